From an optimization exercise on the open Yosys and OpenROAD flow, aimed at a short achievable clock period and few clock cycles; shortcuts taken in it are not production practice.
RTL that was checked went through simulation tests only; none was proved equivalent to the original.
Runs are listed by start time; runs that overlapped did not see each other's results, and the first one shown may already differ from the original design.
Some runs may be left out. An edit can pass the tests and still lose a function that they never use.
No functional check of the RTL was part of run 3.
Power and IR drop assume default switching activity.

==> flow/design.v <==
module pacal_core (
    input  wire        clk,
    input  wire        rst,           
    input  wire        load_en,
    input  wire [1:0]  load_sel,      
    input  wire [3:0]  load_addr,
    input  wire [15:0] load_data,
    input  wire        run,
    input  wire        stop,
    input  wire [3:0]  irq_req,       
    input  wire [3:0]  irq_mask,
    input  wire        irq_enable,
    input  wire        key_avail,
    input  wire [3:0]  key_data,
    output wire        key_pop,
    output wire        char_valid,
    output wire [3:0]  char_data,
    output wire        running,
    output wire [2:0]  fault,
    input  wire [4:0]  dbg_addr,
    output reg  [3:0]  dbg_data
);
    localparam ROM_SIZE   = 2;
    localparam RAM_SIZE   = 10;
    localparam KEY_STATUS = 4'd13;
    localparam KEY_DATA   = 4'd14;
    localparam CHAR_OUT   = 4'd15;
    localparam F_NONE     = 3'd0;
    localparam F_UNKNOWN  = 3'd1;
    localparam F_UNDER    = 3'd2;
    localparam F_OVER     = 3'd3;
    localparam F_RETRANGE = 3'd4;
    localparam F_IRET     = 3'd5;
    reg [15:0] imem [0:15];
    reg [4:0]  prog_len;
    reg [3:0]  rom  [0:ROM_SIZE-1];
    reg [3:0]  ram  [0:RAM_SIZE-1];
    reg [3:0]  regs [0:3];
    reg [3:0]  pc;
    reg        flag_c, flag_z;
    reg [3:0]  stack [0:15];
    reg [4:0]  sp;
    reg [3:0]  irq_status;
    reg        in_handler;
    reg [3:0]  saved_pc;
    reg [1:0]  saved_flags;           
    reg        run_q;
    reg [2:0]  fault_q;
    reg [3:0]  fault_pc;
    reg        f_valid, d_valid, x_valid;
    reg [3:0]  f_pc, d_pc, x_pc;
    reg [15:0] f_w, d_w, x_w;
    reg        f_end, d_end, x_end;
    reg [3:0]  x_opa, x_opb;          
    assign running = run_q;
    assign fault   = fault_q;
    function legal_word;
        input [15:0] w;
        reg [3:0] op;
        reg       m;
        reg [2:0] f;
        reg [1:0] ra, rb;
        reg [3:0] imm;
        begin
            op  = w[15:12];
            m   = w[11];
            f   = w[10:8];
            ra  = w[7:6];
            rb  = w[5:4];
            imm = w[3:0];
            case (op)
                4'h0: legal_word = (w == 16'h0000);
                4'h1, 4'h2, 4'h3, 4'h4, 4'h5, 4'h6, 4'h7, 4'h8, 4'h9, 4'hA:
                    legal_word = (f == 3'b000) && (m ? (rb == 2'b00) : (imm == 4'h0));
                4'hB, 4'hD:
                    legal_word = (f == 3'b000) && (ra == 2'b00) && (m ? (rb == 2'b00) : (imm == 4'h0));
                4'hC:
                    legal_word = (f <= 3'b010) && (ra == 2'b00) && (m ? (rb == 2'b00) : (imm == 4'h0));
                4'hE:
                    legal_word = (w == 16'hE000) || (w == 16'hE100);
                default:  
                    legal_word = (w == 16'hF000) || ((w & 16'hFFFC) == 16'hF100);
            endcase
        end
    endfunction
    function [1:0] src_regs;
        input [15:0] w;
        input        is_end;
        reg [3:0] op;
        reg       m;
        begin
            op = w[15:12];
            m  = w[11];
            if (is_end || !legal_word(w))
                src_regs = 2'b00;
            else case (op)
                4'h1, 4'h2, 4'h3, 4'h4, 4'h5, 4'h6, 4'h7, 4'hA:
                    src_regs = m ? 2'b10 : 2'b11;
                4'h8, 4'h9, 4'hB, 4'hC, 4'hD:
                    src_regs = m ? 2'b00 : 2'b01;
                default:
                    src_regs = 2'b00;
            endcase
        end
    endfunction
    function writes_ra;
        input [15:0] w;
        input        is_end;
        reg [3:0] op;
        begin
            op = w[15:12];
            if (is_end || !legal_word(w))
                writes_ra = 1'b0;
            else case (op)
                4'h1, 4'h2, 4'h3, 4'h4, 4'h5, 4'h6, 4'h8, 4'h9: writes_ra = 1'b1;
                default: writes_ra = 1'b0;
            endcase
        end
    endfunction
    wire [3:0] x_op  = x_w[15:12];
    wire       x_m   = x_w[11];
    wire [2:0] x_f   = x_w[10:8];
    wire [1:0] x_ra  = x_w[7:6];
    wire [3:0] x_imm = x_w[3:0];
    wire       x_legal = legal_word(x_w);
    wire [3:0] x_b   = x_m ? x_imm : x_opb;    
    wire [4:0] add_s = {1'b0, x_opa} + {1'b0, x_b};
    wire [4:0] sub_s = {1'b0, x_opa} + {1'b0, ~x_b} + 5'd1;
    wire [7:0] mul_p = x_opa * x_b;
    reg  [3:0] alu_r;
    reg        alu_c, alu_z;
    always @(*) begin
        alu_r = 4'h0;
        alu_c = 1'b0;
        case (x_op)
            4'h1: begin alu_r = add_s[3:0]; alu_c = add_s[4]; end
            4'h2, 4'h7: begin alu_r = sub_s[3:0]; alu_c = ~sub_s[4]; end
            4'h3: begin alu_r = mul_p[3:0]; alu_c = (mul_p > 8'd15); end
            4'h4: alu_r = x_opa & x_b;
            4'h5: alu_r = x_opa | x_b;
            4'h6: alu_r = x_opa ^ x_b;
            default: ;
        endcase
        alu_z = (x_op == 4'h3) ? (mul_p == 8'd0) : (alu_r == 4'h0);
    end
    reg [3:0] bus_rdata;
    always @(*) begin
        if (x_b == KEY_STATUS)
            bus_rdata = {3'b000, key_avail};
        else if (x_b == KEY_DATA)
            bus_rdata = key_avail ? key_data : 4'h0;
        else if (x_b == CHAR_OUT)
            bus_rdata = 4'h0;
        else if (x_b < ROM_SIZE)
            bus_rdata = rom[x_b[0]];
        else if (x_b < ROM_SIZE + RAM_SIZE)
            bus_rdata = ram[x_b - ROM_SIZE];
        else
            bus_rdata = 4'h0;
    end
    reg x_cond;
    always @(*) begin
        case (x_f)
            3'b000:  x_cond = flag_z;
            3'b001:  x_cond = ~flag_z;
            default: x_cond = flag_c;
        endcase
    end
    wire [3:0] stack_top = stack[sp[3:0] - 4'd1];
    reg        x_fault_any;
    reg [2:0]  x_fault_code;
    reg        x_halt;
    reg        x_taken;
    reg [3:0]  x_target;
    always @(*) begin
        x_fault_any  = 1'b0;
        x_fault_code = F_NONE;
        x_halt       = 1'b0;
        x_taken      = 1'b0;
        x_target     = x_b;
        if (x_end) begin
            x_halt = 1'b1;
        end else if (!x_legal) begin
            x_fault_any  = 1'b1;
            x_fault_code = F_UNKNOWN;
        end else begin
            case (x_op)
                4'hB: x_taken = 1'b1;
                4'hC: x_taken = x_cond;
                4'hD: begin
                    if (sp == 5'd16) begin
                        x_fault_any  = 1'b1;
                        x_fault_code = F_OVER;
                    end else
                        x_taken = 1'b1;
                end
                4'hE: begin
                    if (x_f == 3'b000) begin
                        if (sp == 5'd0) begin
                            x_fault_any  = 1'b1;
                            x_fault_code = F_UNDER;
                        end else if ({1'b0, stack_top} >= prog_len) begin
                            x_fault_any  = 1'b1;
                            x_fault_code = F_RETRANGE;
                        end else begin
                            x_taken  = 1'b1;
                            x_target = stack_top;
                        end
                    end else begin
                        if (!in_handler) begin
                            x_fault_any  = 1'b1;
                            x_fault_code = F_IRET;
                        end else begin
                            x_taken  = 1'b1;
                            x_target = saved_pc;
                        end
                    end
                end
                4'hF: x_halt = (x_f == 3'b000);
                default: ;
            endcase
        end
    end
    wire [3:0] armed      = irq_status & irq_mask;
    wire       irq_take   = run_q && irq_enable && !in_handler && (armed != 4'h0);
    wire [1:0] irq_line   = armed[0] ? 2'd0 : armed[1] ? 2'd1 : armed[2] ? 2'd2 : 2'd3;
    wire [3:0] oldest_pc  = x_valid ? x_pc : d_valid ? d_pc : f_valid ? f_pc : pc;
    wire       tick       = run_q && !stop;
    wire       x_exec     = tick && !irq_take && x_valid;
    wire       x_retire   = x_exec && !x_fault_any && !x_halt && !x_taken;
    wire [1:0] d_srcs     = src_regs(d_w, d_end);
    wire       hazard     = d_valid && x_retire && writes_ra(x_w, x_end) &&
                            ((d_srcs[1] && (d_w[7:6] == x_ra)) ||
                             (d_srcs[0] && (d_w[5:4] == x_ra)));
    wire       is_load    = x_legal && !x_end && (x_op == 4'h9);
    wire       is_store   = x_legal && !x_end && (x_op == 4'hA);
    assign key_pop    = x_retire && is_load && (x_b == KEY_DATA) && key_avail;
    assign char_valid = x_retire && is_store && (x_b == CHAR_OUT);
    assign char_data  = x_opa;
    integer i;
    always @(posedge clk) begin
        if (rst) begin
            for (i = 0; i < 4; i = i + 1) regs[i] <= 4'h0;
            for (i = 0; i < RAM_SIZE; i = i + 1) ram[i] <= 4'h0;
            prog_len    <= 5'd0;
            pc          <= 4'h0;
            flag_c      <= 1'b0;
            flag_z      <= 1'b0;
            sp          <= 5'd0;
            irq_status  <= 4'h0;
            in_handler  <= 1'b0;
            saved_pc    <= 4'h0;
            saved_flags <= 2'b00;
            run_q       <= 1'b0;
            fault_q     <= F_NONE;
            fault_pc    <= 4'h0;
            f_valid     <= 1'b0;
            d_valid     <= 1'b0;
            x_valid     <= 1'b0;
        end else begin
            irq_status <= irq_status | irq_req;
            if (!run_q) begin
                if (load_en) begin
                    case (load_sel)
                        2'd0: imem[load_addr] <= load_data;
                        2'd1: if (load_addr < ROM_SIZE) rom[load_addr[0]] <= load_data[3:0];
                        2'd2: begin
                            prog_len <= load_data[4:0];
                            pc       <= 4'h0;
                        end
                        default: ;
                    endcase
                end else if (run) begin
                    run_q    <= 1'b1;
                    fault_q  <= F_NONE;
                    fault_pc <= 4'h0;
                end
            end else if (stop) begin
                run_q   <= 1'b0;
                pc      <= oldest_pc;
                f_valid <= 1'b0;
                d_valid <= 1'b0;
                x_valid <= 1'b0;
            end else if (irq_take) begin
                saved_pc    <= oldest_pc;
                saved_flags <= {flag_c, flag_z};
                in_handler  <= 1'b1;
                irq_status  <= (irq_status & ~(4'b0001 << irq_line)) | irq_req;
                pc          <= {irq_line, 2'b00};
                f_valid     <= 1'b0;
                d_valid     <= 1'b0;
                x_valid     <= 1'b0;
            end else begin
                if (x_valid && x_fault_any) begin
                    fault_q  <= x_fault_code;
                    fault_pc <= x_pc;
                    run_q    <= 1'b0;
                    pc       <= x_pc;
                    f_valid  <= 1'b0;
                    d_valid  <= 1'b0;
                    x_valid  <= 1'b0;
                end else if (x_valid && x_halt) begin
                    run_q   <= 1'b0;
                    pc      <= x_pc;
                    f_valid <= 1'b0;
                    d_valid <= 1'b0;
                    x_valid <= 1'b0;
                end else if (x_valid && x_taken) begin
                    pc      <= x_target;
                    f_valid <= 1'b0;
                    d_valid <= 1'b0;
                    x_valid <= 1'b0;
                    case (x_op)
                        4'hD: begin
                            stack[sp[3:0]] <= x_pc + 4'd1;
                            sp <= sp + 5'd1;
                        end
                        4'hE: begin
                            if (x_f == 3'b000)
                                sp <= sp - 5'd1;
                            else begin
                                flag_c     <= saved_flags[1];
                                flag_z     <= saved_flags[0];
                                in_handler <= 1'b0;
                            end
                        end
                        default: ;
                    endcase
                end else begin
                    if (x_valid) begin
                        case (x_op)
                            4'h1, 4'h2, 4'h3, 4'h4, 4'h5, 4'h6: begin
                                regs[x_ra] <= alu_r;
                                flag_c     <= alu_c;
                                flag_z     <= alu_z;
                            end
                            4'h7: begin
                                flag_c <= alu_c;
                                flag_z <= alu_z;
                            end
                            4'h8: regs[x_ra] <= x_b;
                            4'h9: regs[x_ra] <= bus_rdata;
                            4'hA: begin
                                if (x_b >= ROM_SIZE && x_b < ROM_SIZE + RAM_SIZE &&
                                    x_b != KEY_STATUS && x_b != KEY_DATA && x_b != CHAR_OUT)
                                    ram[x_b - ROM_SIZE] <= x_opa;
                            end
                            4'hF: irq_status <= irq_status | irq_req | (4'b0001 << x_imm[1:0]);
                            default: ;
                        endcase
                    end
                    if (hazard) begin
                        x_valid <= 1'b0;
                    end else begin
                        x_valid <= d_valid;
                        x_pc    <= d_pc;
                        x_w     <= d_w;
                        x_end   <= d_end;
                        x_opa   <= regs[d_w[7:6]];
                        x_opb   <= regs[d_w[5:4]];
                        d_valid <= f_valid;
                        d_pc    <= f_pc;
                        d_w     <= f_w;
                        d_end   <= f_end;
                        f_valid <= 1'b1;
                        f_pc    <= pc;
                        f_w     <= imem[pc];
                        f_end   <= ({1'b0, pc} >= prog_len);
                        pc      <= pc + 4'd1;
                    end
                end
            end
        end
    end
    always @(*) begin
        dbg_data = 4'h0;
        if (!dbg_addr[4]) begin
            if (dbg_addr[3:0] < ROM_SIZE)
                dbg_data = rom[dbg_addr[0]];
            else if (dbg_addr[3:0] < ROM_SIZE + RAM_SIZE)
                dbg_data = ram[dbg_addr[3:0] - ROM_SIZE];
        end else begin
            case (dbg_addr[3:0])
                4'd0, 4'd1, 4'd2, 4'd3: dbg_data = regs[dbg_addr[1:0]];
                4'd4:  dbg_data = {2'b00, flag_c, flag_z};
                4'd5:  dbg_data = pc;
                4'd6:  dbg_data = fault_pc;
                4'd7:  dbg_data = sp[3:0];
                4'd8:  dbg_data = {3'b000, sp[4]};
                4'd9:  dbg_data = (sp == 5'd0) ? 4'h0 : stack_top;
                4'd10: dbg_data = irq_status;
                4'd11: dbg_data = {3'b000, in_handler};
                4'd12: dbg_data = saved_pc;
                4'd13: dbg_data = {2'b00, saved_flags};
                default: dbg_data = 4'h0;
            endcase
        end
    end
endmodule
==> flow/run.sh <==
#!/bin/bash
# synth_recipe.tcl (not shown) runs the flow's synth.tcl, then flattens the netlist and writes it again
# the make line also repeats each setting of config.mk as NAME=value (left out here)
make -C /OpenROAD-flow-scripts/flow DESIGN_CONFIG=/design/flow/config.mk WORK_HOME=/design/flow/orfs CLKGATE_MAP_FILE= SYNTH_SCRIPT=/design/flow/synth_recipe.tcl finish
==> flow/config.mk <==
export PLATFORM = sky130hd
export DESIGN_NAME = pacal_core
export DESIGN_NICKNAME = pacal_core
export VERILOG_FILES = /design/flow/design.v
export SDC_FILE = /design/flow/constraint.sdc
export NUM_CORES = 4
export LEC_CHECK = 0
export CAP_MARGIN = 20
export CORE_MARGIN = 2
export CORE_UTILIZATION = 40
export SLEW_MARGIN = 20
==> flow/constraint.sdc <==
create_clock -name core_clock -period 10.0 [get_ports {clk}]
set_input_delay 2.0000 -clock core_clock [delete_from_list [all_inputs] [get_ports {clk}]]
set_output_delay 2.0000 -clock core_clock [all_outputs]
set_load 0.01 [all_outputs]
==> results by group, run 1 <==
Cells and area
  – Post-route insts no fill: ~2,500
  – Area Growth Syn to Fin: 13.7%
  – Fin area: 27,300 um^2
  – Share of layout cells above drive strength 1: 17.3%
  – Final nets: ~1,800
  – Layout Utilization: 46.2%
  – Fill count: 5,225

Placed design
  – Pre-CTS setup slack: 2.19 ns
  – Hpwl dp: around 42 mm
  – Dpl cell area: ~26,000 um^2
  – I/O Buffers: 59
  – RD Place Congestion: 0.936
  – Dpl cells: 2,399

Logic synthesis
  – Dominant synthesized flop cell: edfxtp_1
  – Synth async-reset ratio: 0%
  – Post-synth top area share: between 50% and 60%
  – Cell count after synthesis: ~1,600
  – Yosys cell types: 87
  – Seq/Total Area, Yosys: 63.0%
  – Cell Area, Synth: between 20,000 and 25,000 um^2
  – Syn Nets: approximately 1,700
  – Synth Warn #: 1
  – Post-synth EDFFs: 479
  – Yosys reg bits: slightly above 500
  – Mean Syn Cell Area: ~15 um^2
  – Top cells by area, synth: edfxtp_1 60%, mux4_2 13%, dfxtp_1 3.2%
  – Cell taking the most area after synthesis: edfxtp_1

Detailed routing
  – Vias per cell: 5.84
  – Final WL: roughly 60 mm
  – Vias: around 15,000
  – 1st-pass router iterations: 5
  – Final ANT Viol Nets: 0
  – Drt wl/cell: between 20 and 25 um
  – Detailed router's first-iteration violation count: approximately 1,300
  – DR DRC count: 0

STA
  – Worst Skew: roughly 0.017 ns
  – # setup viols final: 0
  – Final slew viol count: 0
  – Hold violation total from the final report: 0
  – Worst-margin pin slew: around 1.1 ns
  – Unrepaired setup endpoints after global routing: false
  – Minimum clock period: 8.61 ns
  – Final hold slack: roughly 0.42 ns
  – Rel. slew slack: roughly 27%
  – Final worst slack: around 1.4 ns
  – Crit share post-route: a little under nine tenths
  – Total negative slack: 0 ns
  – Fmax: about 120 MHz

Setup path
  – Max incr delay on CP: 0.75 ns
  – Setup CP Type: flip-flop to output pin
  – Critical path origin: sp[0]
  – CP Data Required Time: 8.00 ns
  – Setup crit end kind: output pin
  – Critical Path AT: about 6.6 ns
  – Crit Path Max Fanout: 22
  – R2R cell count: 16
  – Reg-to-Reg Start: sp[0]
  – Startpoint types: flip-flop
  – Cell Chain, Critical Path: buf_4 > inv_1 > ha_1 > mux4_2 > mux4_2 > inv_1 > ha_1 > nand2b_1 > a2111oi_0 > or4b_1 > a21oi_1 > or3_1 > nor2_1 > nand2_1 > nor3_1 > clkdlybuf4s50_1
  – Reg2reg end: stack[3][1]
  – Flop2flop setup slack: 3.00 ns
  – Slowest cell on crit path: ha_1

Hold path
  – Hold Path Class: flip-flop to flip-flop
  – Hold Path Sink: d_w[7]
  – Hold Startpoint: f_w[7]
  – WHS Path Cells: 0

CTS
  – H-tree depth: 2
  – Post-CTS Setup Inserts: 0
  – Clk root buf: clkbuf_16
  – CTS tree: done
  – CTS clk-pin slew, worst paths: 0.06 ns
  – Num Clock Sinks: around 520
  – Post-cts resize count: 0
  – Clk buf depth: 3
  – CTS Buf Count: 53
  – Hold_buf cts: 0
  – Worst-Skew Late Latency: between 0.6 and 0.7 ns

Global route
  – Initial antenna violation count: 0
  – First-pass GRT wire length: around 92 mm
  – Total global routing overflow: 0
  – Grt peak-use layer: met2
  – Grt met3 use: under 10%
  – GR Layer Usage met1: about a quarter
  – Met2 Track Usage GR: between 30% and 40%
  – Largest net degree at the start of global routing: 71
  – Vias in the first global route: 14,600
  – Tot GR Track Use: about a fifth

Floorplanning
  – Die Span Y: about 250 um
  – Core Rows: 89
  – Core Footprint: between 50,000 and 60,000 um^2
  – Io pins: 60
  – Starting density of the core: approximately two fifths
  – Die Width: between 200 and 250 um
  – Die area: slightly above 60,000 um^2

Power
  – Leak pwr: between 8 and 9 nW
  – Total Power: 4.63 mW
  – PwrDens: 169 nW/um^2
  – Max IR drop VDD: between 100 and 150 uV

Flow run
  – Max Cap Viol: 0

Outcome
  – Status: no timing/DRC/antenna violations
## cells in the final DEF (no fill, tap or decap), types with 36 or more instances in the layout
| cell | instances |
|---|---|
| clkdlybuf4s50_1 | 57 |
| ha_1 | 44 |
| edfxtp_1 | 479 |
| nand2_1 | 130 |
| inv_1 | 45 |
| nor2_1 | 128 |
| dfxtp_1 | 36 |
| a21oi_1 | 65 |
| clkbuf_16 | 53 |
| mux2i_1 | 40 |
| mux4_2 | 134 |
## area by class of cell
cell class | count | area (um^2) | share of cell area (%)
Clock inverter | 34 | 388 | 1.42
Inverter | 48 | 180 | 0.659
Antenna cell | 1 | 2.50 | 0.00915
Timing Repair Buffer | 92 | 831 | 3.04
Tap cell | 773 | 967 | 3.54
Clock buffer | 64 | 1370 | 5.00
Sequential cell | 518 | 15200 | 55.5
Multi-Input combinational cell | 968 | 8440 | 30.9
## per-layer routing
metal	part of all wire, %	wire length, um
met1	42	25400
met2	49	30000
met3	6.5	3980
met4	2.4	1470
met5	0	0
## cells in the mapped netlist, drive strengths merged (4+ instances only)
library cell	number
mux4	134
nor4	16
nand2b	22
nand3	25
nand3b	6
nand4	4
a311oi	9
xor2	11
nor3	43
fa	7
nor2b	14
and2	18
and3	33
or4	4
o22ai	10
ha	44
a22oi	6
a221oi	5
o21a	4
o21ai	23
nor3b	4
clkbuf	61
a31o	11
nand2	131
a21o	15
xnor2	13
buf	29
or3	11
edfxtp	479
a211oi	12
nor2	140
mux2i	42
dfxtp	39
a21oi	65
a221o	5
o221ai	4
a31oi	25
inv	46
## state kept, by name (all words and copies together), names as in the netlist, 5 cells and up, named ones only
register and cells:
d_w 16, f_w 16, imem 256, prog_len 5, ram 64, regs 16, rom 8, sp 5
stack 64, x_w 16
## worst max path at each step
stage,endpoint,slack (ns),cells after the start
2_1_floorplan,d_end,2.66,18
3_3_place_gp,char_valid,2.31,16
3_5_place_dp,char_valid,2.19,16
4_1_cts,char_valid,1.53,16
5_1_grt,char_valid,1.09,16
6_report,char_valid,1.39,16
## logic make-up after synthesis
logic type,share of synthesized area (%)
AO/OA/AOI/OAI,6.50
XOR/XNOR,0.874
adder cells (fa/ha/maj),2.91
buffers and inverters,2.24
flip-flops,63.0
multiplexers,14.3
AND/OR/NAND/NOR,10.1
## power by group
group          switching, mW  internal, mW  leakage (nW)
clock network          0.838          1.16         0.842
registers             0.0213          2.38          4.65
logic                  0.126         0.104          3.38
## worst max-delay path, delay by kind of cell, from the launching register on
family	cells	cell delay, ns
compound gates	2	0.75
fa+ha+maj	2	0.97
mux	2	0.91
buf+inv	4	1.29
simple gates	6	1.73
flops	1	0.30
Testbench counts, summed over its fixed seeds: cycles 37,429.
==> run 2: changes to the inputs <==
==> flow/design.v (replaced) <==
module pacal_core (
    input  wire        clk,
    input  wire        rst,           
    input  wire        load_en,
    input  wire [1:0]  load_sel,      
    input  wire [3:0]  load_addr,
    input  wire [15:0] load_data,
    input  wire        run,
    input  wire        stop,
    input  wire [3:0]  irq_req,       
    input  wire [3:0]  irq_mask,
    input  wire        irq_enable,
    input  wire        key_avail,
    input  wire [3:0]  key_data,
    output wire        key_pop,
    output wire        char_valid,
    output wire [3:0]  char_data,
    output wire        running,
    output wire [2:0]  fault,
    input  wire [4:0]  dbg_addr,
    output reg  [3:0]  dbg_data
);
    localparam ROM_SIZE   = 2;
    localparam RAM_SIZE   = 10;
    localparam KEY_STATUS = 4'd13;
    localparam KEY_DATA   = 4'd14;
    localparam CHAR_OUT   = 4'd15;
    localparam F_NONE     = 3'd0;
    localparam F_UNKNOWN  = 3'd1;
    localparam F_UNDER    = 3'd2;
    localparam F_OVER     = 3'd3;
    localparam F_RETRANGE = 3'd4;
    localparam F_IRET     = 3'd5;
    reg [15:0] imem [0:15];
    reg [4:0]  prog_len;
    reg [3:0]  rom  [0:ROM_SIZE-1];
    reg [3:0]  ram  [0:RAM_SIZE-1];
    reg [3:0]  regs [0:3];
    reg [3:0]  pc;
    reg        flag_c, flag_z;
    reg [3:0]  stack [0:15];
    reg [4:0]  sp;
    reg [3:0]  irq_status;
    reg        in_handler;
    reg [3:0]  saved_pc;
    reg [1:0]  saved_flags;           
    reg        run_q;
    reg [2:0]  fault_q;
    reg [3:0]  fault_pc;
    assign running = run_q;
    assign fault   = fault_q;
    function legal_word;
        input [15:0] w;
        reg [3:0] op;
        reg       m;
        reg [2:0] f;
        reg [1:0] ra, rb;
        reg [3:0] imm;
        begin
            op  = w[15:12];
            m   = w[11];
            f   = w[10:8];
            ra  = w[7:6];
            rb  = w[5:4];
            imm = w[3:0];
            case (op)
                4'h0: legal_word = (w == 16'h0000);
                4'h1, 4'h2, 4'h3, 4'h4, 4'h5, 4'h6, 4'h7, 4'h8, 4'h9, 4'hA:
                    legal_word = (f == 3'b000) && (m ? (rb == 2'b00) : (imm == 4'h0));
                4'hB, 4'hD:
                    legal_word = (f == 3'b000) && (ra == 2'b00) && (m ? (rb == 2'b00) : (imm == 4'h0));
                4'hC:
                    legal_word = (f <= 3'b010) && (ra == 2'b00) && (m ? (rb == 2'b00) : (imm == 4'h0));
                4'hE:
                    legal_word = (w == 16'hE000) || (w == 16'hE100);
                default:  
                    legal_word = (w == 16'hF000) || ((w & 16'hFFFC) == 16'hF100);
            endcase
        end
    endfunction
    wire [3:0]  pc1   = pc + 4'd1;
    wire [15:0] w1    = imem[pc];
    wire        end1  = ({1'b0, pc} >= prog_len);
    wire [3:0]  op1   = w1[15:12];
    wire        m1    = w1[11];
    wire [2:0]  f1    = w1[10:8];
    wire [1:0]  ra1   = w1[7:6];
    wire [1:0]  rb1   = w1[5:4];
    wire [3:0]  imm1  = w1[3:0];
    wire        legal1 = legal_word(w1);
    wire [3:0]  a1    = regs[ra1];
    wire [3:0]  b1    = m1 ? imm1 : regs[rb1];
    wire [4:0] add_s = {1'b0, a1} + {1'b0, b1};
    wire [4:0] sub_s = {1'b0, a1} - {1'b0, b1};
    wire [7:0] mul_p = a1 * b1;
    reg  [3:0] alu_r;
    reg        alu_c, alu_z;
    always @(*) begin
        alu_r = 4'h0;
        alu_c = 1'b0;
        case (op1)
            4'h1: begin alu_r = add_s[3:0]; alu_c = add_s[4]; end
            4'h2, 4'h7: begin alu_r = sub_s[3:0]; alu_c = sub_s[4]; end
            4'h3: begin alu_r = mul_p[3:0]; alu_c = (mul_p[7:4] != 4'h0); end
            4'h4: alu_r = a1 & b1;
            4'h5: alu_r = a1 | b1;
            4'h6: alu_r = a1 ^ b1;
            default: ;
        endcase
        alu_z = (op1 == 4'h3) ? ((a1 == 4'h0) || (b1 == 4'h0)) : (alu_r == 4'h0);
    end
    reg [3:0] bus_rdata;
    always @(*) begin
        if (b1 == KEY_STATUS)
            bus_rdata = {3'b000, key_avail};
        else if (b1 == KEY_DATA)
            bus_rdata = key_avail ? key_data : 4'h0;
        else if (b1 < ROM_SIZE)
            bus_rdata = rom[b1[0]];
        else if (b1 < ROM_SIZE + RAM_SIZE)
            bus_rdata = ram[b1 - ROM_SIZE];
        else
            bus_rdata = 4'h0;
    end
    reg cond1;
    always @(*) begin
        case (f1)
            3'b000:  cond1 = flag_z;
            3'b001:  cond1 = ~flag_z;
            default: cond1 = flag_c;
        endcase
    end
    wire [3:0] stack_top = stack[sp[3:0] - 4'd1];
    wire ok1      = !end1 && legal1;
    wire is_alu1  = ok1 && (op1 >= 4'h1) && (op1 <= 4'h6);
    wire is_cmp1  = ok1 && (op1 == 4'h7);
    wire is_mov1  = ok1 && (op1 == 4'h8);
    wire is_ld1   = ok1 && (op1 == 4'h9);
    wire is_st1   = ok1 && (op1 == 4'hA);
    wire is_nop1  = ok1 && (op1 == 4'h0);
    wire is_jmp1  = ok1 && (op1 == 4'hB);
    wire is_jcc1  = ok1 && (op1 == 4'hC);
    wire is_call1 = ok1 && (op1 == 4'hD);
    wire is_ret1  = ok1 && (op1 == 4'hE) && !w1[8];
    wire is_iret1 = ok1 && (op1 == 4'hE) &&  w1[8];
    wire is_hlt1  = ok1 && (op1 == 4'hF) && !w1[8];
    wire is_irq1  = ok1 && (op1 == 4'hF) &&  w1[8];
    wire simple1  = is_alu1 | is_cmp1 | is_mov1 | is_ld1 | is_st1 | is_nop1;
    wire wflags1  = is_alu1 | is_cmp1;
    wire new_c    = wflags1 ? alu_c : flag_c;
    wire new_z    = wflags1 ? alu_z : flag_z;
    wire [15:0] w2    = imem[pc1];
    wire        end2  = ({1'b0, pc1} >= prog_len);
    wire        hlt2  = end2 || (w2 == 16'hF000);
    wire        jmp2  = !end2 && (w2[15:4] == 12'hB80);
    wire        jcc2  = !end2 && (w2[15:10] == 6'b110010) && (w2[9:8] != 2'b11) && (w2[7:4] == 4'h0);
    reg cond2;
    always @(*) begin
        case (w2[9:8])
            2'b00:   cond2 = new_z;
            2'b01:   cond2 = ~new_z;
            default: cond2 = new_c;
        endcase
    end
    wire [3:0] pc2 = pc1 + 4'd1;
    wire [3:0] armed    = irq_status & irq_mask;
    wire       irq_take = irq_enable && !in_handler && (armed != 4'h0);
    wire [1:0] irq_line = armed[0] ? 2'd0 : armed[1] ? 2'd1 : armed[2] ? 2'd2 : 2'd3;
    wire       exec     = run_q && !stop && !irq_take;
    wire       wr_ram   = (b1 >= ROM_SIZE) && (b1 < ROM_SIZE + RAM_SIZE);
    assign key_pop    = exec && is_ld1 && (b1 == KEY_DATA) && key_avail;
    assign char_valid = exec && is_st1 && (b1 == CHAR_OUT);
    assign char_data  = a1;
    integer i;
    always @(posedge clk) begin
        if (rst) begin
            for (i = 0; i < 4; i = i + 1) regs[i] <= 4'h0;
            for (i = 0; i < RAM_SIZE; i = i + 1) ram[i] <= 4'h0;
            prog_len    <= 5'd0;
            pc          <= 4'h0;
            flag_c      <= 1'b0;
            flag_z      <= 1'b0;
            sp          <= 5'd0;
            irq_status  <= 4'h0;
            in_handler  <= 1'b0;
            saved_pc    <= 4'h0;
            saved_flags <= 2'b00;
            run_q       <= 1'b0;
            fault_q     <= F_NONE;
            fault_pc    <= 4'h0;
        end else begin
            irq_status <= irq_status | irq_req;
            if (!run_q) begin
                if (load_en) begin
                    case (load_sel)
                        2'd0: imem[load_addr] <= load_data;
                        2'd1: if (load_addr < ROM_SIZE) rom[load_addr[0]] <= load_data[3:0];
                        2'd2: begin
                            prog_len <= load_data[4:0];
                            pc       <= 4'h0;
                        end
                        default: ;
                    endcase
                end else if (run) begin
                    run_q    <= 1'b1;
                    fault_q  <= F_NONE;
                    fault_pc <= 4'h0;
                end
            end else if (stop) begin
                run_q <= 1'b0;
            end else if (irq_take) begin
                saved_pc    <= pc;
                saved_flags <= {flag_c, flag_z};
                in_handler  <= 1'b1;
                irq_status  <= (irq_status & ~(4'b0001 << irq_line)) | irq_req;
                pc          <= {irq_line, 2'b00};
            end else if (end1 || is_hlt1) begin
                run_q <= 1'b0;
            end else if (!legal1) begin
                fault_q  <= F_UNKNOWN;
                fault_pc <= pc;
                run_q    <= 1'b0;
            end else if (simple1) begin
                if (is_alu1) regs[ra1] <= alu_r;
                if (is_mov1) regs[ra1] <= b1;
                if (is_ld1)  regs[ra1] <= bus_rdata;
                if (is_st1 && wr_ram) ram[b1 - ROM_SIZE] <= a1;
                flag_c <= new_c;
                flag_z <= new_z;
                if (hlt2) begin
                    pc    <= pc1;
                    run_q <= 1'b0;
                end else if (jmp2 || (jcc2 && cond2)) begin
                    pc <= w2[3:0];
                end else if (jcc2) begin
                    pc <= pc2;
                end else begin
                    pc <= pc1;
                end
            end else if (is_jmp1 || is_jcc1) begin
                if (is_jmp1 || cond1) begin
                    pc <= b1;
                end else if (hlt2) begin
                    pc    <= pc1;
                    run_q <= 1'b0;
                end else begin
                    pc <= pc1;
                end
            end else if (is_call1) begin
                if (sp == 5'd16) begin
                    fault_q  <= F_OVER;
                    fault_pc <= pc;
                    run_q    <= 1'b0;
                end else begin
                    stack[sp[3:0]] <= pc1;
                    sp <= sp + 5'd1;
                    pc <= b1;
                end
            end else if (is_ret1) begin
                if (sp == 5'd0) begin
                    fault_q  <= F_UNDER;
                    fault_pc <= pc;
                    run_q    <= 1'b0;
                end else if ({1'b0, stack_top} >= prog_len) begin
                    fault_q  <= F_RETRANGE;
                    fault_pc <= pc;
                    run_q    <= 1'b0;
                end else begin
                    sp <= sp - 5'd1;
                    pc <= stack_top;
                end
            end else if (is_iret1) begin
                if (!in_handler) begin
                    fault_q  <= F_IRET;
                    fault_pc <= pc;
                    run_q    <= 1'b0;
                end else if (irq_enable && (armed != 4'h0)) begin
                    flag_c     <= saved_flags[1];
                    flag_z     <= saved_flags[0];
                    irq_status <= (irq_status | irq_req) & ~(4'b0001 << irq_line);
                    pc         <= {irq_line, 2'b00};
                end else begin
                    flag_c     <= saved_flags[1];
                    flag_z     <= saved_flags[0];
                    in_handler <= 1'b0;
                    pc         <= saved_pc;
                end
            end else begin
                if (irq_enable && !in_handler && irq_mask[imm1[1:0]]) begin
                    saved_pc    <= pc1;
                    saved_flags <= {flag_c, flag_z};
                    in_handler  <= 1'b1;
                    irq_status  <= (irq_status | irq_req) & ~(4'b0001 << imm1[1:0]);
                    pc          <= {imm1[1:0], 2'b00};
                end else begin
                    irq_status <= irq_status | irq_req | (4'b0001 << imm1[1:0]);
                    if (hlt2) begin
                        pc    <= pc1;
                        run_q <= 1'b0;
                    end else begin
                        pc <= pc1;
                    end
                end
            end
        end
    end
    always @(*) begin
        dbg_data = 4'h0;
        if (!dbg_addr[4]) begin
            if (dbg_addr[3:0] < ROM_SIZE)
                dbg_data = rom[dbg_addr[0]];
            else if (dbg_addr[3:0] < ROM_SIZE + RAM_SIZE)
                dbg_data = ram[dbg_addr[3:0] - ROM_SIZE];
        end else begin
            case (dbg_addr[3:0])
                4'd0, 4'd1, 4'd2, 4'd3: dbg_data = regs[dbg_addr[1:0]];
                4'd4:  dbg_data = {2'b00, flag_c, flag_z};
                4'd5:  dbg_data = pc;
                4'd6:  dbg_data = fault_pc;
                4'd7:  dbg_data = sp[3:0];
                4'd8:  dbg_data = {3'b000, sp[4]};
                4'd9:  dbg_data = (sp == 5'd0) ? 4'h0 : stack_top;
                4'd10: dbg_data = irq_status;
                4'd11: dbg_data = {3'b000, in_handler};
                4'd12: dbg_data = saved_pc;
                4'd13: dbg_data = {2'b00, saved_flags};
                default: dbg_data = 4'h0;
            endcase
        end
    end
endmodule
--- a/flow/config.mk
+++ b/flow/config.mk
@@ -7,2 +7,3 @@
 export LEC_CHECK = 0
+export ABC_CLOCK_PERIOD_IN_PS = 3000
 export CAP_MARGIN = 20
@@ -10,2 +11,3 @@
 export CORE_UTILIZATION = 40
+export SETUP_SLACK_MARGIN = 5
 export SLEW_MARGIN = 20
==> run 2 against run 1 <==
  * Maximum frequency up 41%
  * Critical path depth down 1
  * Sequential cell count fell by 71
  * Routed wire length is 24% higher
  * Setup slack better by 2.5 ns
  * Via count is 17% higher
  * Synthesized area down 0.31%
  * Clock power is 6% lower
  * Combinational power grew to 2.9 times the previous value
  * Clock-buffer cell count shrank 4
  * Synthesized cell count rose by 7.3%
  * Largest cell class unchanged
  * Largest power group unchanged
  * Highest routed layer unchanged
==> results by group, run 2 <==
CTS
  – Clk root buf: clkbuf_16
  – CTS clk-pin slew, worst paths: approximately 0.06 ns
  – Worst-Skew Late Latency: between 0.6 and 0.7 ns
  – CTS tree: done
  – Hold_buf cts: 0
  – CTS Buf Count: 49
  – Num Clock Sinks: between 400 and 500
  – Clk buf depth: 3
  – H-tree depth: 2

Global route
  – Largest net degree at the start of global routing: 54
  – Total global routing overflow: 0
  – First-pass GRT wire length: about 110 mm
  – Vias in the first global route: 16,700
  – Initial antenna violation count: 1
  – Tot GR Track Use: between 20% and 30%

Logic synthesis
  – Top-count cell post-synth: edfxtp_1
  – Post-synth EDFFs: 408
  – Synth Warn #: 1
  – Cell Area, Synth: 24,000 um^2
  – Synth cell count leaders: 408 x edfxtp_1, 212 x nor2_1, 181 x mux4_2
  – Synth async-reset ratio: 0%
  – Syn Nets: 1,846
  – Yosys reg bits: 447
  – Top cells by area, synth: edfxtp_1 51%, mux4_2 17%, nor2_1 3.3%
  – Yosys cell types: 92
  – Cell taking the most area after synthesis: edfxtp_1
  – Seq/Total Area, Yosys: 54.3%
  – Post-synth top area share: between 50% and 60%
  – Dominant synthesized flop cell: edfxtp_1
  – Mean Syn Cell Area: ~14 um^2
  – Cell count after synthesis: between 1,500 and 2,000

Cells and area
  – Max FFs per register: between 200 and 300
  – Layout Utilization: between 40 and 50%
  – Final nets: approximately 2,000
  – Area Growth Syn to Fin: 22.7%
  – Commonest non-fill, non-tap cells in the layout: 408 x edfxtp_1, 184 x nor2_1, 181 x mux4_2
  – Share of layout cells above drive strength 1: between 30% and 40%
  – Post-route insts no fill: ~2,700
  – # diodes: 0
  – Commonest non-fill, non-tap cell in the layout: edfxtp_1
  – Fin area: between 20,000 and 30,000 um^2
  – Top reg by flops: imem

STA
  – Final worst slack: roughly 3.9 ns
  – Rel. slew slack: 22.2%
  – Hold violation total from the final report: 0
  – Fmax: roughly 160 MHz
  – # setup viols final: 0
  – Minimum clock period: around 6.1 ns
  – Crit share post-route: roughly three fifths
  – Final slew viol count: 0
  – Worst Skew: ~0.040 ns
  – Total negative slack: 0 ns
  – Worst-margin pin slew: roughly 1.2 ns
  – Unrepaired setup endpoints after global routing: true
  – Final hold slack: ~0.46 ns

Detailed routing
  – Final WL: roughly 76 mm
  – 1st-pass router iterations: 6
  – Final ANT Viol Nets: 0
  – Vias per cell: approximately 6.2
  – Drt wl/cell: roughly 28 um
  – Vias: between 15,000 and 20,000
  – DR DRC count: 0
  – Detailed router's first-iteration violation count: slightly below 2,000

Power
  – Max IR drop VDD: between 100 and 150 uV
  – Sw frac: 25.5%
  – Total Power: 4.59 mW
  – Power Internal: between 3 and 4 mW
  – Leak pwr: between 9 and 10 nW
  – Flop pwr share: roughly 45%
  – Power share of the combinational group: ~14%
  – PwrDens: approximately 160 nW/um^2
  – Switching power total: roughly 1.2 mW
  – Clock network fraction of total power: roughly two fifths

Placed design
  – I/O Buffers: 59
  – RD Place Congestion: 0.965
  – Dpl cells: about 2,500
  – Dpl cell area: ~26,000 um^2
  – Hpwl dp: 49.0 mm
  – Pre-CTS setup slack: ~2.9 ns

Floorplanning
  – Die area: 61,900 um^2
  – Die Span Y: around 250 um
  – Die Width: approximately 250 um
  – Starting density of the core: between 40% and 50%
  – Core Rows: between 80 and 90
  – Core Footprint: slightly below 60,000 um^2
  – Io pins: 60

Setup path
  – Setup crit end kind: output pin
  – Startpoint types: flip-flop
  – Critical Path AT: ~4.1 ns
  – Setup CP Type: flip-flop to output pin
  – CP Data Required Time: around 8.0 ns
  – Crit Path Max Fanout: 6

Hold path
  – Hold Path Class: flip-flop to flip-flop
  – Hold Startpoint: fault_q[2]

Flow run
  – Max Cap Viol: 0

Outcome
  – Status: no timing/DRC/antenna violations
run 2: changes by cell type after synthesis, moves of 14 or more:
cell,delta
nor2b_1,+14
edfxtp_1,-71
nand2_1,-16
o21ai_0,+14
nand3_1,+20
and3_1,-27
nor2_1,+72
mux4_2,+47
a21oi_1,+14
run 2: path summary, 6_finish.rpt:
check	to	slack, ns	cells past startpoint
worst max register to register	pc[0]	3.99	26
worst min-delay path	fault_q[2]	0.46	2
worst max-delay path	char_valid	3.91	15
worst min register to register	fault_q[2]	0.46	2
run 2: kinds of logic after synthesis:
logic type / share of synthesized area [%]
multiplexers: 20.0
XOR/XNOR: 0.918
buffers and inverters: 2.92
AO/OA/AOI/OAI: 7.64
adder cells (fa/ha/maj): 3.19
flip-flops: 54.3
AND/OR/NAND/NOR: 11.0
run 2: metal layers:
metal  GRT usage, %  wire length [um]  vias up
li1               -                 -     7251
met1           32.4             30700     8660
met2           38.7             35600      931
met3           4.37              6270      176
met4           9.00              2920        0
met5              0                 0        -
run 2: area by class of cell:
class                   instances  area, um^2
flip-flops and latches        447       13000
clock inverters                32         405
clock buffers                  60        1270
inverters                      55         244
repair buffers                226        2420
well taps                     773         967
multi-input cells            1144       11100
fillers                      4942       29700
run 2: power groups by stage:
stage / logic (mW) / registers, mW / clock network (mW)
after CTS: 0.603 / 2.06 / 1.90
after detailed placement: 0.498 / 2.10 / 0
final: 0.658 / 2.06 / 1.88
after global placement: 0.492 / 2.10 / 0
after global routing: 0.693 / 2.06 / 1.97
after floorplan: 0.339 / 2.09 / 0
run 2: worst max-delay path: stages (launching register included):
cell and delay [ns]:
dfxtp_4 0.39, buf_12 0.13, mux4_2 0.50, a22oi_2 0.38, nand3_4 0.19, buf_4 0.18, buf_4 0.12, nor4_1 0.23
a21oi_1 0.10, nor4_2 0.31, or2_4 0.20, nand3_4 0.10, nor2_4 0.15, nand3_4 0.12, nor2_4 0.13, clkdlybuf4s15_2 0.23
run 2: timing repair:
| item | in CTS | in global routing |
|---|---|---|
| pin swaps | 38 | 38 |
| gates resized for setup | 180 | 93 |
| gates cloned | 10 | 0 |
| endpoints found under the setup margin | 240 | 199 |
| setup buffers | 80 | 38 |
Testbench counts for the RTL of run 2, summed over its fixed seeds: cycles 17,950.
==> run 3: changes to the inputs <==
==> flow/design.v (replaced) <==
module pacal_core (
    input  wire        clk,
    input  wire        rst,           
    input  wire        load_en,
    input  wire [1:0]  load_sel,      
    input  wire [3:0]  load_addr,
    input  wire [15:0] load_data,
    input  wire        run,
    input  wire        stop,
    input  wire [3:0]  irq_req,       
    input  wire [3:0]  irq_mask,
    input  wire        irq_enable,
    input  wire        key_avail,
    input  wire [3:0]  key_data,
    output wire        key_pop,
    output wire        char_valid,
    output wire [3:0]  char_data,
    output wire        running,
    output wire [2:0]  fault,
    input  wire [4:0]  dbg_addr,
    output reg  [3:0]  dbg_data
);
    localparam ROM_SIZE   = 2;
    localparam RAM_SIZE   = 10;
    localparam KEY_STATUS = 4'd13;
    localparam KEY_DATA   = 4'd14;
    localparam CHAR_OUT   = 4'd15;
    localparam F_NONE     = 3'd0;
    localparam F_UNKNOWN  = 3'd1;
    localparam F_UNDER    = 3'd2;
    localparam F_OVER     = 3'd3;
    localparam F_RETRANGE = 3'd4;
    localparam F_IRET     = 3'd5;
    localparam P_ALU = 0, P_CMP = 1, P_MOV = 2, P_LD = 3, P_ST = 4, P_NOP = 5,
               P_JMPI = 6, P_JCCI = 7, P_HLT = 8, P_LEGAL = 9,
               P_ADD = 10, P_SUB = 11, P_MUL = 12, P_AND = 13, P_OR = 14, P_XOR = 15,
               P_RA = 16, P_RB = 20, P_IMM = 24, P_FZ = 28, P_FNZ = 29, P_FC = 30,
               P_TGT = 31, PDW = 47;
    reg [15:0]    imem [0:15];
    reg [PDW-1:0] pd   [0:15];        
    reg [4:0]     prog_len;
    reg [15:0]    endm;               
    reg [3:0]     rom  [0:ROM_SIZE-1];
    reg [3:0]     ram  [0:RAM_SIZE-1];
    reg [3:0]     regs [0:3];
    reg [3:0]     pc;
    reg [15:0]    pc_oh;              
    reg           flag_c, flag_z;
    reg [3:0]     stack [0:15];
    reg [4:0]     sp;
    reg [3:0]     irq_status;
    reg           in_handler;
    reg [3:0]     saved_pc;
    reg [1:0]     saved_flags;        
    reg           run_q;
    reg [2:0]     fault_q;
    reg [3:0]     fault_pc;
    reg           kav_q;              
    reg [3:0]     kdat_q;
    reg           popped_q;           
    reg [3:0]     mask_q;             
    reg           en_q;
    assign running = run_q;
    assign fault   = fault_q;
    function legal_word;
        input [15:0] w;
        reg [3:0] op;
        reg       m;
        reg [2:0] f;
        reg [1:0] ra, rb;
        reg [3:0] imm;
        begin
            op  = w[15:12];
            m   = w[11];
            f   = w[10:8];
            ra  = w[7:6];
            rb  = w[5:4];
            imm = w[3:0];
            case (op)
                4'h0: legal_word = (w == 16'h0000);
                4'h1, 4'h2, 4'h3, 4'h4, 4'h5, 4'h6, 4'h7, 4'h8, 4'h9, 4'hA:
                    legal_word = (f == 3'b000) && (m ? (rb == 2'b00) : (imm == 4'h0));
                4'hB, 4'hD:
                    legal_word = (f == 3'b000) && (ra == 2'b00) && (m ? (rb == 2'b00) : (imm == 4'h0));
                4'hC:
                    legal_word = (f <= 3'b010) && (ra == 2'b00) && (m ? (rb == 2'b00) : (imm == 4'h0));
                4'hE:
                    legal_word = (w == 16'hE000) || (w == 16'hE100);
                default:  
                    legal_word = (w == 16'hF000) || ((w & 16'hFFFC) == 16'hF100);
            endcase
        end
    endfunction
    function [PDW-1:0] predecode;
        input [15:0] w;
        reg [3:0] op;
        reg       lg;
        reg [PDW-1:0] p;
        begin
            op = w[15:12];
            lg = legal_word(w);
            p = {PDW{1'b0}};
            p[P_LEGAL] = lg;
            p[P_ALU]   = lg && (op >= 4'h1) && (op <= 4'h6);
            p[P_CMP]   = lg && (op == 4'h7);
            p[P_MOV]   = lg && (op == 4'h8);
            p[P_LD]    = lg && (op == 4'h9);
            p[P_ST]    = lg && (op == 4'hA);
            p[P_NOP]   = lg && (op == 4'h0);
            p[P_JMPI]  = lg && (op == 4'hB) && w[11];
            p[P_JCCI]  = lg && (op == 4'hC) && w[11];
            p[P_HLT]   = lg && (op == 4'hF) && !w[8];
            p[P_ADD]   = (op == 4'h1);
            p[P_SUB]   = (op == 4'h2) || (op == 4'h7);
            p[P_MUL]   = (op == 4'h3);
            p[P_AND]   = (op == 4'h4);
            p[P_OR]    = (op == 4'h5);
            p[P_XOR]   = (op == 4'h6);
            p[P_RA +: 4] = 4'b0001 << w[7:6];
            p[P_RB +: 4] = w[11] ? 4'b0000 : (4'b0001 << w[5:4]);
            p[P_IMM +: 4] = w[11] ? w[3:0] : 4'h0;
            p[P_FZ]    = (w[9:8] == 2'b00);
            p[P_FNZ]   = (w[9:8] == 2'b01);
            p[P_FC]    = w[9];
            p[P_TGT +: 16] = 16'h0001 << w[3:0];
            predecode = p;
        end
    endfunction
    function [15:0] onehot;
        input [3:0] x;
        begin
            onehot = 16'h0001 << x;
        end
    endfunction
    wire [3:0]  r0 = regs[0], r1 = regs[1], r2 = regs[2], r3 = regs[3];
    wire [47:0] cells = {ram[9], ram[8], ram[7], ram[6], ram[5], ram[4],
                         ram[3], ram[2], ram[1], ram[0], rom[1], rom[0]};
    function [3:0] rsel;
        input [3:0] oh;
        input [3:0] x0, x1, x2, x3;
        begin
            rsel = ({4{oh[0]}} & x0) | ({4{oh[1]}} & x1) |
                   ({4{oh[2]}} & x2) | ({4{oh[3]}} & x3);
        end
    endfunction
    function [3:0] bus_read;
        input [3:0]  adr;
        input        kav;
        input [3:0]  kdat;
        input [47:0] cl;
        begin
            if (adr == KEY_STATUS)
                bus_read = {3'b000, kav};
            else if (adr == KEY_DATA)
                bus_read = kav ? kdat : 4'h0;
            else if (adr < ROM_SIZE + RAM_SIZE)
                bus_read = cl[adr*4 +: 4];
            else
                bus_read = 4'h0;
        end
    endfunction
    function [5:0] alu;
        input [PDW-1:0] p;
        input [3:0] a;
        input [3:0] b;
        reg [4:0] s, d;
        reg [7:0] m;
        reg [3:0] r;
        reg       c, z;
        begin
            s = {1'b0, a} + {1'b0, b};
            d = {1'b0, a} - {1'b0, b};
            m = a * b;
            r = ({4{p[P_ADD]}} & s[3:0]) | ({4{p[P_SUB]}} & d[3:0]) |
                ({4{p[P_MUL]}} & m[3:0]) | ({4{p[P_AND]}} & (a & b)) |
                ({4{p[P_OR]}}  & (a | b)) | ({4{p[P_XOR]}} & (a ^ b));
            c = (p[P_ADD] & s[4]) | (p[P_SUB] & d[4]) | (p[P_MUL] & (m[7:4] != 4'h0));
            z = (p[P_ADD] & (s[3:0] == 4'h0)) | (p[P_SUB] & (a == b)) |
                (p[P_MUL] & ((a == 4'h0) | (b == 4'h0))) |
                (p[P_AND] & ((a & b) == 4'h0)) | (p[P_OR] & ((a | b) == 4'h0)) |
                (p[P_XOR] & (a == b));
            alu = {c, z, r};
        end
    endfunction
    function cond_of;
        input [PDW-1:0] p;
        input           c, z;
        begin
            cond_of = (p[P_FZ] & z) | (p[P_FNZ] & ~z) | (p[P_FC] & c);
        end
    endfunction
    wire [15:0] ohA = pc_oh;
    wire [15:0] ohB = {pc_oh[14:0], pc_oh[15]};
    wire [15:0] ohC = {pc_oh[13:0], pc_oh[15:14]};
    wire [15:0] ohD = {pc_oh[12:0], pc_oh[15:13]};
    wire [3:0]  pcB = pc + 4'd1;
    wire [3:0]  pcC = pc + 4'd2;
    wire [3:0]  pcD = pc + 4'd3;
    reg [PDW-1:0] pA, pB, pC;
    reg [15:0]    wA;
    integer j;
    always @(*) begin
        pA = {PDW{1'b0}};
        pB = {PDW{1'b0}};
        pC = {PDW{1'b0}};
        wA = 16'h0;
        for (j = 0; j < 16; j = j + 1) begin
            pA = pA | ({PDW{ohA[j]}} & pd[j]);
            pB = pB | ({PDW{ohB[j]}} & pd[j]);
            pC = pC | ({PDW{ohC[j]}} & pd[j]);
            wA = wA | ({16{ohA[j]}} & imem[j]);
        end
    end
    wire endA = |(ohA & endm);
    wire endB = |(ohB & endm);
    wire endC = |(ohC & endm);
    wire        okA   = !endA && pA[P_LEGAL];
    wire        simA  = !endA && (pA[P_ALU] | pA[P_CMP] | pA[P_MOV] | pA[P_LD] | pA[P_ST] | pA[P_NOP]);
    wire [3:0]  aA    = rsel(pA[P_RA +: 4], r0, r1, r2, r3);
    wire [3:0]  bA    = rsel(pA[P_RB +: 4], r0, r1, r2, r3) | pA[P_IMM +: 4];
    wire [5:0]  xA    = alu(pA, aA, bA);
    wire [3:0]  ldA   = bus_read(bA, kav_q, kdat_q, cells);
    wire        memA  = pA[P_LD] | pA[P_ST];
    wire        wregA = pA[P_ALU] | pA[P_MOV] | pA[P_LD];
    wire [3:0]  resA  = ({4{pA[P_ALU]}} & xA[3:0]) | ({4{pA[P_MOV]}} & bA) | ({4{pA[P_LD]}} & ldA);
    wire        wflA  = pA[P_ALU] | pA[P_CMP];
    wire        cA    = wflA ? xA[5] : flag_c;
    wire        zA    = wflA ? xA[4] : flag_z;
    wire        stallA = popped_q && pA[P_LD];
    wire [3:0]  opA     = wA[15:12];
    wire        is_jmpA = okA && (opA == 4'hB);
    wire        is_jccA = okA && (opA == 4'hC);
    wire        is_callA= okA && (opA == 4'hD);
    wire        is_retA = okA && (opA == 4'hE) && !wA[8];
    wire        is_iretA= okA && (opA == 4'hE) &&  wA[8];
    wire        condA   = cond_of(pA, flag_c, flag_z);
    wire [3:0] stack_top = stack[sp[3:0] - 4'd1];
    wire        faB   = wregA && |(pA[P_RA +: 4] & pB[P_RA +: 4]);
    wire        fbB   = wregA && |(pA[P_RA +: 4] & pB[P_RB +: 4]);
    wire [3:0]  aB    = faB ? resA : rsel(pB[P_RA +: 4], r0, r1, r2, r3);
    wire [3:0]  rvB   = fbB ? resA : rsel(pB[P_RB +: 4], r0, r1, r2, r3);
    wire [3:0]  bB    = (|pB[P_RB +: 4] ? rvB : 4'h0) | pB[P_IMM +: 4];
    wire [5:0]  xB    = alu(pB, aB, bB);
    wire [3:0]  ldB   = bus_read(bB, kav_q, kdat_q, cells);
    wire        memB  = pB[P_LD] | pB[P_ST];
    wire        wregB = pB[P_ALU] | pB[P_MOV] | pB[P_LD];
    wire [3:0]  resB  = ({4{pB[P_ALU]}} & xB[3:0]) | ({4{pB[P_MOV]}} & bB) | ({4{pB[P_LD]}} & ldB);
    wire        wflB  = pB[P_ALU] | pB[P_CMP];
    wire        cB    = wflB ? xB[5] : cA;
    wire        zB    = wflB ? xB[4] : zA;
    wire        simB  = !endB && (pB[P_ALU] | pB[P_CMP] | pB[P_MOV] | pB[P_LD] | pB[P_ST] | pB[P_NOP]) &&
                        !(memA && memB) && !(popped_q && pB[P_LD]);
    wire        stopB = endB || pB[P_HLT];
    wire        brB   = !endB && (pB[P_JMPI] || pB[P_JCCI]);
    wire        tkB   = pB[P_JMPI] || cond_of(pB, cA, zA);
    wire        stopC = endC || pC[P_HLT];
    wire        brC   = !endC && (pC[P_JMPI] || pC[P_JCCI]);
    wire        tkC   = pC[P_JMPI] || cond_of(pC, cB, zB);
    wire [3:0] armed    = irq_status & mask_q;
    wire       irq_take = en_q && !in_handler && (armed != 4'h0);
    wire [1:0] irq_line = armed[0] ? 2'd0 : armed[1] ? 2'd1 : armed[2] ? 2'd2 : 2'd3;
    wire       exec     = run_q && !stop && !irq_take && !stallA;
    wire       exA      = exec && simA;           
    wire       exB      = exA && simB;            
    wire       ramA     = (bA >= ROM_SIZE) && (bA < ROM_SIZE + RAM_SIZE);
    wire       ramB     = (bB >= ROM_SIZE) && (bB < ROM_SIZE + RAM_SIZE);
    wire       popA     = pA[P_LD] && (bA == KEY_DATA) && kav_q;
    wire       popB     = pB[P_LD] && (bB == KEY_DATA) && kav_q;
    assign key_pop    = (exA && popA) || (exB && popB);
    assign char_valid = (exA && pA[P_ST] && (bA == CHAR_OUT)) ||
                        (exB && pB[P_ST] && (bB == CHAR_OUT));
    assign char_data  = pA[P_ST] ? aA : aB;
    integer i;
    always @(posedge clk) begin
        kav_q    <= key_avail;
        kdat_q   <= key_data;
        mask_q   <= irq_mask;
        en_q     <= irq_enable;
        popped_q <= key_pop;
        if (rst) begin
            for (i = 0; i < 4; i = i + 1) regs[i] <= 4'h0;
            for (i = 0; i < RAM_SIZE; i = i + 1) ram[i] <= 4'h0;
            prog_len    <= 5'd0;
            endm        <= 16'hFFFF;
            pc          <= 4'h0;
            pc_oh       <= 16'h0001;
            flag_c      <= 1'b0;
            flag_z      <= 1'b0;
            sp          <= 5'd0;
            irq_status  <= 4'h0;
            in_handler  <= 1'b0;
            saved_pc    <= 4'h0;
            saved_flags <= 2'b00;
            run_q       <= 1'b0;
            fault_q     <= F_NONE;
            fault_pc    <= 4'h0;
        end else begin
            irq_status <= irq_status | irq_req;
            if (!run_q) begin
                if (load_en) begin
                    case (load_sel)
                        2'd0: begin
                            imem[load_addr] <= load_data;
                            pd[load_addr]   <= predecode(load_data);
                        end
                        2'd1: if (load_addr < ROM_SIZE) rom[load_addr[0]] <= load_data[3:0];
                        2'd2: begin
                            prog_len <= load_data[4:0];
                            for (i = 0; i < 16; i = i + 1)
                                endm[i] <= (i >= load_data[4:0]);
                            pc       <= 4'h0;
                            pc_oh    <= 16'h0001;
                        end
                        default: ;
                    endcase
                end else if (run) begin
                    run_q    <= 1'b1;
                    fault_q  <= F_NONE;
                    fault_pc <= 4'h0;
                end
            end else if (stop) begin
                run_q <= 1'b0;
            end else if (irq_take) begin
                saved_pc    <= pc;
                saved_flags <= {flag_c, flag_z};
                in_handler  <= 1'b1;
                irq_status  <= (irq_status & ~(4'b0001 << irq_line)) | irq_req;
                pc          <= {irq_line, 2'b00};
                pc_oh       <= onehot({irq_line, 2'b00});
            end else if (stallA) begin
            end else if (endA || pA[P_HLT]) begin
                run_q <= 1'b0;
            end else if (!pA[P_LEGAL]) begin
                fault_q  <= F_UNKNOWN;
                fault_pc <= pc;
                run_q    <= 1'b0;
            end else if (simA) begin
                if (wregA) regs[wA[7:6]] <= resA;
                if (pA[P_ST] && ramA) ram[bA - ROM_SIZE] <= aA;
                if (simB) begin
                    if (wregB) regs[{pB[P_RA+3] | pB[P_RA+2], pB[P_RA+3] | pB[P_RA+1]}] <= resB;
                    if (pB[P_ST] && ramB) ram[bB - ROM_SIZE] <= aB;
                    flag_c <= cB;
                    flag_z <= zB;
                    if (stopC) begin
                        pc    <= pcC;
                        pc_oh <= ohC;
                        run_q <= 1'b0;
                    end else if (brC && tkC) begin
                        pc    <= pC[P_IMM +: 4];
                        pc_oh <= pC[P_TGT +: 16];
                    end else if (brC) begin
                        pc    <= pcD;
                        pc_oh <= ohD;
                    end else begin
                        pc    <= pcC;
                        pc_oh <= ohC;
                    end
                end else begin
                    flag_c <= cA;
                    flag_z <= zA;
                    if (stopB) begin
                        pc    <= pcB;
                        pc_oh <= ohB;
                        run_q <= 1'b0;
                    end else if (brB && tkB) begin
                        pc    <= pB[P_IMM +: 4];
                        pc_oh <= pB[P_TGT +: 16];
                    end else if (brB && stopC) begin
                        pc    <= pcC;
                        pc_oh <= ohC;
                        run_q <= 1'b0;
                    end else if (brB) begin
                        pc    <= pcC;
                        pc_oh <= ohC;
                    end else begin
                        pc    <= pcB;
                        pc_oh <= ohB;
                    end
                end
            end else if (is_jmpA || is_jccA) begin
                if (is_jmpA || condA) begin
                    pc    <= bA;
                    pc_oh <= onehot(bA);
                end else if (stopB) begin
                    pc    <= pcB;
                    pc_oh <= ohB;
                    run_q <= 1'b0;
                end else begin
                    pc    <= pcB;
                    pc_oh <= ohB;
                end
            end else if (is_callA) begin
                if (sp == 5'd16) begin
                    fault_q  <= F_OVER;
                    fault_pc <= pc;
                    run_q    <= 1'b0;
                end else begin
                    stack[sp[3:0]] <= pcB;
                    sp    <= sp + 5'd1;
                    pc    <= bA;
                    pc_oh <= onehot(bA);
                end
            end else if (is_retA) begin
                if (sp == 5'd0) begin
                    fault_q  <= F_UNDER;
                    fault_pc <= pc;
                    run_q    <= 1'b0;
                end else if ({1'b0, stack_top} >= prog_len) begin
                    fault_q  <= F_RETRANGE;
                    fault_pc <= pc;
                    run_q    <= 1'b0;
                end else begin
                    sp    <= sp - 5'd1;
                    pc    <= stack_top;
                    pc_oh <= onehot(stack_top);
                end
            end else if (is_iretA) begin
                if (!in_handler) begin
                    fault_q  <= F_IRET;
                    fault_pc <= pc;
                    run_q    <= 1'b0;
                end else if (en_q && (armed != 4'h0)) begin
                    flag_c     <= saved_flags[1];
                    flag_z     <= saved_flags[0];
                    irq_status <= (irq_status | irq_req) & ~(4'b0001 << irq_line);
                    pc         <= {irq_line, 2'b00};
                    pc_oh      <= onehot({irq_line, 2'b00});
                end else begin
                    flag_c     <= saved_flags[1];
                    flag_z     <= saved_flags[0];
                    in_handler <= 1'b0;
                    pc         <= saved_pc;
                    pc_oh      <= onehot(saved_pc);
                end
            end else begin
                if (en_q && !in_handler && mask_q[wA[1:0]]) begin
                    saved_pc    <= pcB;
                    saved_flags <= {flag_c, flag_z};
                    in_handler  <= 1'b1;
                    irq_status  <= (irq_status | irq_req) & ~(4'b0001 << wA[1:0]);
                    pc          <= {wA[1:0], 2'b00};
                    pc_oh       <= onehot({wA[1:0], 2'b00});
                end else begin
                    irq_status <= irq_status | irq_req | (4'b0001 << wA[1:0]);
                    pc    <= pcB;
                    pc_oh <= ohB;
                    if (stopB)
                        run_q <= 1'b0;
                end
            end
        end
    end
    always @(*) begin
        dbg_data = 4'h0;
        if (!dbg_addr[4]) begin
            if (dbg_addr[3:0] < ROM_SIZE)
                dbg_data = rom[dbg_addr[0]];
            else if (dbg_addr[3:0] < ROM_SIZE + RAM_SIZE)
                dbg_data = ram[dbg_addr[3:0] - ROM_SIZE];
        end else begin
            case (dbg_addr[3:0])
                4'd0, 4'd1, 4'd2, 4'd3: dbg_data = regs[dbg_addr[1:0]];
                4'd4:  dbg_data = {2'b00, flag_c, flag_z};
                4'd5:  dbg_data = pc;
                4'd6:  dbg_data = fault_pc;
                4'd7:  dbg_data = sp[3:0];
                4'd8:  dbg_data = {3'b000, sp[4]};
                4'd9:  dbg_data = (sp == 5'd0) ? 4'h0 : stack_top;
                4'd10: dbg_data = irq_status;
                4'd11: dbg_data = {3'b000, in_handler};
                4'd12: dbg_data = saved_pc;
                4'd13: dbg_data = {2'b00, saved_flags};
                default: dbg_data = 4'h0;
            endcase
        end
    end
endmodule
==> run 3 against run 2 <==
  * Synthesized cell count rose to 2.5 times the previous value
  * Clock-buffer cell count rose by 91
  * Total power rose by 130%
  * Maximum frequency fell by 29%
  * Register-to-register slack got worse by 2.6 ns
  * First-iteration DRC count rose to 4.0 times the previous value
  * Routed wire length rose to 3.0 times the previous value
  * Synthesized area rose by 130%
  * Global-route usage rose by 7.2 points
  * Worst hold slack got worse by 0.0052 ns
  * Via count rose to 2.7 times the previous value
  * Largest cell class unchanged
==> results by group, run 3 <==
Outcome
  – Status: no timing/DRC/antenna violations

Detailed routing
  – Vias: around 46,000
  – Final ANT Viol Nets: 0
  – Drt wl/cell: between 30 and 40 um
  – Vias per cell: 7.04
  – Final WL: roughly 230 mm
  – Detailed router's first-iteration violation count: between 7,000 and 8,000
  – DR DRC count: 0
  – 1st-pass router iterations: 9

Global route
  – Initial antenna violation count: 4
  – Tot GR Track Use: between 30% and 40%
  – Vias in the first global route: 44,100
  – Total global routing overflow: 0
  – First-pass GRT wire length: between 300 and 400 mm
  – Largest net degree at the start of global routing: 71

Logic synthesis
  – Syn Nets: around 4,500
  – Top-count cell post-synth: edfxtp_1
  – Cell count after synthesis: 4,407
  – Post-synth EDFFs: ~1,000
  – Synth Warn #: 1
  – Yosys cell types: 110
  – Post-synth top area share: between 50% and 60%
  – Dominant synthesized flop cell: edfxtp_1
  – Synth cell count leaders: 1,048 x edfxtp_1, 344 x a221oi_1, 340 x a22o_1
  – Yosys reg bits: 1,126
  – Seq/Total Area, Yosys: 59.7%
  – Mean Syn Cell Area: about 13 um^2
  – Synth async-reset ratio: 0%
  – Cell Area, Synth: about 55,000 um^2
  – Top cells by area, synth: edfxtp_1 57%, a221oi_1 5.4%, a22o_1 5.4%
  – Cell taking the most area after synthesis: edfxtp_1

CTS
  – Hold_buf cts: 0
  – Num Clock Sinks: around 1,100
  – CTS clk-pin slew, worst paths: 0.06 ns
  – Clk root buf: clkbuf_16
  – CTS tree: done
  – Worst-Skew Late Latency: approximately 0.80 ns
  – CTS Buf Count: between 100 and 150
  – Clk buf depth: 3
  – H-tree depth: 3

STA
  – # setup viols final: 0
  – Unrepaired setup endpoints after global routing: true
  – Fmax: 116 MHz
  – Crit share post-route: between 80% and 90%
  – Hold violation total from the final report: 0
  – Final slew viol count: 0
  – Total negative slack: 0 ns
  – Rel. slew slack: approximately a fifth
  – Minimum clock period: about 8.6 ns
  – Worst Skew: between 0.06 and 0.07 ns
  – Final worst slack: around 1.4 ns
  – Worst-margin pin slew: roughly 1.2 ns

Flow run
  – Max Cap Viol: 0

Hold path
  – Hold Path Class: flip-flop to flip-flop
  – WHS Path Cells: 2

Power
  – Total Power: 10.4 mW
  – Leak pwr: around 21 nW
  – PwrDens: approximately 160 nW/um^2
  – Max IR drop VDD: around 160 uV

Setup path
  – Critical Path AT: just over 9 ns
  – Max incr delay on CP: between 0.5 and 0.6 ns
  – CP Data Required Time: roughly 11 ns
  – Startpoint types: flip-flop
  – Crit Path Max Fanout: 7
  – Setup crit end kind: flip-flop
  – CP most frequent cell: buf_4
  – Slowest cell on crit path: or4_4
  – Setup CP Type: flip-flop to flip-flop
  – R2R cell count: 44

Floorplanning
  – Die Width: between 300 and 400 um
  – Starting density of the core: roughly 40%
  – Core Footprint: ~140,000 um^2
  – Core Rows: 136
  – Die Span Y: approximately 380 um
  – Die area: approximately 140,000 um^2
  – Io pins: 60

Cells and area
  – Area Growth Syn to Fin: 20.0%
  – Share of layout cells above drive strength 1: 20.3%
  – Post-route insts no fill: 6,558
  – Final nets: roughly 4,800
  – Max FFs per register: ~740
  – Top reg by flops: pd
  – Commonest non-fill, non-tap cell in the layout: edfxtp_1
  – Commonest non-fill, non-tap cells in the layout: 1,048 x edfxtp_1, 340 x a22o_1, 325 x buf_4

Placed design
  – I/O Buffers: between 50 and 60
  – RD Place Congestion: 0.986
  – Hpwl dp: 136 mm
  – Dpl cells: a little over 6,000
  – Pre-CTS setup slack: 0.653 ns
==> run 3: cell types whose count changed after synthesis, moves of 138 or more <==
| cell | delta |
|---|---|
| mux4_2 | -138 |
| a22o_1 | +338 |
| a22oi_1 | +253 |
| edfxtp_1 | +640 |
| a221oi_1 | +333 |
| nand2_1 | +139 |
==> run 3: worst max-delay path: cells and delay by family (launching register included) <==
family	cells	cell delay, ns
buffers and inverters	24	2.93
adder cells (fa/ha/maj)	3	1.42
AO/OA/AOI/OAI	9	2.15
flip-flops	1	0.39
AND/OR/NAND/NOR	8	1.61
==> run 3: where the power goes <==
group	internal (mW)	switching [mW]	total (mW)
clock	2.67	1.95	4.62
combinational	0.210	0.348	0.557
sequential	5.14	0.0355	5.17
==> run 3: timing repair <==
item                       4_1_cts  5_1_grt
gates resized for setup        211       76
pin swaps                       95       45
setup buffers                  183       42
gates cloned                    13        1
setup endpoints to repair      667      492
==> run 3: cell type report <==
class,count,area (um^2)
fillers,11900,70900
flip-flops and latches,1126,33100
multi-input cells,2851,22100
repair buffers,473,4540
clock buffers,151,3180
well taps,1794,2240
clock inverters,72,885
inverters,90,377
diodes,1,2.50
==> run 3: routing by layer <==
| layer | wire [um] | vias to the layer above | part of all wire (%) | global-route usage (%) |
|---|---|---|---|---|
| met5 | 13 | - | 0.0057 | 0 |
| met4 | 12200 | 2 | 5.4 | 14.7 |
| li1 | - | 18700 | - | - |
| met3 | 28900 | 725 | 13 | 7.43 |
| met1 | 86500 | 23100 | 38 | 42.1 |
| met2 | 99700 | 3679 | 44 | 47.4 |
==> run 3: path summary, 6_finish.rpt <==
kind / from / end / slack (ns)
worst min register to register: fault_q[0] / fault_q[0] / 0.46
worst max-delay path: pc_oh[1] / pc[3] / 1.39
worst max register to register: pc_oh[1] / pc[3] / 1.39
worst min-delay path: fault_q[0] / fault_q[0] / 0.46
==> run 3: cells by family (layout without fill, tap and decap cells) <==
family                     after synthesis  in the layout  share of synthesized area (%)
DFF                                   1126           1126                           59.7
xor gates and xnor gates                30             30                          0.475
AOI/OAI and AO/OA                     1587           1590                           22.5
other                                    0              1                              0
buffers and inverters                  437            786                           3.28
and+or+nand+nor                       1049           1053                           9.29
adders and majority gates               85             85                           2.09
muxes                                   93             93                           2.67
==> run 3: per-stage QoR <==
stage / area, um^2 / hold WS [ns] / utilization, %
finish: 66400 / 0.455 / 48.4
global route: 66400 / 0.469 / 48.4
CTS: 65700 / 0.455 / 47.9
detailed placement: 58900 / 0.447 / 42.9
global placement: 58900 / 0.441 / 42.9
floorplan: 56300 / 0.432 / -
==> run 4: changes to the inputs <==
==> flow/design.v (replaced) <==
module pacal_core (
    input  wire        clk,
    input  wire        rst,           
    input  wire        load_en,
    input  wire [1:0]  load_sel,      
    input  wire [3:0]  load_addr,
    input  wire [15:0] load_data,
    input  wire        run,
    input  wire        stop,
    input  wire [3:0]  irq_req,       
    input  wire [3:0]  irq_mask,
    input  wire        irq_enable,
    input  wire        key_avail,
    input  wire [3:0]  key_data,
    output wire        key_pop,
    output wire        char_valid,
    output wire [3:0]  char_data,
    output wire        running,
    output wire [2:0]  fault,
    input  wire [4:0]  dbg_addr,
    output reg  [3:0]  dbg_data
);
    localparam ROM_SIZE   = 2;
    localparam RAM_SIZE   = 10;
    localparam KEY_STATUS = 4'd13;
    localparam KEY_DATA   = 4'd14;
    localparam CHAR_OUT   = 4'd15;
    localparam F_NONE     = 3'd0;
    localparam F_UNKNOWN  = 3'd1;
    localparam F_UNDER    = 3'd2;
    localparam F_OVER     = 3'd3;
    localparam F_RETRANGE = 3'd4;
    localparam F_IRET     = 3'd5;
    localparam P_ALU = 0, P_CMP = 1, P_MOV = 2, P_LD = 3, P_ST = 4, P_NOP = 5,
               P_JMPI = 6, P_JCCI = 7, P_HLT = 8, P_LEGAL = 9,
               P_ADD = 10, P_SUB = 11, P_MUL = 12, P_AND = 13, P_OR = 14, P_XOR = 15,
               P_RA = 16, P_RB = 20, P_IMM = 24, P_FZ = 28, P_FNZ = 29, P_FC = 30,
               P_JMP = 31, P_JCC = 32, P_CALL = 33, P_RET = 34,
               P_IRET = 35, P_IRQ = 36, P_LINE = 37, P_SIM = 39, P_END = 40,
               P_I14 = 41, P_I15 = 42, PDW = 43;
    reg [PDW-1:0] pd   [0:15];        
    reg [4:0]     prog_len;
    reg [15:0]    endm;               
    reg [3:0]     rom  [0:ROM_SIZE-1];
    reg [3:0]     ram  [0:RAM_SIZE-1];
    reg [3:0]     regs [0:3];
    reg [3:0]     pc;
    reg [15:0]    pc_oh;              
    reg [PDW-1:0] fa, fb, fc;         
    reg           flag_c, flag_z;
    reg [3:0]     stack [0:15];
    reg [4:0]     sp;
    reg [3:0]     tos;                
    reg [3:0]     irq_status;
    reg           in_handler;
    reg [3:0]     saved_pc;
    reg [1:0]     saved_flags;        
    reg           run_q;
    reg [2:0]     fault_q;
    reg [3:0]     fault_pc;
    reg           kav_q;              
    reg [3:0]     kdat_q;
    reg           popped_q;           
    reg [3:0]     mask_q;             
    reg           en_q;
    reg           char_q;             
    reg [3:0]     chdat_q;
    assign running = run_q;
    assign fault   = fault_q;
    function legal_word;
        input [15:0] w;
        reg [3:0] op;
        reg       m;
        reg [2:0] f;
        reg [1:0] ra, rb;
        reg [3:0] imm;
        begin
            op  = w[15:12];
            m   = w[11];
            f   = w[10:8];
            ra  = w[7:6];
            rb  = w[5:4];
            imm = w[3:0];
            case (op)
                4'h0: legal_word = (w == 16'h0000);
                4'h1, 4'h2, 4'h3, 4'h4, 4'h5, 4'h6, 4'h7, 4'h8, 4'h9, 4'hA:
                    legal_word = (f == 3'b000) && (m ? (rb == 2'b00) : (imm == 4'h0));
                4'hB, 4'hD:
                    legal_word = (f == 3'b000) && (ra == 2'b00) && (m ? (rb == 2'b00) : (imm == 4'h0));
                4'hC:
                    legal_word = (f <= 3'b010) && (ra == 2'b00) && (m ? (rb == 2'b00) : (imm == 4'h0));
                4'hE:
                    legal_word = (w == 16'hE000) || (w == 16'hE100);
                default:  
                    legal_word = (w == 16'hF000) || ((w & 16'hFFFC) == 16'hF100);
            endcase
        end
    endfunction
    function [PDW-1:0] predecode;
        input [15:0] w;
        reg [3:0] op;
        reg       lg;
        reg [PDW-1:0] p;
        begin
            op = w[15:12];
            lg = legal_word(w);
            p = {PDW{1'b0}};
            p[P_LEGAL] = lg;
            p[P_ALU]   = lg && (op >= 4'h1) && (op <= 4'h6);
            p[P_CMP]   = lg && (op == 4'h7);
            p[P_MOV]   = lg && (op == 4'h8);
            p[P_LD]    = lg && (op == 4'h9);
            p[P_ST]    = lg && (op == 4'hA);
            p[P_NOP]   = lg && (op == 4'h0);
            p[P_SIM]   = lg && (op <= 4'hA);
            p[P_I14]   = w[11] && (w[3:0] == KEY_DATA);
            p[P_I15]   = w[11] && (w[3:0] == CHAR_OUT);
            p[P_JMPI]  = lg && (op == 4'hB) && w[11];
            p[P_JCCI]  = lg && (op == 4'hC) && w[11];
            p[P_JMP]   = lg && (op == 4'hB);
            p[P_JCC]   = lg && (op == 4'hC);
            p[P_CALL]  = lg && (op == 4'hD);
            p[P_RET]   = lg && (op == 4'hE) && !w[8];
            p[P_IRET]  = lg && (op == 4'hE) &&  w[8];
            p[P_HLT]   = lg && (op == 4'hF) && !w[8];
            p[P_IRQ]   = lg && (op == 4'hF) &&  w[8];
            p[P_LINE +: 2] = w[1:0];
            p[P_ADD]   = (op == 4'h1);
            p[P_SUB]   = (op == 4'h2) || (op == 4'h7);
            p[P_MUL]   = (op == 4'h3);
            p[P_AND]   = (op == 4'h4);
            p[P_OR]    = (op == 4'h5);
            p[P_XOR]   = (op == 4'h6);
            p[P_RA +: 4] = 4'b0001 << w[7:6];
            p[P_RB +: 4] = w[11] ? 4'b0000 : (4'b0001 << w[5:4]);
            p[P_IMM +: 4] = w[11] ? w[3:0] : 4'h0;
            p[P_FZ]    = (w[9:8] == 2'b00);
            p[P_FNZ]   = (w[9:8] == 2'b01);
            p[P_FC]    = w[9];
            predecode = p;
        end
    endfunction
    function [15:0] onehot;
        input [3:0] x;
        begin
            onehot = 16'h0001 << x;
        end
    endfunction
    wire [3:0]  r0 = regs[0], r1 = regs[1], r2 = regs[2], r3 = regs[3];
    wire [47:0] cells = {ram[9], ram[8], ram[7], ram[6], ram[5], ram[4],
                         ram[3], ram[2], ram[1], ram[0], rom[1], rom[0]};
    function [3:0] rsel;
        input [3:0] oh;
        input [3:0] x0, x1, x2, x3;
        begin
            rsel = ({4{oh[0]}} & x0) | ({4{oh[1]}} & x1) |
                   ({4{oh[2]}} & x2) | ({4{oh[3]}} & x3);
        end
    endfunction
    function [3:0] bus_read;
        input [3:0]  adr;
        input        kav;
        input [3:0]  kdat;
        input [47:0] cl;
        begin
            if (adr == KEY_STATUS)
                bus_read = {3'b000, kav};
            else if (adr == KEY_DATA)
                bus_read = kav ? kdat : 4'h0;
            else if (adr < ROM_SIZE + RAM_SIZE)
                bus_read = cl[adr*4 +: 4];
            else
                bus_read = 4'h0;
        end
    endfunction
    function cond_of;
        input [PDW-1:0] p;
        input           c, z;
        begin
            cond_of = (p[P_FZ] & z) | (p[P_FNZ] & ~z) | (p[P_FC] & c);
        end
    endfunction
    function [4:0] add4;
        input [3:0] x;
        input [3:0] y;
        input       ci;
        reg [3:0] g, p;
        reg [4:0] c;
        begin
            g = x & y;
            p = x ^ y;
            c[0] = ci;
            c[1] = g[0] | (p[0] & ci);
            c[2] = g[1] | (p[1] & g[0]) | (p[1] & p[0] & ci);
            c[3] = g[2] | (p[2] & g[1]) | (p[2] & p[1] & g[0]) | (p[2] & p[1] & p[0] & ci);
            c[4] = g[3] | (p[3] & g[2]) | (p[3] & p[2] & g[1]) | (p[3] & p[2] & p[1] & g[0]) |
                   (p[3] & p[2] & p[1] & p[0] & ci);
            add4 = {c[4], p ^ c[3:0]};
        end
    endfunction
    function gt4;
        input [3:0] x;
        input [3:0] y;
        reg [3:0] e;
        begin
            e = ~(x ^ y);
            gt4 = (x[3] & ~y[3]) | (e[3] & x[2] & ~y[2]) |
                  (e[3] & e[2] & x[1] & ~y[1]) | (e[3] & e[2] & e[1] & x[0] & ~y[0]);
        end
    endfunction
    function addz;
        input [3:0] x;
        input [3:0] y;
        reg [3:0] t, o;
        begin
            t = x ^ y;
            o = x | y;
            addz = !t[0] && (t[1] == o[0]) && (t[2] == o[1]) && (t[3] == o[2]);
        end
    endfunction
    function [5:0] alu_nm;
        input [PDW-1:0] p;
        input [3:0] a;
        input [3:0] b;
        reg [4:0] s, d;
        reg [3:0] r;
        reg       c, z;
        begin
            s = add4(a, b, 1'b0);
            d = add4(a, ~b, 1'b1);
            r = ({4{p[P_ADD]}} & s[3:0]) | ({4{p[P_SUB]}} & d[3:0]) |
                ({4{p[P_AND]}} & (a & b)) | ({4{p[P_OR]}} & (a | b)) |
                ({4{p[P_XOR]}} & (a ^ b));
            c = (p[P_ADD] & gt4(a, ~b)) | (p[P_SUB] & gt4(b, a));
            z = (p[P_ADD] & addz(a, b)) | (p[P_SUB] & (a == b)) |
                (p[P_AND] & ((a & b) == 4'h0)) | (p[P_OR] & ((a | b) == 4'h0)) |
                (p[P_XOR] & (a == b));
            alu_nm = {c, z, r};
        end
    endfunction
    function [5:0] alu_mul;
        input [3:0] a;
        input [3:0] b;
        reg [7:0] m;
        reg       c;
        begin
            m = a * b;
            c = (b[3] & (a[3] | a[2] | a[1])) |
                (~b[3] & b[2] & b[1] & (a[3] | a[2] | (a[1] & a[0]))) |
                (~b[3] & b[2] & ~b[1] & (a[3] | a[2])) |
                (~b[3] & ~b[2] & b[1] & b[0] & (a[3] | (a[2] & a[1]))) |
                (~b[3] & ~b[2] & b[1] & ~b[0] & a[3]);
            alu_mul = {c, ((a == 4'h0) | (b == 4'h0)), m[3:0]};
        end
    endfunction
    wire [3:0]  pcB   = pc + 4'd1;
    wire [3:0]  pcC   = pc + 4'd2;
    wire [3:0]  pcD   = pc + 4'd3;
    wire        endA  = fa[P_END];
    wire        simA  = !endA && fa[P_SIM];
    wire        okA   = !endA && fa[P_LEGAL];
    wire [3:0]  aA    = rsel(fa[P_RA +: 4], r0, r1, r2, r3);
    wire [3:0]  bA    = rsel(fa[P_RB +: 4], r0, r1, r2, r3) | fa[P_IMM +: 4];
    wire [5:0]  nA    = alu_nm(fa, aA, bA);
    wire [5:0]  mA    = alu_mul(aA, bA);
    wire [3:0]  ldA   = bus_read(bA, kav_q, kdat_q, cells);
    wire        memA  = fa[P_LD] | fa[P_ST];
    wire        wregA = fa[P_ALU] | fa[P_MOV] | fa[P_LD];
    wire [3:0]  fwdA  = ({4{fa[P_ALU] & ~fa[P_MUL]}} & nA[3:0]) | ({4{fa[P_MOV]}} & bA) |
                        ({4{fa[P_LD]}} & ldA);
    wire [3:0]  resA  = fa[P_MUL] ? mA[3:0] : fwdA;
    wire        wflA  = fa[P_ALU] | fa[P_CMP];
    wire        cA    = wflA ? (fa[P_MUL] ? mA[5] : nA[5]) : flag_c;
    wire        zA    = wflA ? (fa[P_MUL] ? mA[4] : nA[4]) : flag_z;
    wire [3:0]  e14    = {r3 == KEY_DATA, r2 == KEY_DATA, r1 == KEY_DATA, r0 == KEY_DATA};
    wire [3:0]  e15    = {r3 == CHAR_OUT, r2 == CHAR_OUT, r1 == CHAR_OUT, r0 == CHAR_OUT};
    wire        a14A   = fa[P_I14] || |(fa[P_RB +: 4] & e14);
    wire        a15A   = fa[P_I15] || |(fa[P_RB +: 4] & e15);
    wire        chA    = fa[P_ST] && a15A;
    wire        stallA = (popped_q && fa[P_LD]) || (char_q && chA);
    wire        condA = cond_of(fa, flag_c, flag_z);
    wire [3:0] stack_top = tos;
    wire [3:0] sp_m2     = sp[3:0] - 4'd2;
    wire [3:0] stack_nxt = stack[sp_m2];
    wire        endB  = fb[P_END];
    wire        faB   = wregA && |(fa[P_RA +: 4] & fb[P_RA +: 4]);
    wire        fbB   = wregA && |(fa[P_RA +: 4] & fb[P_RB +: 4]);
    wire [3:0]  arB   = rsel(fb[P_RA +: 4], r0, r1, r2, r3);
    wire [3:0]  brvB  = rsel(fb[P_RB +: 4], r0, r1, r2, r3);
    wire [3:0]  aB    = faB ? fwdA : arB;
    wire [3:0]  bB    = (fbB ? fwdA : brvB) | fb[P_IMM +: 4];
    wire [3:0]  amB   = faB ? bA : arB;
    wire [3:0]  bmB   = (fbB ? bA : brvB) | fb[P_IMM +: 4];
    wire [5:0]  nB    = alu_nm(fb, aB, bB);
    wire [5:0]  mB    = alu_mul(amB, bmB);
    wire [3:0]  ldB   = bus_read(bmB, kav_q, kdat_q, cells);
    wire        memB  = fb[P_LD] | fb[P_ST];
    wire        wregB = fb[P_ALU] | fb[P_MOV] | fb[P_LD];
    wire [3:0]  resB  = ({4{fb[P_ALU] & ~fb[P_MUL]}} & nB[3:0]) | ({4{fb[P_MUL]}} & mB[3:0]) |
                        ({4{fb[P_MOV]}} & bB) | ({4{fb[P_LD]}} & ldB);
    wire        wflB  = fb[P_ALU] | fb[P_CMP];
    reg [15:0]  cvB, zvB, tkvC;
    reg [3:0]   av, bv;
    reg [5:0]   nv, mv;
    integer     v;
    always @(*) begin
        for (v = 0; v < 16; v = v + 1) begin
            av = faB ? v[3:0] : arB;
            bv = (fbB ? v[3:0] : brvB) | fb[P_IMM +: 4];
            nv = alu_nm(fb, av, bv);
            mv = alu_mul(av, bv);
            cvB[v]  = fb[P_MUL] ? mv[5] : nv[5];
            zvB[v]  = fb[P_MUL] ? mv[4] : nv[4];
            tkvC[v] = cond_of(fc, cvB[v], zvB[v]);
        end
    end
    wire        cB    = wflB ? cvB[fwdA] : cA;
    wire        zB    = wflB ? zvB[fwdA] : zA;
    wire        depB  = faB | fbB;
    wire        simB  = !endB && fb[P_SIM] &&
                        !(memA && memB) && !(popped_q && fb[P_LD]) &&
                        !(depB && fa[P_MUL]) && !(depB && fb[P_MUL] && !fa[P_MOV]) &&
                        !(fbB && memB && !fa[P_MOV]);
    wire        stopB = endB || fb[P_HLT];
    wire        brB   = !endB && (fb[P_JMPI] || fb[P_JCCI]);
    wire        tkB   = fb[P_JMPI] || cond_of(fb, cA, zA);
    wire        endC  = fc[P_END];
    wire        stopC = endC || fc[P_HLT];
    wire        brC   = !endC && (fc[P_JMPI] || fc[P_JCCI]);
    wire        tkC   = fc[P_JMPI] || (wflB ? tkvC[fwdA] : cond_of(fc, cA, zA));
    wire [3:0] armed    = irq_status & mask_q;
    wire       irq_take = en_q && !in_handler && (armed != 4'h0);
    wire [1:0] irq_line = armed[0] ? 2'd0 : armed[1] ? 2'd1 : armed[2] ? 2'd2 : 2'd3;
    wire       exec     = run_q && !stop && !irq_take && !stallA;
    wire       exA      = exec && simA;           
    wire       exB      = exA && simB;            
    wire       ramA     = (bA >= ROM_SIZE) && (bA < ROM_SIZE + RAM_SIZE);
    wire       ramB     = (bmB >= ROM_SIZE) && (bmB < ROM_SIZE + RAM_SIZE);
    wire       popA     = fa[P_LD] && (bA == KEY_DATA) && kav_q;
    wire       popB     = fb[P_LD] && (bmB == KEY_DATA) && kav_q;
    wire       go_ld    = run_q && !stop && !irq_take && !popped_q && simA && kav_q;
    wire       a14B     = fb[P_I14] || (fbB ? a14A : |(fb[P_RB +: 4] & e14));
    assign key_pop    = go_ld && ((fa[P_LD] && a14A) || (simB && fb[P_LD] && a14B));
    wire       chB      = fb[P_ST] && (bmB == CHAR_OUT);
    wire       chgrp    = simB && chB;
    assign char_valid = (exA && chA) || char_q;
    assign char_data  = char_q ? chdat_q : aA;
    localparam E_HOLD = 0, E_K1 = 1, E_K2 = 2, E_K3 = 3, E_SLOW = 4;
    reg [4:0] esel;
    reg [3:0] slow_pc;
    reg       grpA;                   
    always @(*) begin
        esel    = 5'b0;
        slow_pc = bA;
        grpA    = 1'b0;
        if (!run_q) begin
            esel[E_SLOW] = 1'b1;
            slow_pc      = pc;
        end else if (stallA) begin
            esel[E_HOLD] = 1'b1;
        end else if (irq_take) begin
            esel[E_SLOW] = 1'b1;
            slow_pc      = {irq_line, 2'b00};
        end else if (endA || fa[P_HLT] || !fa[P_LEGAL]) begin
            esel[E_HOLD] = 1'b1;
        end else if (simA) begin
            grpA = 1'b1;
            if (simB) begin
                if (brC)              esel[E_K3] = 1'b1;
                else                  esel[E_K2] = 1'b1;
            end else begin
                if (brB)              esel[E_K2] = 1'b1;
                else                  esel[E_K1] = 1'b1;
            end
        end else if (fa[P_JMP] || fa[P_JCC]) begin
            if (fa[P_JMP] || condA) esel[E_SLOW] = 1'b1;
            else                    esel[E_K1] = 1'b1;
        end else if (fa[P_CALL]) begin
            if (sp == 5'd16) esel[E_HOLD] = 1'b1;
            else             esel[E_SLOW] = 1'b1;
        end else if (fa[P_RET]) begin
            if (sp == 5'd0 || {1'b0, stack_top} >= prog_len) esel[E_HOLD] = 1'b1;
            else begin
                esel[E_SLOW] = 1'b1;
                slow_pc      = stack_top;
            end
        end else if (fa[P_IRET]) begin
            if (!in_handler) esel[E_HOLD] = 1'b1;
            else begin
                esel[E_SLOW] = 1'b1;
                slow_pc      = (en_q && (armed != 4'h0)) ? {irq_line, 2'b00} : saved_pc;
            end
        end else begin
            if (en_q && !in_handler && mask_q[fa[P_LINE +: 2]]) begin
                esel[E_SLOW] = 1'b1;
                slow_pc      = {fa[P_LINE +: 2], 2'b00};
            end else
                esel[E_K1] = 1'b1;
        end
    end
    wire take = grpA && (simB ? (brC && tkC) : (brB && tkB));
    reg stop_now;
    always @(*) begin
        stop_now = 1'b0;
        if (simA) begin
            if (simB) stop_now = stopC;
            else      stop_now = stopB || (brB && !tkB && stopC);
            if (chgrp) stop_now = 1'b0;
        end else if (fa[P_JCC])
            stop_now = !condA && stopB;
        else if (fa[P_IRQ])
            stop_now = !(en_q && !in_handler && mask_q[fa[P_LINE +: 2]]) && stopB;
    end
    function [15:0] rotl;
        input [15:0] x;
        input [3:0]  k;
        begin
            rotl = (x << k) | (x >> (5'd16 - {1'b0, k}));
        end
    endfunction
    function [PDW-1:0] rd;
        input [15:0] oh;
        input [15:0] em;
        input [16*PDW-1:0] all;
        integer q;
        reg [PDW-1:0] v;
        begin
            v = {PDW{1'b0}};
            for (q = 0; q < 16; q = q + 1)
                v = v | ({PDW{oh[q]}} & all[q*PDW +: PDW]);
            v[P_END] = |(oh & em);
            rd = v;
        end
    endfunction
    reg [16*PDW-1:0] pd_all;
    integer q2;
    always @(*) begin
        for (q2 = 0; q2 < 16; q2 = q2 + 1)
            pd_all[q2*PDW +: PDW] = pd[q2];
    end
    wire [3:0]  pc_t  = simB ? fc[P_IMM +: 4] : fb[P_IMM +: 4];
    wire [3:0]  tgt   = grpA ? pc_t : slow_pc;
    wire [15:0] ohT   = onehot(tgt);
    wire [15:0] ohK3  = rotl(pc_oh, 4'd3);
    wire [PDW-1:0] k3 = rd(ohK3, endm, pd_all);
    wire [PDW-1:0] k4 = rd(rotl(pc_oh, 4'd4), endm, pd_all);
    wire [PDW-1:0] k5 = rd(rotl(pc_oh, 4'd5), endm, pd_all);
    wire [PDW-1:0] t0 = rd(ohT, endm, pd_all);
    wire [PDW-1:0] t1 = rd(rotl(ohT, 4'd1), endm, pd_all);
    wire [PDW-1:0] t2 = rd(rotl(ohT, 4'd2), endm, pd_all);
    wire [PDW-1:0] fa_e = ({PDW{esel[E_HOLD]}} & fa) | ({PDW{esel[E_K1]}} & fb) |
                          ({PDW{esel[E_K2]}} & fc) | ({PDW{esel[E_K3]}} & k3) |
                          ({PDW{esel[E_SLOW]}} & t0);
    wire [PDW-1:0] fb_e = ({PDW{esel[E_HOLD]}} & fb) | ({PDW{esel[E_K1]}} & fc) |
                          ({PDW{esel[E_K2]}} & k3) | ({PDW{esel[E_K3]}} & k4) |
                          ({PDW{esel[E_SLOW]}} & t1);
    wire [PDW-1:0] fc_e = ({PDW{esel[E_HOLD]}} & fc) | ({PDW{esel[E_K1]}} & k3) |
                          ({PDW{esel[E_K2]}} & k4) | ({PDW{esel[E_K3]}} & k5) |
                          ({PDW{esel[E_SLOW]}} & t2);
    wire [15:0] pc_oh_e = ({16{esel[E_HOLD]}} & pc_oh) | ({16{esel[E_K1]}} & rotl(pc_oh, 4'd1)) |
                          ({16{esel[E_K2]}} & rotl(pc_oh, 4'd2)) | ({16{esel[E_K3]}} & ohK3) |
                          ({16{esel[E_SLOW]}} & ohT);
    wire [3:0]  pc_e    = ({4{esel[E_HOLD]}} & pc) | ({4{esel[E_K1]}} & pcB) |
                          ({4{esel[E_K2]}} & pcC) | ({4{esel[E_K3]}} & pcD) |
                          ({4{esel[E_SLOW]}} & slow_pc);
    wire [PDW-1:0] fa_t    = t0;
    wire [PDW-1:0] fb_t    = t1;
    wire [PDW-1:0] fc_t    = t2;
    wire [15:0]    pc_oh_t = ohT;
    wire [PDW-1:0] fa_n    = take ? fa_t : fa_e;
    wire [PDW-1:0] fb_n    = take ? fb_t : fb_e;
    wire [PDW-1:0] fc_n    = take ? fc_t : fc_e;
    wire [15:0]    pc_oh_n = take ? pc_oh_t : pc_oh_e;
    wire [3:0]     pc_n    = take ? pc_t : pc_e;
    integer i;
    always @(posedge clk) begin
        kav_q    <= key_avail;
        kdat_q   <= key_data;
        mask_q   <= irq_mask;
        en_q     <= irq_enable;
        popped_q <= key_pop;
        char_q   <= 1'b0;
        chdat_q  <= aB;
        fa       <= fa_n;
        fb       <= fb_n;
        fc       <= fc_n;
        if (rst) begin
            for (i = 0; i < 4; i = i + 1) regs[i] <= 4'h0;
            for (i = 0; i < RAM_SIZE; i = i + 1) ram[i] <= 4'h0;
            prog_len    <= 5'd0;
            endm        <= 16'hFFFF;
            pc          <= 4'h0;
            pc_oh       <= 16'h0001;
            flag_c      <= 1'b0;
            flag_z      <= 1'b0;
            sp          <= 5'd0;
            irq_status  <= 4'h0;
            in_handler  <= 1'b0;
            saved_pc    <= 4'h0;
            saved_flags <= 2'b00;
            run_q       <= 1'b0;
            fault_q     <= F_NONE;
            fault_pc    <= 4'h0;
        end else begin
            irq_status <= irq_status | irq_req;
            if (!run_q) begin
                if (load_en) begin
                    case (load_sel)
                        2'd0: pd[load_addr] <= predecode(load_data);
                        2'd1: if (load_addr < ROM_SIZE) rom[load_addr[0]] <= load_data[3:0];
                        2'd2: begin
                            prog_len <= load_data[4:0];
                            for (i = 0; i < 16; i = i + 1)
                                endm[i] <= (i >= load_data[4:0]);
                            pc       <= 4'h0;
                            pc_oh    <= 16'h0001;
                        end
                        default: ;
                    endcase
                end else if (run) begin
                    run_q    <= 1'b1;
                    fault_q  <= F_NONE;
                    fault_pc <= 4'h0;
                end
            end else if (stop) begin
                run_q <= 1'b0;
            end else begin
                pc    <= pc_n;
                pc_oh <= pc_oh_n;
                if (stop_now && !irq_take && !stallA)
                    run_q <= 1'b0;
                if (irq_take) begin
                    saved_pc    <= pc;
                    saved_flags <= {flag_c, flag_z};
                    in_handler  <= 1'b1;
                    irq_status  <= (irq_status & ~(4'b0001 << irq_line)) | irq_req;
                end else if (stallA) begin
                end else if (endA || fa[P_HLT]) begin
                    run_q <= 1'b0;
                end else if (!fa[P_LEGAL]) begin
                    fault_q  <= F_UNKNOWN;
                    fault_pc <= pc;
                    run_q    <= 1'b0;
                end else if (simA) begin
                    char_q <= simB && chB;
                    if (wregA) regs[{fa[P_RA+3] | fa[P_RA+2], fa[P_RA+3] | fa[P_RA+1]}] <= resA;
                    if (fa[P_ST] && ramA) ram[bA - ROM_SIZE] <= aA;
                    if (simB) begin
                        if (wregB) regs[{fb[P_RA+3] | fb[P_RA+2], fb[P_RA+3] | fb[P_RA+1]}] <= resB;
                        if (fb[P_ST] && ramB) ram[bB - ROM_SIZE] <= aB;
                        flag_c <= cB;
                        flag_z <= zB;
                    end else begin
                        flag_c <= cA;
                        flag_z <= zA;
                    end
                end else if (fa[P_CALL]) begin
                    if (sp == 5'd16) begin
                        fault_q  <= F_OVER;
                        fault_pc <= pc;
                        run_q    <= 1'b0;
                    end else begin
                        stack[sp[3:0]] <= pcB;
                        tos <= pcB;
                        sp  <= sp + 5'd1;
                    end
                end else if (fa[P_RET]) begin
                    if (sp == 5'd0) begin
                        fault_q  <= F_UNDER;
                        fault_pc <= pc;
                        run_q    <= 1'b0;
                    end else if ({1'b0, stack_top} >= prog_len) begin
                        fault_q  <= F_RETRANGE;
                        fault_pc <= pc;
                        run_q    <= 1'b0;
                    end else begin
                        tos <= stack_nxt;
                        sp  <= sp - 5'd1;
                    end
                end else if (fa[P_IRET]) begin
                    if (!in_handler) begin
                        fault_q  <= F_IRET;
                        fault_pc <= pc;
                        run_q    <= 1'b0;
                    end else if (en_q && (armed != 4'h0)) begin
                        flag_c     <= saved_flags[1];
                        flag_z     <= saved_flags[0];
                        irq_status <= (irq_status | irq_req) & ~(4'b0001 << irq_line);
                    end else begin
                        flag_c     <= saved_flags[1];
                        flag_z     <= saved_flags[0];
                        in_handler <= 1'b0;
                    end
                end else if (fa[P_IRQ]) begin
                    if (en_q && !in_handler && mask_q[fa[P_LINE +: 2]]) begin
                        saved_pc    <= pcB;
                        saved_flags <= {flag_c, flag_z};
                        in_handler  <= 1'b1;
                        irq_status  <= (irq_status | irq_req) & ~(4'b0001 << fa[P_LINE +: 2]);
                    end else
                        irq_status <= irq_status | irq_req | (4'b0001 << fa[P_LINE +: 2]);
                end
            end
        end
    end
    wire [127:0] dbg_vec = {
        4'h0, 4'h0,                                    
        {2'b00, saved_flags}, saved_pc,                
        {3'b000, in_handler}, irq_status,              
        (sp == 5'd0) ? 4'h0 : stack_top,               
        {3'b000, sp[4]}, sp[3:0],                      
        fault_pc, pc, {2'b00, flag_c, flag_z},         
        r3, r2, r1, r0,                                
        4'h0, 4'h0, 4'h0, 4'h0,                        
        cells};                                        
    wire [3:0] dlo = 4'b0001 << dbg_addr[1:0];
    wire [7:0] dhi = 8'b00000001 << dbg_addr[4:2];
    reg  [3:0] dgrp [0:7];
    integer g;
    always @(*) begin
        for (g = 0; g < 8; g = g + 1)
            dgrp[g] = ({4{dlo[0]}} & dbg_vec[g*16 +: 4]) | ({4{dlo[1]}} & dbg_vec[g*16 + 4 +: 4]) |
                      ({4{dlo[2]}} & dbg_vec[g*16 + 8 +: 4]) | ({4{dlo[3]}} & dbg_vec[g*16 + 12 +: 4]);
        dbg_data = 4'h0;
        for (g = 0; g < 8; g = g + 1)
            dbg_data = dbg_data | ({4{dhi[g]}} & dgrp[g]);
    end
endmodule
--- a/flow/config.mk
+++ b/flow/config.mk
@@ -9,4 +9,7 @@
 export CAP_MARGIN = 20
+export CELL_PAD_IN_SITES_DETAIL_PLACEMENT = 1
+export CELL_PAD_IN_SITES_GLOBAL_PLACEMENT = 1
 export CORE_MARGIN = 2
-export CORE_UTILIZATION = 40
+export CORE_UTILIZATION = 25
+export PLACE_DENSITY = 0.45
 export SETUP_SLACK_MARGIN = 5
==> run 4 against run 3 <==
  * Still clean
  * Setup slack better by 3.0 ns
  * Routed wire length up 99%
  * Clock power up 6.7%
  * Synthesized cell count up 54%
  * Sequential share of layout area down 15 points
  * Global-route usage up 1.7 points
  * Core utilization down 18 points
  * Critical path type unchanged
  * Largest cell class is now multi-input gates
  * Largest power group is now clock
  * Highest routed layer unchanged
==> results by group, run 4 <==
Outcome
  – Status: no timing/DRC/antenna violations

STA
  – Hold violation total from the final report: 0
  – Fmax: roughly 180 MHz
  – Worst-margin pin slew: roughly 1.3 ns
  – # setup viols final: 0
  – Total negative slack: 0 ns
  – Crit share post-route: 55.8%
  – Rel. slew slack: between 10% and 20%
  – Final slew viol count: 0
  – Worst Skew: ~0.051 ns
  – Unrepaired setup endpoints after global routing: true
  – Minimum clock period: approximately 5.6 ns

Hold path
  – Hold Path Class: flip-flop to flip-flop
  – Hold Startpoint: fault_pc[2]

Placed design
  – I/O Buffers: just under 60
  – RD Place Congestion: around 0.91
  – Hpwl dp: around 250 mm
  – Dpl cell area: approximately 70,000 um^2

CTS
  – CTS Buf Count: 132
  – H-tree depth: 4
  – CTS clk-pin slew, worst paths: about 0.070 ns
  – Clk root buf: clkbuf_16
  – Hold_buf cts: 0
  – Clk buf depth: 3
  – Worst-Skew Late Latency: ~0.86 ns
  – Num Clock Sinks: ~1,000
  – CTS tree: done

Setup path
  – Slowest cell on crit path: or4_4
  – Setup crit end kind: flip-flop
  – Crit Path Max Fanout: 33
  – CP Buf/Inv Count: 3
  – Flop2flop setup slack: roughly 4.4 ns
  – Cell Chain, Critical Path: buf_4 > and3_1 > a31oi_1 > a31oi_1 > or2_2 > or4_4 > a31o_4 > buf_8 > and2_4 > buf_8 > a222oi_1 > nand4_1 > a2111oi_4 > o22ai_2
  – Max incr delay on CP: around 0.77 ns
  – Reg-to-Reg Start: regs[2][0]
  – Critical path origin: regs[2][0]
  – Setup CP Type: flip-flop to flip-flop
  – CP delay by family, top: compound AO/OA/AOI/OAI gates
  – Critical Path AT: between 6 and 7 ns
  – CP Data Required Time: approximately 11 ns
  – Startpoint types: flip-flop

Flow run
  – Max Cap Viol: 0

Logic synthesis
  – Dominant synthesized flop cell: edfxtp_1
  – Cell count after synthesis: between 6,000 and 7,000
  – Syn Nets: between 6,000 and 7,000
  – Synth cell count leaders: 1,091 x a22oi_1, 788 x edfxtp_1, 543 x clkbuf_1
  – Synth Warn #: 2
  – Post-synth top area share: between 30 and 40%
  – Yosys reg bits: 995
  – Cell taking the most area after synthesis: edfxtp_1
  – Mean Syn Cell Area: 9.58 um^2
  – Post-synth EDFFs: approximately 800
  – Seq/Total Area, Yosys: between 40 and 50%
  – Cell Area, Synth: 65,000 um^2
  – Synth async-reset ratio: 0%
  – Top cells by area, synth: edfxtp_1 36%, a22oi_1 13%, dfxtp_1 6.4%
  – Top-count cell post-synth: a22oi_1
  – Yosys cell types: 95

Floorplanning
  – Die Width: 514 um
  – Die Span Y: slightly above 500 um
  – Core Footprint: around 260,000 um^2
  – Io pins: 60
  – Starting density of the core: between 20% and 30%
  – Core Rows: about 190
  – Die area: approximately 260,000 um^2

Cells and area
  – Reg area: between 20,000 and 30,000 um^2
  – Area Growth Syn to Fin: 23.0%
  – Layout Utilization: 30.9%
  – Commonest non-fill, non-tap cell in the layout: a22oi_1
  – Commonest non-fill, non-tap cells in the layout: 1,083 x a22oi_1, 788 x edfxtp_1, 517 x nand2_1
  – Final nets: between 6,000 and 7,000
  – Top reg by flops: pd
  – Area taken by multi-input logic gates: about 37,000 um^2
  – Fill count: 28,600
  – Fin area: about 80,000 um^2
  – Share of layout cells above drive strength 1: between 10% and 20%
  – Max FFs per register: ~660

Global route
  – Tot GR Track Use: around a third
  – Total global routing overflow: 0
  – First-pass GRT wire length: 616 mm
  – Largest net degree at the start of global routing: approximately 130
  – Vias in the first global route: a little over 70,000
  – Initial antenna violation count: 24

Detailed routing
  – Vias per cell: roughly 7.1
  – Detailed router's first-iteration violation count: about 13,000
  – DR DRC count: 0
  – Vias: around 73,000
  – Drt wl/cell: approximately 44 um
  – Final ANT Viol Nets: 0
  – 1st-pass router iterations: 12
  – Final WL: 453 mm

Power
  – Total Power: between 10 and 15 mW
  – PwrDens: 153 nW/um^2
  – Leak pwr: roughly 26 nW
  – Max IR drop VDD: 139 uV
## run 4: what timing repair did
action                     CTS  global route
pin swaps                   88            57
cloned                      63             1
setup buffers              127            33
gates resized for setup    495           173
setup endpoints to repair  641           361
## run 4: metal layers
metal / up-vias / part of all wire, % / track usage, %
li1: 28200 / - / -
met1: 37400 / 39 / 42.0
met2: 5877 / 42 / 49.1
met3: 1645 / 11 / 9.57
met4: 24 / 6.9 / 19.4
met5: - / 0.035 / 0
## run 4: kinds of logic after synthesis
family                     count (synthesis)  synth area share, %
and+or+nand+nor                         1789                 12.9
DFF                                      995                 42.8
adders and majority gates                 69                 1.36
muxes                                    144                 3.14
xor gates and xnor gates                  49                0.660
buffers and inverters                    771                 4.58
AOI/OAI and AO/OA                       2968                 34.6
## run 4: tightest hold or removal path, delay by kind of cell, from the launching register on
family             cells  cell delay, ns
AOI/OAI and AO/OA      1            0.05
DFF                    1            0.31
and+or+nand+nor        1            0.05
## run 4: layout make-up
type | instances | area share, %
repair buffers | 505 | 7.40
clock buffers | 173 | 4.52
inverters | 81 | 0.434
multi-input cells | 5036 | 46.4
diodes | 7 | 0.0219
clock inverters | 71 | 0.969
flip-flops and latches | 995 | 34.9
well taps | 3402 | 5.33
## run 4: where the power goes
part | switching, mW | internal (mW) | total, mW
sequential | 0.201 | 4.51 | 4.71
combinational | 1.70 | 0.866 | 2.57
clock | 2.10 | 2.83 | 4.93
total | 4.00 | 8.21 | 12.2
## run 4: through the flow
| step | worst slack (ns) | hold WS, ns | instances |
|---|---|---|---|
| after detailed placement | 2.22 | 0.448 | 9793 |
| after CTS | 4.49 | 0.457 | 10200 |
| after global placement | 2.34 | 0.440 | 9791 |
| final | 4.42 | 0.454 | 10300 |
| after global routing | 4.33 | 0.479 | 10300 |
| after floorplan | 4.70 | 0.429 | 6785 |
## run 4: final timing paths
| check | end | depth (start not counted) |
|---|---|---|
| setup reg to reg | fa[19] | 14 |
| setup / recovery | fa[19] | 14 |
| hold / removal | fault_pc[2] | 2 |
| hold reg to reg | fault_pc[2] | 2 |
Testbench counts for the RTL of run 4, summed over its fixed seeds: cycles 13,016.
==> run 5: changes to the inputs <==
--- a/flow/design.v
+++ b/flow/design.v
@@ -342,6 +342,6 @@
     wire       a14B     = fb[P_I14] || (fbB ? a14A : |(fb[P_RB +: 4] & e14));
-    assign key_pop    = go_ld && ((fa[P_LD] && a14A) || (simB && fb[P_LD] && a14B));
+    assign key_pop    = !rst && go_ld && ((fa[P_LD] && a14A) || (simB && fb[P_LD] && a14B));
     wire       chB      = fb[P_ST] && (bmB == CHAR_OUT);
     wire       chgrp    = simB && chB;
-    assign char_valid = (exA && chA) || char_q;
+    assign char_valid = !rst && ((exA && chA) || char_q);
     assign char_data  = char_q ? chdat_q : aA;
==> run 5 against run 4 <==
  * Non-clock buffer count up 17
  * Final cell count down 1.5%
  * First-iteration DRC count rose by 1.7%
==> results by group, run 5 <==
Logic synthesis
  – Post-synth top area share: between 30% and 40%
  – Synth cell count leaders: 1,206 x a22oi_1, 788 x edfxtp_1, 526 x clkbuf_1
  – Dominant synthesized flop cell: edfxtp_1
  – Mean Syn Cell Area: 9.72 um^2
  – Cell count after synthesis: around 6,600
  – Synth async-reset ratio: 0%
  – Seq/Total Area, Yosys: between 40% and 50%
  – Top cells by area, synth: edfxtp_1 37%, a22oi_1 14%, dfxtp_1 6.4%
  – Synth Warn #: 2
  – Yosys reg bits: slightly below 1,000
  – Post-synth EDFFs: between 700 and 800
  – Cell taking the most area after synthesis: edfxtp_1
  – Syn Nets: between 6,000 and 7,000
  – Cell Area, Synth: approximately 64,000 um^2
  – Yosys cell types: 92
  – Top-count cell post-synth: a22oi_1

Setup path
  – Setup CP Type: input port to output pin
  – Slowest cell on crit path: mux4_2
  – Crit Path Max Fanout: 6
  – CP Buf/Inv Count: 4
  – CP delay by family, top: multiplexers
  – Cell Chain, Critical Path: buf_12 > buf_12 > buf_6 > mux4_2 > mux4_2 > nor2_1 > a21oi_1 > buf_2
  – Max incr delay on CP: 0.53 ns
  – WP depth: 8
  – Critical Path AT: approximately 3.7 ns
  – Startpoint types: input port
  – Setup crit end kind: output pin
  – R2R cell count: 20
  – CP Data Required Time: roughly 8.0 ns

Outcome
  – Status: no timing/DRC/antenna violations

Floorplanning
  – Die area: approximately 260,000 um^2
  – Core Footprint: 256,000 um^2
  – Die Width: ~500 um
  – Starting density of the core: between 20% and 30%
  – Core Rows: about 190
  – Io pins: 60
  – Die Span Y: between 500 and 600 um

Detailed routing
  – Final WL: roughly 430 mm
  – Vias per cell: 7.05
  – Drt wl/cell: 42.4 um
  – Final ANT Viol Nets: 0
  – 1st-pass router iterations: 10
  – Detailed router's first-iteration violation count: about 13,000
  – DR DRC count: 0
  – Vias: around 71,000

Cells and area
  – Layout Utilization: between 30% and 40%
  – Fin area: between 70,000 and 80,000 um^2
  – Share of layout cells above drive strength 1: a little under a fifth
  – Max FFs per register: between 600 and 700
  – Commonest non-fill, non-tap cell in the layout: a22oi_1
  – Commonest non-fill, non-tap cells in the layout: 1,196 x a22oi_1, 788 x edfxtp_1, 400 x nand2_1
  – Top reg by flops: pd
  – Final nets: 6,738
  – Area Growth Syn to Fin: 23.2%
  – Fill count: ~28,000

STA
  – # setup viols final: 0
  – Rel. slew slack: a little under a quarter
  – Final slew viol count: 0
  – Hold violation total from the final report: 0
  – Crit share post-route: approximately 57%
  – Unrepaired setup endpoints after global routing: true
  – Worst Skew: 0.0626 ns
  – Final hold slack: between 0.4 and 0.5 ns
  – Minimum clock period: 5.70 ns
  – Fmax: roughly 180 MHz
  – Total negative slack: 0 ns
  – Worst-margin pin slew: between 1 and 1.5 ns

CTS
  – CTS clk-pin slew, worst paths: approximately 0.050 ns
  – CTS tree: done
  – CTS Buf Count: between 100 and 150
  – Num Clock Sinks: roughly 1,000
  – H-tree depth: 4
  – Worst-Skew Late Latency: 0.86 ns
  – Clk buf depth: 3
  – Clk root buf: clkbuf_16

Power
  – Sw frac: a little over a third
  – Switching power total: around 4.8 mW
  – Clock network fraction of total power: 36.4%
  – Max IR drop VDD: roughly 130 uV
  – Flop pwr share: around 35%
  – Leak pwr: 24.7 nW
  – PwrDens: about 170 nW/um^2
  – Power share of the combinational group: 28.2%
  – Power Internal: ~9 mW

Global route
  – Tot GR Track Use: a little under a third
  – Largest net degree at the start of global routing: 103
  – Initial antenna violation count: 19
  – First-pass GRT wire length: slightly below 600 mm
  – Total global routing overflow: 0
  – Vias in the first global route: 71,100

Placed design
  – Hpwl dp: about 250 mm
  – I/O Buffers: a little under 60
  – Dpl cell area: between 60,000 and 70,000 um^2
  – RD Place Congestion: roughly 0.9

Hold path
  – WHS Path Cells: 2
  – Hold Path Class: flip-flop to flip-flop

Flow run
  – Max Cap Viol: 0
==> run 5: power by group through the flow <==
| stage | clock network (mW) | logic (mW) | registers [mW] |
|---|---|---|---|
| 2_1_floorplan | 0 | 1.93 | 4.76 |
| 3_3_place_gp | 0 | 3.05 | 4.95 |
| 3_5_place_dp | 0 | 3.06 | 4.95 |
| 4_1_cts | 5.11 | 3.65 | 4.88 |
| 5_1_grt | 5.24 | 4.11 | 4.90 |
| 6_report | 5.04 | 3.90 | 4.90 |
==> run 5: layout make-up <==
| type | instances | area (um^2) | share of cell area [%] |
|---|---|---|---|
| repair inverters | 1 | 3.75 | 0.00473 |
| clock inverters | 65 | 882 | 1.11 |
| flip-flops and latches | 995 | 27900 | 35.2 |
| well taps | 3384 | 4230 | 5.34 |
| inverters | 78 | 315 | 0.398 |
| repair buffers | 522 | 5860 | 7.39 |
| clock buffers | 176 | 3590 | 4.52 |
| multi-input cells | 4894 | 36500 | 46.1 |
| diodes | 5 | 12.5 | 0.0158 |
==> run 5: cell families (layout without fill, tap and decap cells) <==
logic type / Yosys count / count (layout) / share of synthesized area, %
multiplexers: 122 / 122 / 2.82
XOR/XNOR: 49 / 49 / 0.666
other: 0 / 5 / 0
flip-flops: 995 / 995 / 43.2
AO/OA/AOI/OAI: 3007 / 3015 / 35.3
AND/OR/NAND/NOR: 1629 / 1639 / 12.1
adder cells (fa/ha/maj): 69 / 69 / 1.38
buffers and inverters: 755 / 842 / 4.51
==> run 5: worst min-delay path, stage by stage, from the launching register on <==
cell and delay, ns:
dfxtp_1 0.30, nand2_1 0.05, a21oi_1 0.05
==> run 5: timing repair <==
action / CTS / global route
cloned: 48 / 2
setup buffers: 158 / 30
pin swaps: 124 / 71
gates resized for setup: 599 / 175
hold buffers: 0 / 0
endpoints found under the setup margin: 636 / 358
==> run 5: per-layer routing <==
layer | vias to the layer above | part of all wire [%] | global-route usage, %
met3 | 1359 | 11 | 8.36
met1 | 36600 | 40 | 40.9
li1 | 27800 | - | -
met2 | 5540 | 43 | 47.2
met5 | - | 0.015 | 0
met4 | 10 | 6.0 | 16.8
==> run 5: worst paths after layout <==
check	startpoint	endpoint	slack, ns
setup / recovery	dbg_addr[0]	dbg_data[3]	4.30
hold / removal	fault_pc[2]	fault_pc[2]	0.45
setup reg to reg	regs[0][1]	fa[4]	4.54
hold reg to reg	fault_pc[2]	fault_pc[2]	0.45
==> run 5: metrics by stage <==
| stage | std cells | worst slack (ns) | power, mW |
|---|---|---|---|
| finish | 10100 | 4.30 | 13.8 |
| global placement | 9624 | 2.05 | 8.00 |
| detailed placement | 9634 | 2.33 | 8.01 |
| floorplan | 6626 | 4.76 | 6.69 |
| global route | 10100 | 4.26 | 14.2 |
| CTS | 10100 | 4.27 | 13.6 |
Testbench counts for the RTL of run 5, summed over its fixed seeds: cycles 13,016.
==> run 6: changes to the inputs <==
--- a/flow/config.mk
+++ b/flow/config.mk
@@ -9,7 +9,5 @@
 export CAP_MARGIN = 20
-export CELL_PAD_IN_SITES_DETAIL_PLACEMENT = 1
-export CELL_PAD_IN_SITES_GLOBAL_PLACEMENT = 1
 export CORE_MARGIN = 2
 export CORE_UTILIZATION = 25
-export PLACE_DENSITY = 0.45
+export PLACE_DENSITY = 0.52
 export SETUP_SLACK_MARGIN = 5
==> run 6 against run 5 <==
  * Still clean
  * Global-route usage fell by 4.7 points
  * Final area fell by 1.9%
  * Setup slack improved by 0.21 ns
  * Total power fell by 6.3%
  * Final cell count fell by 0.83%
  * Non-clock buffer count fell by 65
  * Critical endpoint unchanged
  * Largest cell class unchanged
  * Largest power group is now registers
==> results by group, run 6 <==
Cells and area
  – Final nets: around 6,700
  – Commonest non-fill, non-tap cell in the layout: a22oi_1
  – Commonest non-fill, non-tap cells in the layout: 1,201 x a22oi_1, 788 x edfxtp_1, 399 x nand2_1
  – Max FFs per register: around 660
  – Top reg by flops: pd
  – Post-route insts no fill: about 10,000
  – Share of layout cells above drive strength 1: between 10% and 20%
  – Area Growth Syn to Fin: 20.8%

STA
  – Crit share post-route: about 55%
  – Minimum clock period: 5.48 ns
  – Final worst slack: 4.52 ns
  – Total negative slack: 0 ns
  – Hold violation total from the final report: 0
  – Final slew viol count: 0
  – Worst Skew: around 0.082 ns
  – Rel. slew slack: between 10% and 20%
  – # setup viols final: 0
  – Unrepaired setup endpoints after global routing: true
  – Fmax: 182 MHz
  – Worst-margin pin slew: ~1.2 ns

Setup path
  – R2R cell count: 22
  – Flop2flop setup slack: between 4 and 5 ns
  – Setup crit end kind: output pin
  – Reg-to-Reg Start: fa[0]
  – Critical Path AT: approximately 3.5 ns
  – Startpoint types: input port
  – Crit Path Max Fanout: 5
  – Reg2reg end: fb[40]
  – Setup CP Type: input port to output pin
  – CP Data Required Time: around 8.0 ns
  – Critical path origin: dbg_addr[0]

Logic synthesis
  – Xor/xnor share of the synthesized area: less than 1%
  – Synth cell count leaders: 1,206 x a22oi_1, 788 x edfxtp_1, 526 x clkbuf_1
  – Synth async-reset ratio: 0%
  – Mean Syn Cell Area: 9.72 um^2
  – Post-synth EDFFs: approximately 790
  – Multiplexer area fraction after synthesis: 2.82%
  – Top cells by area, synth: edfxtp_1 37%, a22oi_1 14%, dfxtp_1 6.4%
  – Top-count cell post-synth: a22oi_1
  – Simple-Gate Fraction of Synth Area: roughly 12%
  – Compound-Gate Fraction of Synth Area: 35.3%
  – Yosys cell types: 92
  – Post-synth top area share: about 37%
  – Combinational family with the most area after synthesis: compound AO/OA/AOI/OAI gates
  – Adder-cell share of the synthesized area: about 1.4%
  – Cell count after synthesis: ~6,600
  – Dominant synthesized flop cell: edfxtp_1
  – Cell taking the most area after synthesis: edfxtp_1
  – Yosys reg bits: around 1,000
  – Synth Warn #: 2
  – Syn Nets: about 6,700
  – Cell Area, Synth: ~64,000 um^2
  – Seq/Total Area, Yosys: between 40% and 50%

Detailed routing
  – Final WL: 373 mm
  – Vias per cell: about 7.2
  – Vias: between 70,000 and 80,000
  – DR DRC count: 0
  – 1st-pass router iterations: 17
  – Final ANT Viol Nets: 0
  – Drt wl/cell: 37.2 um
  – Detailed router's first-iteration violation count: 18,300

Placed design
  – Hpwl dp: 206 mm
  – Dpl cells: 9,589
  – I/O Buffers: 59
  – RD Place Congestion: around 0.96
  – Pre-CTS setup slack: 2.67 ns

Power
  – Leak pwr: 24.0 nW
  – Max IR drop VDD: between 150 and 200 uV
  – PwrDens: 167 nW/um^2
  – Total Power: approximately 13 mW

Floorplanning
  – Die area: roughly 260,000 um^2
  – Core Rows: between 150 and 200
  – Io pins: 60
  – Die Span Y: between 500 and 600 um
  – Core Footprint: between 200,000 and 300,000 um^2
  – Starting density of the core: between 20% and 30%
  – Die Width: around 510 um

CTS
  – CTS clk-pin slew, worst paths: around 0.06 ns
  – Clk root buf: clkbuf_16
  – CTS Buf Count: 113
  – Worst-Skew Late Latency: between 0.8 and 0.9 ns
  – Num Clock Sinks: about 1,000
  – CTS tree: done
  – Clk buf depth: 3
  – Hold_buf cts: 0
  – H-tree depth: 3

Global route
  – Initial antenna violation count: 28
  – Largest net degree at the start of global routing: between 100 and 150
  – Tot GR Track Use: a little over a quarter
  – Total global routing overflow: 0
  – First-pass GRT wire length: approximately 520 mm
  – Vias in the first global route: between 60,000 and 70,000

Hold path
  – WHS Path Cells: 2
  – Hold Startpoint: fault_pc[3]
  – Hold Path Sink: fault_pc[3]
  – Hold Path Class: flip-flop to flip-flop

Flow run
  – Max Cap Viol: 0

Outcome
  – Status: no timing/DRC/antenna violations
## run 6: routing by layer
| metal | GRT usage (%) | up-vias | part of all wire, % |
|---|---|---|---|
| met3 | 11.9 | 2122 | 16 |
| li1 | - | 27700 | - |
| met5 | 0.274 | - | 0.12 |
| met4 | 16.4 | 36 | 7.7 |
| met1 | 33.2 | 34700 | 36 |
| met2 | 37.7 | 7723 | 40 |
## run 6: through the flow
step,util (%),hold slack [ns],cell area [um^2]
floorplan,-,0.429,64600
global placement,26.9,0.439,68900
detailed placement,26.9,0.441,68900
CTS,29.7,0.450,76000
global route,30.3,0.484,77800
finish,30.3,0.450,77800
## run 6: cells by family (layout without fill, tap and decap cells)
group | after synthesis | count (layout)
other | 0 | 11
XOR/XNOR | 49 | 49
buffers and inverters | 755 | 750
flip-flops | 995 | 995
AND/OR/NAND/NOR | 1629 | 1643
adder cells (fa/ha/maj) | 69 | 69
multiplexers | 122 | 122
AO/OA/AOI/OAI | 3007 | 3013
## run 6: how the worst max path moves through the flow
stage | end | slack [ns] | depth (start not counted)
6_report | dbg_data[3] | 4.52 | 6
5_1_grt | dbg_data[3] | 4.50 | 6
4_1_cts | dbg_data[3] | 4.50 | 5
3_5_place_dp | fa[8] | 2.67 | 19
3_3_place_gp | fc[7] | 2.16 | 19
2_1_floorplan | dbg_data[3] | 4.76 | 6
## run 6: final cells by class
class                   count  area (um^2)
clock inverters            72          810
repair buffers            457         5190
flip-flops and latches    995        27900
clock buffers             142         3060
multi-input cells        4896        36200
fillers                 26300       179000
diodes                     11         27.5
repair inverters            1         8.76
well taps                3384         4230
inverters                  78          335
## run 6: what timing repair did
item	4_1_cts	5_1_grt
setup buffers	129	33
gates cloned	46	10
resized for setup	389	303
setup endpoints to repair	372	324
pin swaps	87	120
## run 6: power breakdown
part	internal (mW)	switching [mW]	leakage (nW)
Combinational	1.41	2.23	14.0
Sequential	4.58	0.319	8.09
Clock	2.53	1.88	1.87
Total	8.53	4.43	24.0
## run 6: worst max-delay path: stages
cell and delay, ns:
buf_16 0.11, mux4_2 0.56, mux4_2 0.48, nor2_2 0.11, a21oi_2 0.05, buf_2 0.16

==> afterwards: timing with drivers on the ports <==
How much do the figures lean on ideal ports? The routed layouts below were timed once more, with nothing changed but the port constraints.
Step 1 assumes that a clkbuf_16 drives the clock port and a buf_2 every other input.
Step 2 adds t to the input delays and takes it off the output delays; t is the mean of the earliest and latest rising clock arrival at the registers after step 1. Input paths then give back, and output paths get back, about the clock's delay inside the block.
a / b / c = ideal ports / drivers / drivers and shift; a / b = the first two.
run	shift t [ns]	slack for setup (ns)	worst setup path at the end	worst register clock-pin slew, ns	worst data-port slew with drivers (ns)
run 1	0.656	1.393 / 1.338 / 1.994	register to output	0.07 / 0.07	0.13
run 2	0.660	3.912 / 3.852 / 3.992	register to register	0.07 / 0.07	0.06
run 3	0.845	1.389 / 1.389 / 1.389	register to register	0.07 / 0.07	0.12
run 4	0.929	4.420 / 4.192 / 4.106	input to register	0.07 / 0.07	0.33
run 5	0.924	4.301 / 4.235 / 4.152	input to register	0.07 / 0.07	0.07
run 6	0.898	4.516 / 4.272 / 4.272	input to output	0.07 / 0.07	0.26
After both steps every run listed still meets setup and hold. The setup slack of run 4, which loses most, moves by -0.228 ns with the drivers and by -0.314 ns with both steps.
